Background: an optimization exercise with open tools, aiming at small area. Do not read the settings as production practice.
Function was checked by simulation only, so behaviour that the tests miss may differ from the original.
Runs are listed by start time; runs that overlapped did not see each other's results, and the first one shown may already differ from the original design.
Some runs may be left out. An edit can pass the tests and still lose a function that they never use.

==> flow/design.v <==
module stepgen (
    input             clk,
    input             rst_n,         
    input             h_req,
    input             h_we,
    input      [11:0] h_addr,
    input      [31:0] h_wdata,
    output            h_ready,
    output reg        h_rvalid,
    output reg [31:0] h_rdata,
    output     [2:0]  step,
    output     [2:0]  dir,
    output            en,
    output            pins_oe,
    output     [15:0] spindle_pwm,
    output            spindle_we,
    output            probe_poll
);
    localparam N_SEG = 10;
    localparam N_BLK = 9;
    localparam [15:0] STEP_TIMER_MIN = 16'd4;
    localparam [15:0] CCR_MIN        = 16'd3;       
    localparam [15:0] CLK_PER_MS     = 16'd240;
    localparam [15:0] T_WAKE         = 16'd2400;
    localparam [11:0] A_CMD       = 12'h000;
    localparam [11:0] A_STATUS    = 12'h004;
    localparam [11:0] A_FLAGS     = 12'h008;
    localparam [11:0] A_HEAD      = 12'h00C;
    localparam [11:0] A_TAIL      = 12'h010;
    localparam [11:0] A_SSTEPINV  = 12'h014;
    localparam [11:0] A_SDIRINV   = 12'h018;
    localparam [11:0] A_SFLAGS    = 12'h01C;
    localparam [11:0] A_SIDLE     = 12'h020;
    localparam [11:0] A_SYSCTL    = 12'h024;
    localparam [11:0] A_SEGW0     = 12'h028;
    localparam [11:0] A_SEGW1     = 12'h02C;
    localparam [11:0] A_STEPINV   = 12'h030;
    localparam [11:0] A_DIRINV    = 12'h034;
    localparam [11:0] A_PINS      = 12'h038;
    localparam [11:0] A_SPINDLE   = 12'h03C;
    localparam [11:0] A_TIMARR    = 12'h060;
    localparam [11:0] A_TIMCCR    = 12'h064;
    localparam [11:0] A_TIMCNT    = 12'h068;
    localparam [1:0] S_IDLE  = 2'd0;
    localparam [1:0] S_WAKE  = 2'd1;    
    localparam [1:0] S_HOLD  = 2'd2;    
    localparam [1:0] S_DWELL = 2'd3;    
    localparam [1:0] P_DISABLE = 2'd0;  
    localparam [1:0] P_EMPTY   = 2'd1;  
    localparam [1:0] P_FAULT   = 2'd2;  
    reg [15:0] seg_nstep [0:N_SEG-1];
    reg [15:0] seg_cpt   [0:N_SEG-1];
    reg [7:0]  seg_blk   [0:N_SEG-1];
    reg [3:0]  seg_amass [0:N_SEG-1];
    reg        seg_bl    [0:N_SEG-1];
    reg [15:0] seg_pwm   [0:N_SEG-1];
    reg [31:0] blk_sec   [0:N_BLK-1];
    reg [2:0]  blk_dir   [0:N_BLK-1];
    reg        blk_adj   [0:N_BLK-1];
    reg [31:0] blk_st0   [0:N_BLK-1];
    reg [31:0] blk_st1   [0:N_BLK-1];
    reg [31:0] blk_st2   [0:N_BLK-1];
    reg [31:0] counter0, counter1, counter2;
    reg [31:0] steps0, steps1, steps2;
    reg [15:0] step_count;
    reg [3:0]  exec_blk;
    reg        blk_valid;
    reg        seg_valid;
    reg [2:0]  outbits;
    reg [2:0]  dir_q;
    reg [3:0]  head, tail;
    reg        f_cycle_stop, f_err_full, f_err_cmd, f_err_bus, f_fault;
    reg [31:0] pos0, pos1, pos2;
    reg [2:0]  set_step_inv, set_dir_inv;
    reg [1:0]  set_flags;
    reg [7:0]  set_idle_lock;
    reg        sys_homing, sys_probe;
    reg [2:0]  sys_hlock;
    reg [2:0]  step_inv, dir_inv;
    reg [15:0] tcnt, arr, ccr;
    reg        run;
    reg [2:0]  step_q;
    reg        en_q, drv_en, pins_driven;
    reg [15:0] spindle_q;
    reg        spindle_we_q, probe_q;
    reg [1:0]  state;
    reg [1:0]  pend;
    reg [15:0] wcnt;
    assign step        = step_q;
    assign dir         = dir_q;
    assign en          = en_q;
    assign pins_oe     = pins_driven;
    assign spindle_pwm = spindle_q;
    assign spindle_we  = spindle_we_q;
    assign probe_poll  = probe_q;
    wire [16:0] tcnt_inc = {1'b0, tcnt} + 17'd1;
    wire tick_ev   = run && (tcnt_inc == {1'b0, arr});
    wire preset_ev = run && !tick_ev && (tcnt_inc == {1'b0, ccr});
    wire busy = (state != S_IDLE);
    assign h_ready = !busy && !tick_ev && !preset_ev;
    wire acc = h_req && h_ready;
    wire [3:0] head_inc = (head == N_SEG - 1) ? 4'd0 : head + 4'd1;
    wire [3:0] tail_inc = (tail == N_SEG - 1) ? 4'd0 : tail + 4'd1;
    wire empty = (head == tail);
    wire full  = (tail == head_inc);
    wire [15:0] t_nstep = seg_nstep[tail];
    wire [15:0] t_cpt   = seg_cpt[tail];
    wire [7:0]  t_blk   = seg_blk[tail];
    wire [3:0]  t_amass = seg_amass[tail];
    wire        t_bl    = seg_bl[tail];
    wire [15:0] t_pwm   = seg_pwm[tail];
    wire load   = !seg_valid;
    wire badidx = (t_blk >= N_BLK);
    wire newblk = !blk_valid || (t_blk != {4'd0, exec_blk});
    wire [3:0] bidx = load ? t_blk[3:0] : exec_blk;
    wire [31:0] sec  = blk_sec[bidx];
    wire [2:0]  bdir = blk_dir[bidx];
    wire [15:0] arr_new = (t_cpt < STEP_TIMER_MIN) ? STEP_TIMER_MIN : t_cpt;
    wire [17:0] arr_x3  = 18'd3 * {2'd0, arr_new};
    wire [15:0] ccr_new = arr_x3[17:2];
    wire [31:0] steps_eff0 = load ? (blk_st0[bidx] >> t_amass) : steps0;
    wire [31:0] steps_eff1 = load ? (blk_st1[bidx] >> t_amass) : steps1;
    wire [31:0] steps_eff2 = load ? (blk_st2[bidx] >> t_amass) : steps2;
    wire do_bind = load && newblk;
    wire [31:0] cbase0 = do_bind ? (sec >> 1) : counter0;
    wire [31:0] cbase1 = do_bind ? (sec >> 1) : counter1;
    wire [31:0] cbase2 = do_bind ? (sec >> 1) : counter2;
    wire [31:0] sum0 = cbase0 + steps_eff0;
    wire [31:0] sum1 = cbase1 + steps_eff1;
    wire [31:0] sum2 = cbase2 + steps_eff2;
    wire stp0 = sum0 > sec;
    wire stp1 = sum1 > sec;
    wire stp2 = sum2 > sec;
    wire [31:0] cnext0 = stp0 ? sum0 - sec : sum0;
    wire [31:0] cnext1 = stp1 ? sum1 - sec : sum1;
    wire [31:0] cnext2 = stp2 ? sum2 - sec : sum2;
    wire [31:0] pnext0 = (stp0 && !t_bl) ? (bdir[0] ? pos0 - 32'd1 : pos0 + 32'd1) : pos0;
    wire [31:0] pnext1 = (stp1 && !t_bl) ? (bdir[1] ? pos1 - 32'd1 : pos1 + 32'd1) : pos1;
    wire [31:0] pnext2 = (stp2 && !t_bl) ? (bdir[2] ? pos2 - 32'd1 : pos2 + 32'd1) : pos2;
    wire [2:0] stp_bits = {stp2, stp1, stp0};
    wire [2:0] out_next = sys_homing ? (stp_bits & sys_hlock) : stp_bits;
    wire [15:0] sc      = load ? t_nstep : step_count;
    wire [15:0] sc_next = sc - 16'd1;
    wire        retire  = (sc_next == 16'd0);
    wire [6:0] pool_b   = h_addr[11:5] - 7'd8;
    wire [2:0] pool_w   = h_addr[4:2];
    wire       pool_hit = (h_addr[11:8] != 4'd0) && (pool_b < N_BLK) && (pool_w < 3'd5)
                          && (h_addr[1:0] == 2'b00);
    wire [3:0] pb       = pool_b[3:0];
    wire       pos_hit  = (h_addr[11:5] == 7'd2) && (h_addr[4:2] < 3'd3) && (h_addr[1:0] == 2'b00);
    reg        rd_ok;
    reg [31:0] rd_val;
    always @(*) begin
        rd_ok  = 1'b1;
        rd_val = 32'd0;
        if (pool_hit) begin
            case (pool_w)
                3'd0: rd_val = blk_sec[pb];
                3'd1: rd_val = {23'd0, blk_adj[pb], 5'd0, blk_dir[pb]};
                3'd2: rd_val = blk_st0[pb];
                3'd3: rd_val = blk_st1[pb];
                default: rd_val = blk_st2[pb];
            endcase
        end else if (pos_hit) begin
            case (h_addr[3:2])
                2'd0: rd_val = pos0;
                2'd1: rd_val = pos1;
                default: rd_val = pos2;
            endcase
        end else begin
            case (h_addr)
                A_STATUS:   rd_val = {26'd0, f_fault, pins_driven, drv_en, run, full, empty};
                A_FLAGS:    rd_val = {23'd0, f_fault, 4'd0, f_err_bus, f_err_cmd, f_err_full, f_cycle_stop};
                A_HEAD:     rd_val = {28'd0, head};
                A_TAIL:     rd_val = {28'd0, tail};
                A_SSTEPINV: rd_val = {29'd0, set_step_inv};
                A_SDIRINV:  rd_val = {29'd0, set_dir_inv};
                A_SFLAGS:   rd_val = {30'd0, set_flags};
                A_SIDLE:    rd_val = {24'd0, set_idle_lock};
                A_SYSCTL:   rd_val = {21'd0, sys_hlock, 6'd0, sys_probe, sys_homing};
                A_SEGW0:    rd_val = {seg_cpt[head], seg_nstep[head]};
                A_SEGW1:    rd_val = {seg_pwm[head], 3'd0, seg_bl[head], seg_amass[head], seg_blk[head]};
                A_STEPINV:  rd_val = {29'd0, step_inv};
                A_DIRINV:   rd_val = {29'd0, dir_inv};
                A_PINS:     rd_val = {14'd0, pins_driven, en_q, 5'd0, dir_q, 5'd0, step_q};
                A_SPINDLE:  rd_val = {16'd0, spindle_q};
                A_TIMARR:   rd_val = {16'd0, arr};
                A_TIMCCR:   rd_val = {16'd0, ccr};
                A_TIMCNT:   rd_val = {16'd0, tcnt};
                default:    rd_ok  = 1'b0;        
            endcase
        end
    end
    reg wr_ok;
    always @(*) begin
        if (pool_hit)
            wr_ok = 1'b1;
        else begin
            case (h_addr)
                A_CMD, A_FLAGS, A_SSTEPINV, A_SDIRINV, A_SFLAGS, A_SIDLE,
                A_SYSCTL, A_SEGW0, A_SEGW1: wr_ok = 1'b1;
                default:                    wr_ok = 1'b0;
            endcase
        end
    end
    wire c_init    = (h_wdata == 32'h00000001);
    wire c_wake    = (h_wdata == 32'h00000002);
    wire c_disable = ((h_wdata & 32'hFFFFFEFF) == 32'h00000003);
    wire c_reset   = (h_wdata == 32'h00000004);
    wire c_genmask = (h_wdata == 32'h00000005);
    wire c_publish = (h_wdata == 32'h00000006);
    wire c_ovr     = h_wdata[8];
    wire        idle_keep = (set_idle_lock == 8'hFF);
    wire        dwell_req = !idle_keep && !sys_homing;
    wire [15:0] dwell_len = {8'd0, set_idle_lock} * CLK_PER_MS;
    integer k;
    always @(posedge clk) begin
        if (!rst_n) begin
            counter0 <= 32'd0; counter1 <= 32'd0; counter2 <= 32'd0;
            steps0 <= 32'd0; steps1 <= 32'd0; steps2 <= 32'd0;
            step_count <= 16'd0;
            exec_blk <= 4'd0; blk_valid <= 1'b0; seg_valid <= 1'b0;
            outbits <= 3'd0; dir_q <= 3'd0;
            head <= 4'd0; tail <= 4'd0;
            f_cycle_stop <= 1'b0; f_err_full <= 1'b0; f_err_cmd <= 1'b0;
            f_err_bus <= 1'b0; f_fault <= 1'b0;
            pos0 <= 32'd0; pos1 <= 32'd0; pos2 <= 32'd0;
            set_step_inv <= 3'd0; set_dir_inv <= 3'd0; set_flags <= 2'd0;
            set_idle_lock <= 8'd0;
            sys_homing <= 1'b0; sys_probe <= 1'b0; sys_hlock <= 3'd0;
            step_inv <= 3'd0; dir_inv <= 3'd0;
            tcnt <= 16'd0; arr <= STEP_TIMER_MIN; ccr <= CCR_MIN; run <= 1'b0;
            step_q <= 3'd0; en_q <= 1'b1; drv_en <= 1'b0; pins_driven <= 1'b0;
            spindle_q <= 16'd0; spindle_we_q <= 1'b0; probe_q <= 1'b0;
            state <= S_IDLE; pend <= P_DISABLE; wcnt <= 16'd0;
            h_rvalid <= 1'b0; h_rdata <= 32'd0;
        end else begin
            spindle_we_q <= 1'b0;
            probe_q      <= 1'b0;
            h_rvalid     <= 1'b0;
            if (run) begin
                if (tick_ev)
                    tcnt <= 16'd0;
                else
                    tcnt <= tcnt + 16'd1;
            end
            if (preset_ev)
                step_q <= step_inv;
            if (tick_ev) begin
                for (k = 0; k < 3; k = k + 1)
                    if (outbits[k])
                        step_q[k] <= ~step_inv[k];
                outbits <= 3'd0;
                if (load && empty) begin
                    run   <= 1'b0;
                    state <= S_HOLD;
                    pend  <= P_EMPTY;
                    wcnt  <= ccr;
                end else if (load && badidx) begin
                    run   <= 1'b0;
                    state <= S_HOLD;
                    pend  <= P_FAULT;
                    wcnt  <= ccr;
                end else begin
                    if (load) begin
                        seg_valid <= 1'b1;
                        arr <= arr_new;
                        ccr <= ccr_new;
                        if (newblk) begin
                            exec_blk  <= t_blk[3:0];
                            blk_valid <= 1'b1;
                            dir_q     <= blk_dir[t_blk[3:0]] ^ dir_inv;
                        end
                        steps0 <= steps_eff0;
                        steps1 <= steps_eff1;
                        steps2 <= steps_eff2;
                        spindle_q    <= t_pwm;
                        spindle_we_q <= 1'b1;
                    end
                    counter0 <= cnext0;
                    counter1 <= cnext1;
                    counter2 <= cnext2;
                    pos0 <= pnext0;
                    pos1 <= pnext1;
                    pos2 <= pnext2;
                    outbits <= out_next;
                    probe_q <= sys_probe;
                    step_count <= sc_next;
                    if (retire) begin
                        seg_valid <= 1'b0;
                        tail <= tail_inc;
                    end
                end
            end
            case (state)
                S_WAKE: begin
                    if (wcnt == 16'd1) begin
                        tcnt  <= 16'd0;
                        run   <= 1'b1;
                        state <= S_IDLE;
                    end else
                        wcnt <= wcnt - 16'd1;
                end
                S_HOLD: begin
                    if (wcnt == 16'd1) begin
                        step_q <= step_inv;
                        if (pend == P_FAULT) begin
                            f_fault <= 1'b1;
                            state   <= S_IDLE;
                        end else if (dwell_req && set_idle_lock != 8'd0) begin
                            state <= S_DWELL;
                            wcnt  <= dwell_len;
                        end else begin
                            drv_en <= !dwell_req;
                            en_q   <= dwell_req ^ set_flags[0];
                            if (blk_valid && blk_adj[exec_blk]) begin
                                spindle_q    <= 16'd0;
                                spindle_we_q <= 1'b1;
                            end
                            f_cycle_stop <= 1'b1;
                            state <= S_IDLE;
                        end
                    end else
                        wcnt <= wcnt - 16'd1;
                end
                S_DWELL: begin
                    if (wcnt == 16'd1) begin
                        drv_en <= 1'b0;
                        en_q   <= 1'b1 ^ set_flags[0];
                        if (pend == P_EMPTY) begin
                            if (blk_valid && blk_adj[exec_blk]) begin
                                spindle_q    <= 16'd0;
                                spindle_we_q <= 1'b1;
                            end
                            f_cycle_stop <= 1'b1;
                        end
                        state <= S_IDLE;
                    end else
                        wcnt <= wcnt - 16'd1;
                end
                default: ;
            endcase
            if (acc) begin
                if (!h_we) begin
                    h_rvalid <= 1'b1;
                    h_rdata  <= rd_ok ? rd_val : 32'd0;
                    if (!rd_ok)
                        f_err_bus <= 1'b1;
                end else if (!wr_ok) begin
                    f_err_bus <= 1'b1;
                end else if (pool_hit) begin
                    case (pool_w)
                        3'd0: blk_sec[pb] <= h_wdata;
                        3'd1: begin
                            blk_dir[pb] <= h_wdata[2:0];
                            blk_adj[pb] <= h_wdata[8];
                        end
                        3'd2: blk_st0[pb] <= h_wdata;
                        3'd3: blk_st1[pb] <= h_wdata;
                        default: blk_st2[pb] <= h_wdata;
                    endcase
                end else begin
                    case (h_addr)
                        A_CMD: begin
                            if (c_init) begin
                                pins_driven <= 1'b1;
                                run  <= 1'b0;
                                tcnt <= 16'd0;
                                arr  <= STEP_TIMER_MIN;
                                ccr  <= CCR_MIN;
                            end else if (c_wake) begin
                                if (f_fault)
                                    f_err_cmd <= 1'b1;
                                else begin
                                    drv_en <= 1'b1;
                                    en_q   <= set_flags[0];
                                    if (!run) begin
                                        state <= S_WAKE;
                                        wcnt  <= T_WAKE;
                                    end
                                end
                            end else if (c_disable) begin
                                run    <= 1'b0;
                                step_q <= step_inv;
                                pend   <= P_DISABLE;
                                if (dwell_req && set_idle_lock != 8'd0) begin
                                    state <= S_DWELL;
                                    wcnt  <= dwell_len;
                                end else begin
                                    drv_en <= !(dwell_req | c_ovr);
                                    en_q   <= (dwell_req | c_ovr) ^ set_flags[0];
                                end
                            end else if (c_reset) begin
                                run  <= 1'b0;
                                tcnt <= 16'd0;
                                arr  <= STEP_TIMER_MIN;
                                ccr  <= CCR_MIN;
                                counter0 <= 32'd0; counter1 <= 32'd0; counter2 <= 32'd0;
                                steps0 <= 32'd0; steps1 <= 32'd0; steps2 <= 32'd0;
                                step_count <= 16'd0;
                                exec_blk <= 4'd0; blk_valid <= 1'b0; seg_valid <= 1'b0;
                                outbits <= 3'd0; dir_q <= 3'd0;
                                head <= 4'd0; tail <= 4'd0;
                                f_cycle_stop <= 1'b0; f_err_full <= 1'b0; f_err_cmd <= 1'b0;
                                f_err_bus <= 1'b0; f_fault <= 1'b0;
                                step_inv <= set_step_inv;
                                dir_inv  <= set_dir_inv;
                                step_q   <= 3'd0;
                            end else if (c_genmask) begin
                                step_inv <= set_step_inv;
                                dir_inv  <= set_dir_inv;
                            end else if (c_publish) begin
                                if (full)
                                    f_err_full <= 1'b1;
                                else
                                    head <= head_inc;
                            end else
                                f_err_cmd <= 1'b1;
                        end
                        A_FLAGS: begin
                            if (h_wdata[0]) f_cycle_stop <= 1'b0;
                            if (h_wdata[1]) f_err_full   <= 1'b0;
                            if (h_wdata[2]) f_err_cmd    <= 1'b0;
                            if (h_wdata[3]) f_err_bus    <= 1'b0;
                        end
                        A_SSTEPINV: set_step_inv  <= h_wdata[2:0];
                        A_SDIRINV:  set_dir_inv   <= h_wdata[2:0];
                        A_SFLAGS:   set_flags     <= h_wdata[1:0];
                        A_SIDLE:    set_idle_lock <= h_wdata[7:0];
                        A_SYSCTL: begin
                            sys_homing <= h_wdata[0];
                            sys_probe  <= h_wdata[1];
                            sys_hlock  <= h_wdata[10:8];
                        end
                        A_SEGW0: begin
                            seg_nstep[head] <= h_wdata[15:0];
                            seg_cpt[head]   <= h_wdata[31:16];
                        end
                        A_SEGW1: begin
                            seg_blk[head]   <= h_wdata[7:0];
                            seg_amass[head] <= h_wdata[11:8];
                            seg_bl[head]    <= h_wdata[12];
                            seg_pwm[head]   <= h_wdata[31:16];
                        end
                        default: ;
                    endcase
                end
            end
        end
    end
endmodule
==> flow/run.sh <==
#!/bin/bash
# synth_recipe.tcl (not shown) runs the flow's synth.tcl, then flattens the netlist and writes it again
# the make line also repeats each setting of config.mk as NAME=value (left out here)
make -C /OpenROAD-flow-scripts/flow DESIGN_CONFIG=/design/flow/config.mk WORK_HOME=/design/flow/orfs CLKGATE_MAP_FILE= SYNTH_SCRIPT=/design/flow/synth_recipe.tcl finish
==> flow/config.mk <==
export PLATFORM = sky130hd
export DESIGN_NAME = stepgen
export DESIGN_NICKNAME = stepgen
export VERILOG_FILES = /design/flow/design.v
export SDC_FILE = /design/flow/constraint.sdc
export NUM_CORES = 4
export LEC_CHECK = 0
export CAP_MARGIN = 35
export CORE_MARGIN = 2
export CORE_UTILIZATION = 25
export PLACE_DENSITY = 0.35
export SLEW_MARGIN = 35
==> flow/constraint.sdc <==
create_clock -name core_clock -period 15.0 [get_ports {clk}]
set_input_delay 3.0000 -clock core_clock [delete_from_list [all_inputs] [get_ports {clk}]]
set_output_delay 3.0000 -clock core_clock [all_outputs]
set_load 0.01 [all_outputs]
==> results of run 1 <==
-- routing by layer --
layer | GRT usage [%] | vias to the layer above | wire [um]
li1 | - | 46700 | -
met1 | 34.3 | 56800 | 297000
met2 | 37.0 | 5476 | 292000
met3 | 4.00 | 1048 | 52200
met4 | 10.4 | 10 | 34100
met5 | 0 | - | 98
-- cells by family after synthesis --
kind of cell | share of synthesized area (%)
flip-flops | 48.2
AND/OR/NAND/NOR | 12.8
buffers and inverters | 3.14
XOR/XNOR | 2.41
multiplexers | 14.0
adder cells (fa/ha/maj) | 3.42
AO/OA/AOI/OAI | 16.0
-- flip-flops by register name, summed over array words and instances (netlist names), 27 cells and up, named ones only --
name and cells:
blk_st0 288, seg_nstep 160, pos0 32, seg_blk 80, h_rdata 32, pos1 32
blk_st2 288, steps2 32, seg_cpt 160, blk_sec 288, counter0 32, steps1 32
pos2 32, seg_amass 40, blk_dir 27, steps0 32, counter2 32, seg_pwm 160
blk_st1 288, counter1 32
-- tightest hold or removal path, delay by kind of cell, from the launching register on --
kind / cells / cell delay (ns)
and+or+nand+nor: 1 / 0.04
AOI/OAI and AO/OA: 1 / 0.05
DFF: 1 / 0.32
-- cell usage after synthesis (all sizes together), types with 24 or more instances --
master / instances
a21boi: 94
nor2b: 146
nand3: 442
dfxtp: 486
o31ai: 33
ha: 325
edfxtp: 1798
o21bai: 53
o211ai: 77
nor3: 201
mux2: 54
or3: 42
a21oi: 767
a22oi: 132
mux4: 566
a221oi: 63
o21a: 51
or2: 27
nand2b: 92
a22o: 45
o2111ai: 27
xnor2: 216
nor4: 55
a32oi: 68
nand4: 67
a31oi: 177
a311o: 30
and2: 78
clkbuf: 632
o211a: 37
a211o: 24
buf: 268
mux2i: 512
o21ai: 681
a311oi: 134
xor2: 110
and3: 125
a211oi: 265
nand2: 1789
inv: 147
o221ai: 27
nor2: 674
o22ai: 87
a2111oi: 29
a21o: 181
-- final timing paths --
path | endpoint | slack, ns | cells after the start
worst max-delay path | pos0[20]$_SDFFE_PN0P_ | 2.17 | 37
worst min-delay path | steps0[13]$_SDFF_PN0_ | 0.45 | 2
worst max register to register | pos0[20]$_SDFFE_PN0P_ | 2.17 | 37
worst min register to register | steps0[13]$_SDFF_PN0_ | 0.45 | 2
-- stage by stage --
step	utilization (%)	hold slack (ns)	area [sq um]	setup slack [ns]
after floorplan	-	0.425	132000	5.83
after global placement	27.1	0.434	143000	2.23
after detailed placement	27.2	0.444	143000	2.52
after CTS	29.0	0.454	153000	2.45
after global routing	29.1	0.470	153000	1.56
final	29.1	0.449	153000	2.17
-- cell type report --
cell class,instances,area share [%]
antenna,20,0.0326
clock buffer,369,5.20
clock inverter,159,1.09
inverter,149,0.370
multi-input combinational,8838,42.8
sequential,2284,41.6
tap,6994,5.71
timing repair buffer,577,3.24
==> results.tsv, run 1 <==
stage	metric	value	unit
run_status	outcome	finished clean	
sta	setup_viol	0	
synth	synth_nets	12600	
layout	fillers	54000	
global_route	grtUsageTotal	24.4	%
clock_tree	cts_tree	done	
layout	drive_above_1_share	14.7	%
setup_path	slowest_delay	0.76	ns
sta	worst_pin_slew	1.14	ns
synth	synthArstFlopShare	0	%
placement	dp_cells	18800	
floorplanning	die_h	731	um
setup_path	critPathLaunch	tail[0]$_SDFF_PN0_	
layout	multi_input_area	0.0657	sq mm
floorplanning	coreArea	0.528	sq mm
sta	setup_tns	0	ns
setup_path	cp_num_buf_inv	4	
setup_path	end_kind	flip-flop	
clock_tree	cts_max_path_buffers	4	
routing	ant_nets	0	
setup_path	start_kind	flip-flop	
layout	seqCellArea	0.0638	sq mm
clock_tree	htreeDepth	5	
clock_tree	hold_buffers	0	
sta	clock_skew	0.107	ns
synth	ys_seq_area_share	48.2	%
routing	viasPerCell	5.68	
layout	fin_cells	19400	
clock_tree	cts.clk_slew.worst_paths	0.06	ns
clock_tree	cts_setup_buffers	0	
floorplanning	start_util	25.1	%
routing	wirelength	676000	um
routing	firstDrtPassIters	9	
global_route	grt_max_degree	110	
synth	ys.warnings.count	1	
sta	clock.fmax	77.9	MHz
layout	mostFrequentLayoutCells	edfxtp_1, nand2_1, a21oi_1	
synth	syn_inst	12200	
synth	synth_edf_count	1798	
placement	gp_congestion	0.927	
sta	drv_slew	0	
clock_tree	clock_sinks	2284	
global_route	grt_pass1_vias	105000	
synth	syn_avg_cell_area	10.9	sq um
sta	finalCritPeriodShare	85.5	%
routing	dr.first_iter.drc_count	13600	
routing	drcViolationCount	0	
setup_path	required	15.88	ns
routing	post_drt_wl_per_cell	34.8	um
setup_path	r2r_start	tail[0]$_SDFF_PN0_	
clock_tree	cts_root_buf	clkbuf_16	
job	cap_violations	0	
layout	area_delta_synth_final	16.0	%
sta	max-slew-margin-rel	23.7	%
global_route	antenna_found_initial	62	
setup_path	worst_ep_arrival_time	13.71	ns
sta	finalCriticalPeriod	12.83	ns
sta	rsz0062_at_grt	false	
clock_tree	cts_made_buffers	297	
layout	mostFrequentLayoutCell	edfxtp_1	
floorplanning	pin_count	108	
floorplanning	die-area	0.535	sq mm
synth	yosysTopAreaCellShare	40.8	%
clock_tree	cts_resized	0	
setup_path	critPathKind	flip-flop to flip-flop	
synth	synth-seq-cells	2284	
global_route	grt_overflow	0	
setup_path	cp_slowest_cell	dfxtp_4	
synth	ys.flop_type	edfxtp_1	
min_path	hp-class	flip-flop to flip-flop	
layout	final_nets	12500	
global_route	grt_pass1_wl	913000	um
synth	synthTopCellsByArea	edfxtp_1, mux4_2, dfxtp_1, nand2_1, mux2i_1	
placement	dpl.hpwl	459000	um
routing	dr_total_vias	110000	
synth	yosys.area.top_type	edfxtp_1	
setup_path	critPathTopFamily	compound AO/OA/AOI/OAI gates	
setup_path	critPathMaxFanout	104	
floorplanning	die_w	731	um
placement	port_buffers	107	
min_path	holdCritStartpoint	steps0[13]$_SDFF_PN0_	
sta	hold_violations	0	
synth	netlist_area	0.132	sq mm
synth	ys_types	103	
clock_tree	clk_latency	1.03	ns
floorplanning	row_count	267	
Power of run 1 is not shown: the default activity estimate is doubtful for this run.
==> run 2, diff against run 1 <==
==> flow/design.v (replaced) <==
module stepgen_axis (
    input             clk,
    input             rst_n,
    input             tick,        
    input             load,        
    input             nbind,        
    input      [31:0] sec,         
    input      [31:0] st,          
    input      [3:0]  amass,
    input             dir,
    input             move,        
    output            stp,
    output     [31:0] pos
);
    reg [31:0] counter, steps, pos_q;
    assign pos = pos_q;
    wire [31:0] steff = load ? (st >> amass) : steps;
    wire [31:0] cbase = nbind ? (sec >> 1) : counter;
    wire [31:0] sum   = cbase + steff;
    wire [32:0] dif   = {1'b0, sum} + {1'b0, ~sec} + 33'd1;
    assign stp = dif[32] && (dif[31:0] != 32'd0);
    wire [31:0] cnext = stp ? dif[31:0] : sum;
    wire [31:0] pc;
    assign pc[0] = 1'b1;
    genvar g;
    generate for (g = 1; g < 32; g = g + 1) begin : pcg
        assign pc[g] = pc[g-1] & (pos_q[g-1] ^ dir);
    end endgenerate
    always @(posedge clk) begin
        if (tick) begin
            counter <= cnext;
            if (load) steps <= steff;
        end
    end
    always @(posedge clk) begin
        if (!rst_n)
            pos_q <= 32'd0;
        else if (tick && stp && move)
            pos_q <= pos_q ^ pc;
    end
endmodule
module stepgen_ring (
    input             clk,
    input      [3:0]  widx,
    input             we0,
    input             we1,
    input      [31:0] wdata,
    input      [3:0]  ridx,
    output reg [31:0] r0,
    output reg [28:0] r1
);
    reg [31:0] ring0 [0:9];
    reg [28:0] ring1 [0:9];
    integer i;
    always @(*) begin
        r0 = 32'd0; r1 = 29'd0;
        for (i = 0; i < 10; i = i + 1)
            if (ridx == i) begin
                r0 = r0 | ring0[i];
                r1 = r1 | ring1[i];
            end
    end
    always @(posedge clk)
        for (i = 0; i < 10; i = i + 1) begin
            if (we0 && widx == i) ring0[i] <= wdata;
            if (we1 && widx == i) ring1[i] <= {wdata[31:16], wdata[12:0]};
        end
endmodule
module stepgen_pool (
    input             clk,
    input             we,
    input      [3:0]  wb,
    input      [2:0]  ww,
    input      [31:0] wdata,
    input      [3:0]  ridx,
    output reg [31:0] psec,
    output reg [31:0] pst0,
    output reg [31:0] pst1,
    output reg [31:0] pst2,
    output reg [3:0]  pflg,
    input      [3:0]  aidx,
    output reg        adj
);
    reg [31:0] p_sec [0:8];
    reg [3:0]  p_flg [0:8];
    reg [31:0] p_st0 [0:8];
    reg [31:0] p_st1 [0:8];
    reg [31:0] p_st2 [0:8];
    integer i;
    always @(*) begin
        psec = 32'd0; pst0 = 32'd0; pst1 = 32'd0; pst2 = 32'd0; pflg = 4'd0; adj = 1'b0;
        for (i = 0; i < 9; i = i + 1) begin
            if (ridx == i) begin
                psec = psec | p_sec[i];
                pst0 = pst0 | p_st0[i];
                pst1 = pst1 | p_st1[i];
                pst2 = pst2 | p_st2[i];
                pflg = pflg | p_flg[i];
            end
            if (aidx == i) adj = p_flg[i][3];
        end
    end
    always @(posedge clk)
        for (i = 0; i < 9; i = i + 1)
            if (we && wb == i) begin
                if (ww == 3'd0) p_sec[i] <= wdata;
                if (ww == 3'd1) p_flg[i] <= {wdata[8], wdata[2:0]};
                if (ww == 3'd2) p_st0[i] <= wdata;
                if (ww == 3'd3) p_st1[i] <= wdata;
                if (ww == 3'd4) p_st2[i] <= wdata;
            end
endmodule
module stepgen (
    input             clk,
    input             rst_n,
    input             h_req,
    input             h_we,
    input      [11:0] h_addr,
    input      [31:0] h_wdata,
    output            h_ready,
    output reg        h_rvalid,
    output reg [31:0] h_rdata,
    output     [2:0]  step,
    output     [2:0]  dir,
    output            en,
    output            pins_oe,
    output     [15:0] spindle_pwm,
    output            spindle_we,
    output            probe_poll
);
    localparam N_SEG = 10;
    localparam N_BLK = 9;
    localparam [1:0] S_IDLE  = 2'd0;
    localparam [1:0] S_WAKE  = 2'd1;
    localparam [1:0] S_HOLD  = 2'd2;
    localparam [1:0] S_DWELL = 2'd3;
    reg [15:0] step_count;
    reg [3:0]  exec_blk;
    reg        blk_valid, seg_valid;
    reg [2:0]  outbits;
    reg [2:0]  dir_q;
    reg [3:0]  head, tail;
    reg        f_cycle_stop, f_err_full, f_err_cmd, f_err_bus, f_fault;
    reg [2:0]  set_step_inv, set_dir_inv;
    reg [1:0]  set_flags;
    reg [7:0]  set_idle_lock;
    reg        sys_homing, sys_probe;
    reg [2:0]  sys_hlock;
    reg [2:0]  step_inv, dir_inv;
    reg [15:0] tcnt, arr;
    reg        run;
    reg [2:0]  step_q;
    reg        en_q, drv_en, pins_driven;
    reg [15:0] spindle_q;
    reg        spindle_we_q, probe_q;
    reg [1:0]  state;
    reg        pend;       
    assign step        = step_q;
    assign dir         = dir_q;
    assign en          = en_q;
    assign pins_oe     = pins_driven;
    assign spindle_pwm = spindle_q;
    assign spindle_we  = spindle_we_q;
    assign probe_poll  = probe_q;
    wire [17:0] arr_x3 = {1'b0, arr, 1'b0} + {2'b0, arr};
    wire [15:0] ccr    = arr_x3[17:2];
    wire [15:0] tcnt_inc = tcnt + 16'd1;
    wire hit_arr = (tcnt_inc == arr) && (tcnt != 16'hFFFF);
    wire hit_ccr = (tcnt_inc == ccr) && (tcnt != 16'hFFFF);
    wire tick_ev   = run && hit_arr;
    wire preset_ev = run && hit_ccr;
    wire busy = (state != S_IDLE);
    assign h_ready = !busy && !tick_ev && !preset_ev;
    wire acc = h_req && h_ready;
    wire [15:0] wcnt = h_rdata[15:0];
    wire wdone = (wcnt == 16'h0100);
    wire hold_end = (state == S_HOLD) && hit_ccr;
    wire        aligned  = (h_addr[1:0] == 2'b00);
    wire [6:0]  pool_b   = h_addr[11:5] - 7'd8;
    wire [2:0]  pool_w   = h_addr[4:2];
    wire        pool_hit = (h_addr[11:8] != 4'd0) && (pool_b < N_BLK) && (pool_w < 3'd5) && aligned;
    wire [3:0]  pb       = pool_b[3:0];
    wire        lowpage  = (h_addr[11:7] == 5'd0) && aligned;
    wire [4:0]  ra       = h_addr[6:2];
    wire        r_cmd    = lowpage && (ra == 5'd0);
    wire        r_status = lowpage && (ra == 5'd1);
    wire        r_flags  = lowpage && (ra == 5'd2);
    wire        r_head   = lowpage && (ra == 5'd3);
    wire        r_tail   = lowpage && (ra == 5'd4);
    wire        r_sstep  = lowpage && (ra == 5'd5);
    wire        r_sdir   = lowpage && (ra == 5'd6);
    wire        r_sflags = lowpage && (ra == 5'd7);
    wire        r_sidle  = lowpage && (ra == 5'd8);
    wire        r_sysctl = lowpage && (ra == 5'd9);
    wire        r_segw0  = lowpage && (ra == 5'd10);
    wire        r_segw1  = lowpage && (ra == 5'd11);
    wire        r_stepinv= lowpage && (ra == 5'd12);
    wire        r_dirinv = lowpage && (ra == 5'd13);
    wire        r_pins   = lowpage && (ra == 5'd14);
    wire        r_spindle= lowpage && (ra == 5'd15);
    wire        r_pos0   = lowpage && (ra == 5'd16);
    wire        r_pos1   = lowpage && (ra == 5'd17);
    wire        r_pos2   = lowpage && (ra == 5'd18);
    wire        r_arr    = lowpage && (ra == 5'd24);
    wire        r_ccr    = lowpage && (ra == 5'd25);
    wire        r_cnt    = lowpage && (ra == 5'd26);
    wire wr  = acc && h_we;
    wire [3:0] head_inc = (head == N_SEG - 1) ? 4'd0 : head + 4'd1;
    wire [3:0] tail_inc = (tail == N_SEG - 1) ? 4'd0 : tail + 4'd1;
    wire empty = (head == tail);
    wire full  = (tail == head_inc);
    wire [31:0] r0;
    wire [28:0] r1;
    stepgen_ring u_ring (
        .clk(clk), .widx(head), .we0(wr && r_segw0), .we1(wr && r_segw1), .wdata(h_wdata),
        .ridx(tick_ev ? tail : head), .r0(r0), .r1(r1));
    wire [15:0] t_nstep = r0[15:0];
    wire [15:0] t_cpt   = r0[31:16];
    wire [7:0]  t_blk   = r1[7:0];
    wire [3:0]  t_amass = r1[11:8];
    wire        t_bl    = r1[12];
    wire [15:0] t_pwm   = r1[28:13];
    wire load   = !seg_valid;
    wire badidx = (t_blk >= N_BLK);
    wire newblk = !blk_valid || (t_blk != {4'd0, exec_blk});
    wire [3:0] bidx = load ? t_blk[3:0] : exec_blk;
    wire [31:0] psec, pst0, pst1, pst2;
    wire [3:0]  pflg;
    wire        cur_adj;
    stepgen_pool u_pool (
        .clk(clk), .we(wr && pool_hit), .wb(pb), .ww(pool_w), .wdata(h_wdata),
        .ridx(tick_ev ? bidx : pb), .psec(psec), .pst0(pst0), .pst1(pst1), .pst2(pst2),
        .pflg(pflg), .aidx(exec_blk), .adj(cur_adj));
    wire [2:0] bdir = pflg[2:0];
    wire [15:0] arr_new = (t_cpt < 16'd4) ? 16'd4 : t_cpt;
    wire normal = tick_ev && !(load && (empty || badidx));
    wire do_bind = load && newblk;
    wire stp0, stp1, stp2;
    wire [31:0] pos0, pos1, pos2;
    stepgen_axis u_ax0 (.clk(clk), .rst_n(rst_n), .tick(normal), .load(load), .nbind(do_bind),
        .sec(psec), .st(pst0), .amass(t_amass), .dir(bdir[0]), .move(!t_bl), .stp(stp0), .pos(pos0));
    stepgen_axis u_ax1 (.clk(clk), .rst_n(rst_n), .tick(normal), .load(load), .nbind(do_bind),
        .sec(psec), .st(pst1), .amass(t_amass), .dir(bdir[1]), .move(!t_bl), .stp(stp1), .pos(pos1));
    stepgen_axis u_ax2 (.clk(clk), .rst_n(rst_n), .tick(normal), .load(load), .nbind(do_bind),
        .sec(psec), .st(pst2), .amass(t_amass), .dir(bdir[2]), .move(!t_bl), .stp(stp2), .pos(pos2));
    wire [2:0] stp_bits = {stp2, stp1, stp0};
    wire [2:0] out_next = sys_homing ? (stp_bits & sys_hlock) : stp_bits;
    wire [15:0] sc      = load ? t_nstep : step_count;
    wire [15:0] sc_next = sc - 16'd1;
    wire        retire  = (sc_next == 16'd0);
    reg [31:0] pword;
    always @(*) begin
        case (pool_w)
            3'd0: pword = psec;
            3'd1: pword = {23'd0, pflg[3], 5'd0, pflg[2:0]};
            3'd2: pword = pst0;
            3'd3: pword = pst1;
            default: pword = pst2;
        endcase
    end
    wire [31:0] rd_val =
          ({32{pool_hit}}  & pword)
        | ({32{r_pos0}}    & pos0)
        | ({32{r_pos1}}    & pos1)
        | ({32{r_pos2}}    & pos2)
        | ({32{r_status}}  & {26'd0, f_fault, pins_driven, drv_en, run, full, empty})
        | ({32{r_flags}}   & {23'd0, f_fault, 4'd0, f_err_bus, f_err_cmd, f_err_full, f_cycle_stop})
        | ({32{r_head}}    & {28'd0, head})
        | ({32{r_tail}}    & {28'd0, tail})
        | ({32{r_sstep}}   & {29'd0, set_step_inv})
        | ({32{r_sdir}}    & {29'd0, set_dir_inv})
        | ({32{r_sflags}}  & {30'd0, set_flags})
        | ({32{r_sidle}}   & {24'd0, set_idle_lock})
        | ({32{r_sysctl}}  & {21'd0, sys_hlock, 6'd0, sys_probe, sys_homing})
        | ({32{r_segw0}}   & r0)
        | ({32{r_segw1}}   & {r1[28:13], 3'd0, r1[12:0]})
        | ({32{r_stepinv}} & {29'd0, step_inv})
        | ({32{r_dirinv}}  & {29'd0, dir_inv})
        | ({32{r_pins}}    & {14'd0, pins_driven, en_q, 5'd0, dir_q, 5'd0, step_q})
        | ({32{r_spindle}} & {16'd0, spindle_q})
        | ({32{r_arr}}     & {16'd0, arr})
        | ({32{r_ccr}}     & {16'd0, ccr})
        | ({32{r_cnt}}     & {16'd0, tcnt});
    wire rd_ok = pool_hit | r_pos0 | r_pos1 | r_pos2 | r_status | r_flags | r_head | r_tail |
                 r_sstep | r_sdir | r_sflags | r_sidle | r_sysctl | r_segw0 | r_segw1 |
                 r_stepinv | r_dirinv | r_pins | r_spindle | r_arr | r_ccr | r_cnt;
    wire wr_ok = pool_hit | r_cmd | r_flags | r_sstep | r_sdir | r_sflags | r_sidle |
                 r_sysctl | r_segw0 | r_segw1;
    wire c_init    = (h_wdata == 32'h00000001);
    wire c_wake    = (h_wdata == 32'h00000002);
    wire c_disable = ((h_wdata & 32'hFFFFFEFF) == 32'h00000003);
    wire c_reset   = (h_wdata == 32'h00000004);
    wire c_genmask = (h_wdata == 32'h00000005);
    wire c_publish = (h_wdata == 32'h00000006);
    wire c_ovr     = h_wdata[8];
    wire w_cmd = wr && r_cmd;
    wire        idle_keep = (set_idle_lock == 8'hFF);
    wire        dwell_req = !idle_keep && !sys_homing;
    wire        dwell_go  = dwell_req && (set_idle_lock != 8'd0);
    wire [7:0] w_hi = wcnt[15:8];
    wire [7:0] w_lo = wcnt[7:0];
    wire [15:0] wdec = (w_lo == 8'd0) ? {w_hi - 8'd1, 8'd239} : {w_hi, w_lo - 8'd1};
    wire ld_wake  = w_cmd && c_wake && !f_fault && !run;
    wire ld_dwell = (w_cmd && c_disable && dwell_go) || (hold_end && !pend && dwell_go);
    always @(posedge clk) begin
        if (ld_wake)
            h_rdata[15:0] <= {8'd10, 8'd239};
        else if (ld_dwell)
            h_rdata[15:0] <= {set_idle_lock, 8'd239};
        else if (busy)
            h_rdata[15:0] <= wdec;
        else
            h_rdata[15:0] <= rd_val[15:0];
        h_rdata[31:16] <= rd_val[31:16];
    end
    always @(posedge clk) begin
        if (normal) begin
            step_count <= sc_next;
            if (do_bind) exec_blk <= t_blk[3:0];
        end
    end
    integer k;
    always @(posedge clk) begin
        if (!rst_n) begin
            blk_valid <= 1'b0; seg_valid <= 1'b0;
            outbits <= 3'd0; dir_q <= 3'd0;
            head <= 4'd0; tail <= 4'd0;
            f_cycle_stop <= 1'b0; f_err_full <= 1'b0; f_err_cmd <= 1'b0;
            f_err_bus <= 1'b0; f_fault <= 1'b0;
            set_step_inv <= 3'd0; set_dir_inv <= 3'd0; set_flags <= 2'd0;
            set_idle_lock <= 8'd0;
            sys_homing <= 1'b0; sys_probe <= 1'b0; sys_hlock <= 3'd0;
            step_inv <= 3'd0; dir_inv <= 3'd0;
            tcnt <= 16'd0; arr <= 16'd4; run <= 1'b0;
            step_q <= 3'd0; en_q <= 1'b1; drv_en <= 1'b0; pins_driven <= 1'b0;
            spindle_q <= 16'd0; spindle_we_q <= 1'b0; probe_q <= 1'b0;
            state <= S_IDLE; pend <= 1'b0;
            h_rvalid <= 1'b0;
        end else begin
            spindle_we_q <= 1'b0;
            probe_q      <= 1'b0;
            h_rvalid     <= 1'b0;
            if (run || state == S_HOLD) begin
                if (tick_ev || hold_end)
                    tcnt <= 16'd0;
                else
                    tcnt <= tcnt_inc;
            end
            if (preset_ev)
                step_q <= step_inv;
            if (tick_ev) begin
                for (k = 0; k < 3; k = k + 1)
                    if (outbits[k])
                        step_q[k] <= ~step_inv[k];
                outbits <= 3'd0;
                if (load && empty) begin
                    run   <= 1'b0;
                    state <= S_HOLD;
                    pend  <= 1'b0;
                end else if (load && badidx) begin
                    run   <= 1'b0;
                    state <= S_HOLD;
                    pend  <= 1'b1;
                end else begin
                    if (load) begin
                        seg_valid <= 1'b1;
                        arr <= arr_new;
                        if (newblk) begin
                            blk_valid <= 1'b1;
                            dir_q     <= bdir ^ dir_inv;
                        end
                        spindle_q    <= t_pwm;
                        spindle_we_q <= 1'b1;
                    end
                    outbits <= out_next;
                    probe_q <= sys_probe;
                    if (retire) begin
                        seg_valid <= 1'b0;
                        tail <= tail_inc;
                    end
                end
            end
            case (state)
                S_WAKE: begin
                    if (wdone) begin
                        tcnt  <= 16'd0;
                        run   <= 1'b1;
                        state <= S_IDLE;
                    end
                end
                S_HOLD: begin
                    if (hit_ccr) begin
                        step_q <= step_inv;
                        if (pend) begin
                            f_fault <= 1'b1;
                            state   <= S_IDLE;
                        end else if (dwell_go) begin
                            state <= S_DWELL;
                            pend  <= 1'b1;
                        end else begin
                            drv_en <= !dwell_req;
                            en_q   <= dwell_req ^ set_flags[0];
                            if (blk_valid && cur_adj) begin
                                spindle_q    <= 16'd0;
                                spindle_we_q <= 1'b1;
                            end
                            f_cycle_stop <= 1'b1;
                            state <= S_IDLE;
                        end
                    end
                end
                S_DWELL: begin
                    if (wdone) begin
                        drv_en <= 1'b0;
                        en_q   <= 1'b1 ^ set_flags[0];
                        if (pend) begin
                            if (blk_valid && cur_adj) begin
                                spindle_q    <= 16'd0;
                                spindle_we_q <= 1'b1;
                            end
                            f_cycle_stop <= 1'b1;
                        end
                        state <= S_IDLE;
                    end
                end
                default: ;
            endcase
            if (acc) begin
                if (!h_we) begin
                    h_rvalid <= 1'b1;
                    if (!rd_ok)
                        f_err_bus <= 1'b1;
                end else if (!wr_ok) begin
                    f_err_bus <= 1'b1;
                end else if (r_cmd) begin
                    if (c_init) begin
                        pins_driven <= 1'b1;
                        run  <= 1'b0;
                        tcnt <= 16'd0;
                        arr  <= 16'd4;
                    end else if (c_wake) begin
                        if (f_fault)
                            f_err_cmd <= 1'b1;
                        else begin
                            drv_en <= 1'b1;
                            en_q   <= set_flags[0];
                            if (!run)
                                state <= S_WAKE;
                        end
                    end else if (c_disable) begin
                        run    <= 1'b0;
                        step_q <= step_inv;
                        pend   <= 1'b0;
                        if (dwell_go)
                            state <= S_DWELL;
                        else begin
                            drv_en <= !(dwell_req | c_ovr);
                            en_q   <= (dwell_req | c_ovr) ^ set_flags[0];
                        end
                    end else if (c_reset) begin
                        run  <= 1'b0;
                        tcnt <= 16'd0;
                        arr  <= 16'd4;
                        blk_valid <= 1'b0; seg_valid <= 1'b0;
                        outbits <= 3'd0; dir_q <= 3'd0;
                        head <= 4'd0; tail <= 4'd0;
                        f_cycle_stop <= 1'b0; f_err_full <= 1'b0; f_err_cmd <= 1'b0;
                        f_err_bus <= 1'b0; f_fault <= 1'b0;
                        step_inv <= set_step_inv;
                        dir_inv  <= set_dir_inv;
                        step_q   <= 3'd0;
                    end else if (c_genmask) begin
                        step_inv <= set_step_inv;
                        dir_inv  <= set_dir_inv;
                    end else if (c_publish) begin
                        if (full)
                            f_err_full <= 1'b1;
                        else
                            head <= head_inc;
                    end else
                        f_err_cmd <= 1'b1;
                end else if (r_flags) begin
                    if (h_wdata[0]) f_cycle_stop <= 1'b0;
                    if (h_wdata[1]) f_err_full   <= 1'b0;
                    if (h_wdata[2]) f_err_cmd    <= 1'b0;
                    if (h_wdata[3]) f_err_bus    <= 1'b0;
                end else if (r_sstep)  set_step_inv  <= h_wdata[2:0];
                else if (r_sdir)   set_dir_inv   <= h_wdata[2:0];
                else if (r_sflags) set_flags     <= h_wdata[1:0];
                else if (r_sidle)  set_idle_lock <= h_wdata[7:0];
                else if (r_sysctl) begin
                    sys_homing <= h_wdata[0];
                    sys_probe  <= h_wdata[1];
                    sys_hlock  <= h_wdata[10:8];
                end
            end
        end
    end
endmodule
==> flow/config.mk (replaced) <==
export PLATFORM = sky130hd
export DESIGN_NAME = stepgen
export DESIGN_NICKNAME = stepgen
export VERILOG_FILES = /design/flow/design.v
export SDC_FILE = /design/flow/constraint.sdc
export NUM_CORES = 4
export LEC_CHECK = 0
export CAP_MARGIN = 15
export CORE_MARGIN = 2
export CORE_UTILIZATION = 45
export CTS_BUF_LIST = sky130_fd_sc_hd__clkbuf_8
export PLACE_DENSITY = 0.55
export SLEW_MARGIN = 15
==> run 2 against run 1 <==
Against the previous run:
- still clean on timing, DRC and antenna
- synthesized area fell by 20%
- via count fell by 27%
- final cell count fell by 35%
- sequential share of layout area rose by 12 points
- critical path depth rose by 21
- routed wire length fell by 38%
- first-iteration DRC count fell by 17%
- utilization rose by 23 points
- clock-buffer cell count rose by 32
- flip-flop and latch count fell by 37
- global-route usage rose by 10 points
- setup slack got worse by 1.7 ns
- highest routed layer unchanged
==> results.tsv, run 2 <==
stage	metric	value	unit
synth	synth_edf_count	2010	
clock_tree	cts_max_path_buffers	4	
job	cap_violations	0	
floorplanning	die-area	0.240	sq mm
floorplanning	coreArea	0.235	sq mm
synth	syn_inst	8581	
synth	synth_commonest_cells	edfxtp_1, nand2_1, nor2_1	
routing	highest_layer	met5	
layout	fin_area	0.122	sq mm
floorplanning	row_count	178	
floorplanning	pin_count	108	
routing	wl_met2	185000	um
layout	drive_above_1_share	17.1	%
sta	rsz0062_at_grt	true	
setup_path	worstRegToRegCells	58	
routing	dr_total_vias	80700	
setup_path	r2r_end	u_ax1.pos_q[18]$_SDFFE_PN0P_	
clock_tree	cts.clk_slew.worst_paths	0.06	ns
placement	place_area	0.115	sq mm
layout	multi_input_area	0.0391	sq mm
clock_tree	htreeDepth	5	
floorplanning	die_h	489	um
setup_path	ff2ff_setup_slack	0.46	ns
global_route	antenna_found_initial	34	
routing	firstDrtPassIters	9	
min_path	hp-class	flip-flop to flip-flop	
routing	met3_length	38900	um
sta	clock.fmax	68.8	MHz
setup_path	slowest_delay	0.65	ns
setup_path	critPathMaxFanout	22	
synth	syn_avg_cell_area	12.4	sq um
placement	port_buffers	107	
sta	hold_violations	0	
routing	wirelength	422000	um
synth	yosysTopAreaCellShare	56.9	%
global_route	grt_pass1_wl	585000	um
sta	finalCritPeriodShare	96.9	%
placement	gp_congestion	1.04	
synth	synthArstFlopShare	0	%
synth	ys_types	110	
layout	final_nets	9502	
global_route	grt_max_degree	95	
floorplanning	die_w	489	um
setup_path	timing.critical_path.mode_cell	o21ai_0	
min_path	holdCritStartpoint	outbits[0]$_SDFF_PN0_	
synth	synthTopCellsByArea	edfxtp_1, dfxtp_1, nand2_1, ha_1, mux2_2	
layout	fillers	20500	
setup_path	critical_path.endpoint	u_ax1.pos_q[18]$_SDFFE_PN0P_	
setup_path	required	15.90	ns
sta	clock_skew	0.0919	ns
sta	setup_tns	0	ns
synth	synth_nets	8850	
clock_tree	cts_made_buffers	389	
global_route	grt_pass1_vias	76500	
sta	setup_viol	0	
layout	seqCellArea	0.0651	sq mm
clock_tree	cts_root_buf	clkbuf_8	
synth	ys.flop_type	edfxtp_1	
routing	viasPerCell	6.37	
setup_path	cp_slowest_cell	nor4b_2	
setup_path	critPathLaunch	tcnt[8]$_SDFF_PN0_	
setup_path	start_kind	flip-flop	
synth	ys_seq_area_share	61.4	%
routing	ant_nets	0	
layout	top_register	u_ring.ring0	
synth	ys.warnings.count	11	
layout	mostFrequentLayoutCells	edfxtp_1, nand2_1, nor2_1	
clock_tree	cts_tree	done	
routing	dr.first_iter.drc_count	11200	
synth	yosysMostFrequentCell	edfxtp_1	
clock_tree	hold_buffers	0	
sta	worst_pin_slew	1.27	ns
setup_path	critPathKind	flip-flop to flip-flop	
sta	max-slew-margin-rel	15.2	%
layout	area_delta_synth_final	15.1	%
global_route	grt_overflow	0	
clock_tree	clk_latency	1.11	ns
setup_path	r2r_start	tcnt[8]$_SDFF_PN0_	
synth	synth-seq-cells	2247	
floorplanning	start_util	45.2	%
routing	wl_met1	166000	um
sta	drv_slew	0	
clock_tree	clock_sinks	2247	
routing	post_drt_wl_per_cell	33.3	um
sta	finalCriticalPeriod	14.54	ns
placement	dpl.hpwl	289000	um
layout	mostFrequentLayoutCell	edfxtp_1	
routing	drcViolationCount	0	
setup_path	worst_ep_arrival_time	15.44	ns
setup_path	end_kind	flip-flop	
layout	reg.largest.list	u_ring.ring0 (320), u_ring.ring1 (290)	
run_status	outcome	finished clean	
layout	largest_reg_flops	320	
synth	yosys.area.top_type	edfxtp_1	
synth	netlist_area	0.106	sq mm
global_route	grtUsageTotal	34.5	%
[run 2: cell families after synthesis]
group / Yosys count / synth area share, %
flops: 2247 / 61.4
xor+xnor: 354 / 2.98
compound gates: 2128 / 14.2
mux: 511 / 5.20
simple gates: 2456 / 11.0
buf+inv: 664 / 2.54
fa+ha+maj: 221 / 2.66
[run 2: routing by layer]
metal,up-vias,GRT usage (%)
met1,40500,45.6
met2,4463,52.0
li1,34800,-
met5,-,0
met3,953,6.86
met4,20,22.0
[run 2: what timing repair did]
item,in CTS,in global routing
gates resized for setup,0,29
setup buffers,0,7
setup endpoints to repair,0,194
[run 2: worst max-delay path: cells and delay by family, from the launching register on]
kind | cells | cell delay, ns
fa+ha+maj | 2 | 0.82
xor+xnor | 3 | 0.62
simple gates | 17 | 4.59
compound gates | 23 | 4.65
buf+inv | 7 | 1.47
mux | 6 | 1.63
flops | 1 | 0.50
[run 2: layout make-up]
type | count | area share [%]
Sequential cell | 2247 | 53.3
Multi-Input combinational cell | 5670 | 32.1
Timing Repair Buffer | 776 | 5.26
Clock buffer | 401 | 4.52
Tap cell | 3150 | 3.23
Clock inverter | 267 | 1.11
Inverter | 149 | 0.462
Antenna cell | 11 | 0.0225
[run 2: worst min-delay path by stage]
stage	to	slack [ns]	cells after the start
floorplan	f_err_bus$_SDFFE_PN0P_	0.43	2
global placement	outbits[0]$_SDFF_PN0_	0.46	2
detailed placement	outbits[0]$_SDFF_PN0_	0.47	2
CTS	outbits[0]$_SDFF_PN0_	0.47	2
global route	outbits[0]$_SDFF_PN0_	0.50	2
finish	outbits[0]$_SDFF_PN0_	0.48	2
[run 2: metrics by stage]
step | util (%) | hold WS, ns | cells | setup slack (ns)
floorplan | - | 0.432 | 8581 | 2.50
global placement | 49.0 | 0.460 | 12000 | -0.0979
detailed placement | 49.0 | 0.466 | 12000 | -0.105
CTS | 51.9 | 0.474 | 12700 | 0.127
global route | 52.0 | 0.495 | 12700 | -0.137
finish | 52.0 | 0.479 | 12700 | 0.463
Power of run 2 is not shown: the default activity estimate is doubtful for this run.
==> run 3, diff against run 2 <==
==> flow/config.mk (replaced) <==
export PLATFORM = sky130hd
export DESIGN_NAME = stepgen
export DESIGN_NICKNAME = stepgen
export VERILOG_FILES = /design/flow/design.v
export SDC_FILE = /design/flow/constraint.sdc
export NUM_CORES = 4
export LEC_CHECK = 0
export CAP_MARGIN = 10
export CORE_MARGIN = 2
export CORE_UTILIZATION = 50
export CTS_BUF_LIST = sky130_fd_sc_hd__clkbuf_4
export PLACE_DENSITY = 0.6
export SLEW_MARGIN = 10
==> run 3 against run 2 <==
Against the previous run:
- die area decreased by 9.9%
- clock-buffer cell count increased by 432
- final cell count is 0.18% higher
- flip-flop and latch count unchanged
- largest cell class unchanged
==> results.tsv, run 3 <==
stage	metric	value	unit
run_status	outcome	finished clean	
synth	syn_avg_cell_area	12.4	sq um
clock_tree	cts_max_path_buffers	4	
sta	max-slew-margin-rel	7.99	%
placement	gp_congestion	1.06	
layout	reg.largest.list	u_ring.ring0 (320), u_ring.ring1 (290)	
setup_path	cp_slowest_cell	o21ai_0	
floorplanning	die_h	465	um
setup_path	required	16.24	ns
setup_path	start_kind	flip-flop	
setup_path	r2r_start	tcnt[1]$_SDFF_PN0_	
floorplanning	die-area	0.216	sq mm
setup_path	slowest_delay	0.53	ns
job	cap_violations	0	
layout	seqCellArea	0.0651	sq mm
synth	ys.flop_type	edfxtp_1	
sta	hold_violations	0	
synth	syn_inst	8581	
layout	mostFrequentLayoutCells	edfxtp_1, clkbuf_4, nand2_1	
sta	rsz0062_at_grt	false	
synth	synth_edf_count	2010	
routing	drcViolationCount	0	
layout	drive_above_1_share	20.9	%
global_route	grtUsageTotal	36.5	%
global_route	antenna_found_initial	27	
setup_path	critPathKind	flip-flop to flip-flop	
sta	finalCriticalPeriod	14.43	ns
setup_path	critical_path.endpoint	u_ax0.pos_q[17]$_SDFFE_PN0P_	
floorplanning	row_count	169	
setup_path	worst_ep_arrival_time	15.68	ns
synth	ys.warnings.count	11	
synth	synthTopCellsByArea	edfxtp_1, dfxtp_1, nand2_1, ha_1, mux2_2	
setup_path	timing.critical_path.mode_cell	buf_4	
floorplanning	die_w	465	um
floorplanning	start_util	50.2	%
layout	mostFrequentLayoutCell	edfxtp_1	
layout	top_register	u_ring.ring0	
routing	viasPerCell	6.54	
clock_tree	cts_root_buf	clkbuf_4	
clock_tree	cts.clk_slew.worst_paths	0.07	ns
synth	netlist_area	0.106	sq mm
global_route	grt_overflow	0	
routing	dr.first_iter.drc_count	12800	
floorplanning	coreArea	0.211	sq mm
routing	ant_nets	0	
sta	finalCritPeriodShare	96.2	%
floorplanning	pin_count	108	
min_path	hp-class	flip-flop to flip-flop	
layout	fillers	17700	
synth	ys_types	110	
setup_path	critPathMaxFanout	53	
clock_tree	cts_made_buffers	601	
routing	post_drt_wl_per_cell	31.8	um
synth	yosysTopAreaCellShare	56.9	%
sta	drv_slew	0	
setup_path	worstRegToRegCells	62	
global_route	grt_pass1_vias	78200	
layout	largest_reg_flops	320	
sta	worst_pin_slew	1.37	ns
sta	fin_ws	0.566	ns
sta	clock_skew	0.188	ns
synth	synthArstFlopShare	0	%
layout	final_nets	9749	
clock_tree	clk_latency	1.49	ns
synth	yosys.area.top_type	edfxtp_1	
routing	dr_total_vias	83000	
placement	port_buffers	107	
synth	synth_nets	8850	
layout	multi_input_area	0.0391	sq mm
global_route	grt_max_degree	101	
setup_path	end_kind	flip-flop	
synth	ys_seq_area_share	61.4	%
routing	firstDrtPassIters	9	
synth	yosysMostFrequentCell	edfxtp_1	
clock_tree	htreeDepth	6	
setup_path	r2r_end	u_ax0.pos_q[17]$_SDFFE_PN0P_	
placement	dpl.hpwl	272000	um
global_route	grt_pass1_wl	568000	um
synth	synth-seq-cells	2247	
setup_path	critPathLaunch	tcnt[1]$_SDFF_PN0_	
sta	setup_tns	0	ns
placement	dp_cells	11700	
clock_tree	clock_sinks	2247	
clock_tree	cts_tree	done	
layout	area_delta_synth_final	15.1	%
placement	pre_cts_ws	0.0328	ns
sta	clock.fmax	69.3	MHz
layout	fin_cells	12700	
setup_path	ff2ff_setup_slack	0.57	ns
synth	synth_commonest_cells	edfxtp_1, nand2_1, nor2_1	
sta	setup_viol	0	
routing	wirelength	404000	um
layout	post-route-util	57.7	%
## run 3: routing by layer
metal  routed length, um  global-route usage (%)
met3               50600                    10.5
met1              164000                    51.7
met4               17800                    15.4
met2              171000                    52.3
met5                 134                       0
## run 3: through the flow
stage	hold WS (ns)	area, sq um
6_report	0.458	122000
5_1_grt	0.498	122000
4_1_cts	0.459	122000
3_5_place_dp	0.450	115000
3_3_place_gp	0.443	115000
2_1_floorplan	0.432	106000
## run 3: kinds of logic after synthesis
family          synth area share (%)
compound gates                  14.2
xor+xnor                        2.98
fa+ha+maj                       2.66
buf+inv                         2.54
flops                           61.4
mux                             5.20
simple gates                    11.0
## run 3: worst min path at each step
stage / end / cells after the start / from
2_1_floorplan: f_err_bus$_SDFFE_PN0P_ / 2 / f_err_bus$_SDFFE_PN0P_
3_3_place_gp: f_err_bus$_SDFFE_PN0P_ / 2 / f_err_bus$_SDFFE_PN0P_
3_5_place_dp: f_err_bus$_SDFFE_PN0P_ / 2 / f_err_bus$_SDFFE_PN0P_
4_1_cts: f_err_bus$_SDFFE_PN0P_ / 2 / f_err_bus$_SDFFE_PN0P_
5_1_grt: f_err_bus$_SDFFE_PN0P_ / 2 / f_err_bus$_SDFFE_PN0P_
6_report: f_err_bus$_SDFFE_PN0P_ / 2 / f_err_bus$_SDFFE_PN0P_
## run 3: worst max-delay path: cells and delay by family (launching register included)
kind                       cells  cell delay (ns)
and+or+nand+nor               15             2.96
muxes                          2             0.64
buffers and inverters         15             2.75
adders and majority gates      3             0.85
DFF                            1             0.46
AOI/OAI and AO/OA             24             6.04
xor gates and xnor gates       3             0.45
## run 3: what timing repair did
action / in CTS / in global routing
setup buffers: 0 / 9
hold buffers: 0 / 0
endpoints found under the setup margin: 0 / 189
gates resized for setup: 0 / 29
## run 3: area by class of cell
cell class | instances | share of cell area, %
tap | 2821 | 2.89
multi-input combinational | 5671 | 32.0
sequential | 2247 | 53.4
clock buffer | 833 | 5.12
inverter | 149 | 0.462
antenna | 22 | 0.0451
timing repair buffer | 810 | 5.43
clock inverter | 141 | 0.669
Power of run 3 is not shown: the default activity estimate is doubtful for this run.
==> run 4, diff against run 3 <==
--- a/flow/design.v
+++ b/flow/design.v
@@ -165,9 +165,9 @@
     wire [17:0] arr_x3 = {1'b0, arr, 1'b0} + {2'b0, arr};
     wire [15:0] ccr    = arr_x3[17:2];
     wire [15:0] tcnt_inc = tcnt + 16'd1;
-    wire hit_arr = (tcnt_inc == arr) && (tcnt != 16'hFFFF);
-    wire hit_ccr = (tcnt_inc == ccr) && (tcnt != 16'hFFFF);
-    wire tick_ev   = run && hit_arr;
+    wire hit_ccr = (tcnt_inc == ccr);
+    reg  tick_q;
+    wire tick_ev   = tick_q;
     wire preset_ev = run && hit_ccr;
     wire busy = (state != S_IDLE);
     assign h_ready = !busy && !tick_ev && !preset_ev;
@@ -294,6 +294,14 @@
     wire c_publish = (h_wdata == 32'h00000006);
     wire c_ovr     = h_wdata[8];
     wire w_cmd = wr && r_cmd;
+    wire [15:0] tcnt_inc2 = {tcnt[15:1] + 15'd1, tcnt[0]};
+    wire stop_cmd = w_cmd && (c_init || c_reset || c_disable);
+    always @(posedge clk) begin
+        if (!rst_n)
+            tick_q <= 1'b0;
+        else
+            tick_q <= run && !tick_ev && (tcnt_inc2 == arr) && !stop_cmd;
+    end
     wire        idle_keep = (set_idle_lock == 8'hFF);
     wire        dwell_req = !idle_keep && !sys_homing;
     wire        dwell_go  = dwell_req && (set_idle_lock != 8'd0);
==> flow/flow/run.sh (new file) <==
#!/bin/bash
# Own flow: the standard layout, except that the synthesis maps the logic with an
# area-oriented ABC script (flow/abc_area.script) instead of ORFS's speed script.
# Registers, names, and every other synthesis step are the standard ones.
set -euo pipefail
W=$(pwd)
cat > "$W/my_synth.tcl" <<EOT
proc abc {args} {
  set i [lsearch -exact \$args -script]
  if {\$i >= 0} { set args [lreplace \$args [expr {\$i+1}] [expr {\$i+1}] $W/flow/abc_area.script] }
  puts "own flow abc: \$args"
  yosys abc {*}\$args
}
source $W/synth_recipe.tcl
EOT
sed "s#SYNTH_SCRIPT=[^ ]*#SYNTH_SCRIPT=$W/my_synth.tcl#" standard.sh > "$W/my_standard.sh"
grep -q "SYNTH_SCRIPT=$W/my_synth.tcl" "$W/my_standard.sh"
bash "$W/my_standard.sh" > "$W/flow_make.log" 2>&1
==> flow/flow/abc_area.script (new file) <==
&get -n
&st
&dch -f
&nf -p -R 1000
&put
topo
stime -c
buffer -c
upsize -c
dnsize -c
==> flow/standard.sh (new file) <==
#!/bin/bash
# synth_recipe.tcl (not shown) runs the flow's synth.tcl, then flattens the netlist and writes it again
# the make line also repeats each setting of config.mk as NAME=value (left out here)
make -C /OpenROAD-flow-scripts/flow DESIGN_CONFIG=/design/flow/config.mk WORK_HOME=/design/flow/orfs CLKGATE_MAP_FILE= SYNTH_SCRIPT=/design/flow/synth_recipe.tcl "${@:-finish}"
--- a/flow/config.mk
+++ b/flow/config.mk
@@ -8,6 +8,8 @@
 export CAP_MARGIN = 10
 export CORE_MARGIN = 2
 export CORE_UTILIZATION = 50
-export CTS_BUF_LIST = sky130_fd_sc_hd__clkbuf_4
+export CTS_BUF_LIST = sky130_fd_sc_hd__clkbuf_16
+export CTS_CLUSTER_DIAMETER = 100
+export CTS_CLUSTER_SIZE = 20
 export PLACE_DENSITY = 0.6
 export SLEW_MARGIN = 10
removed: flow/run.sh
==> run 4 against run 3 <==
Against the previous run:
- routed wire length down 11%
- final area down 5.9%
- sequential share of layout area up 3.4 points
- critical path type is now primary input to flip-flop
- critical endpoint is now u_ax0.pos_q[29]$_SDFFE_PN0P_
==> results.tsv, run 4 <==
stage	metric	value	unit
routing	drcViolationCount	0	
placement	port_buffers	107	
routing	wirelength	358000	um
sta	setup_viol	0	
routing	met3_length	42300	um
clock_tree	cts_made_buffers	135	
job	cap_violations	0	
sta	rsz0062_at_grt	false	
synth	syn_avg_cell_area	12.8	sq um
sta	clock.fmax	70.1	MHz
clock_tree	htreeDepth	4	
setup_path	cp_slowest_cell	clkdlybuf4s50_1	
routing	ant_nets	0	
clock_tree	hold_buffers	0	
routing	wl_met1	145000	um
synth	ys_seq_area_share	65.2	%
routing	dr.first_iter.drc_count	12500	
floorplanning	row_count	164	
global_route	antenna_found_initial	21	
setup_path	ff2ff_setup_slack	0.93	ns
sta	worst_pin_slew	1.42	ns
routing	dr_total_vias	73500	
layout	final_nets	8840	
synth	yosysTopAreaCellShare	60.4	%
layout	post-route-util	57.6	%
setup_path	timing.critical_path.mode_cell	nand2_1	
floorplanning	pin_count	108	
clock_tree	cts_root_buf	clkbuf_16	
min_path	hp-class	flip-flop to flip-flop	
synth	yosysMostFrequentCell	edfxtp_1	
setup_path	required	15.73	ns
floorplanning	die_h	451	um
routing	wl_met2	156000	um
synth	synthArstFlopShare	0	%
layout	mostFrequentLayoutCell	edfxtp_1	
synth	yosys.area.top_type	edfxtp_1	
setup_path	critPathMaxFanout	7	
setup_path	start_kind	primary input	
sta	hold_violations	0	
routing	firstDrtPassIters	12	
sta	finalCritPeriodShare	95.1	%
layout	reg.largest.list	u_ring.ring0 (320), u_ring.ring1 (290)	
sta	max-slew-margin-rel	4.56	%
synth	netlist_area	0.0999	sq mm
setup_path	worst_ep_arrival_time	15.00	ns
floorplanning	coreArea	0.199	sq mm
synth	synthTopCellsByArea	edfxtp_1, dfxtp_1, nand2_1, a222oi_1, ha_1	
placement	dpl.hpwl	243000	um
floorplanning	die_w	451	um
synth	synth_commonest_cells	edfxtp_1, nand2_1, nor2_1	
synth	synth-seq-cells	2248	
clock_tree	clk_latency	0.85	ns
global_route	grt_overflow	0	
run_status	outcome	finished clean	
synth	synth_nets	8062	
floorplanning	start_util	50.2	%
layout	mostFrequentLayoutCells	edfxtp_1, nand2_1, buf_4	
routing	viasPerCell	6.51	
synth	ys.warnings.count	11	
synth	syn_inst	7792	
layout	top_register	u_ring.ring0	
layout	largest_reg_flops	320	
synth	synth_edf_count	2010	
synth	ys.flop_type	edfxtp_1	
clock_tree	cts.clk_slew.worst_paths	0.10	ns
global_route	grtUsageTotal	34.3	%
sta	drv_slew	0	
global_route	grt_pass1_wl	502000	um
setup_path	end_kind	flip-flop	
global_route	grt_pass1_vias	68100	
clock_tree	clock_sinks	2248	
routing	highest_layer	met5	
clock_tree	cts_tree	done	
layout	drive_above_1_share	16.9	%
setup_path	critPathKind	primary input to flip-flop	
setup_path	slowest_delay	0.55	ns
floorplanning	die-area	0.203	sq mm
sta	finalCriticalPeriod	14.27	ns
placement	gp_congestion	0.999	
sta	clock_skew	0.0442	ns
synth	ys_types	96	
routing	post_drt_wl_per_cell	31.7	um
global_route	grt_max_degree	120	
layout	area_delta_synth_final	14.9	%
clock_tree	cts_max_path_buffers	3	
-- run 4: cell count changes after synthesis, sizes merged, moves of 50 or more --
cell	previous run	this run
buf	177	71
nand2	754	949
nand4	100	45
nor2	709	628
inv	146	72
nor3	168	118
a22oi	330	63
a222oi	155	352
mux2i	263	123
a221o	42	185
mux2	242	97
o22ai	110	24
-- run 4: logic make-up after synthesis --
logic type,after synthesis,share of synthesized area (%)
adder cells (fa/ha/maj),222,2.83
XOR/XNOR,344,3.01
flip-flops,2248,65.2
AO/OA/AOI/OAI,1937,14.3
multiplexers,221,2.35
buffers and inverters,498,1.92
AND/OR/NAND/NOR,2322,10.4
-- run 4: worst paths after layout --
check                                    start  cells after the start                      endpoint
setup / recovery                     h_addr[7]                     71  u_ax0.pos_q[29]$_SDFFE_PN0P_
hold / removal    u_ax2.pos_q[11]$_SDFFE_PN0P_                      1  u_ax2.pos_q[11]$_SDFFE_PN0P_
setup reg to reg             tick_q$_SDFF_PN0_                     78  u_ax0.pos_q[29]$_SDFFE_PN0P_
hold reg to reg   u_ax2.pos_q[11]$_SDFFE_PN0P_                      1  u_ax2.pos_q[11]$_SDFFE_PN0P_
-- run 4: critical path: cells and delay by family --
family | cells | cell delay, ns
fa+ha+maj | 2 | 0.72
compound gates | 34 | 6.02
xor+xnor | 2 | 0.27
buf+inv | 5 | 1.22
mux | 2 | 0.46
simple gates | 26 | 3.26
-- run 4: stage by stage --
stage               instance area (sq um)  setup TNS [ns]  cells  hold WS (ns)  setup WS (ns)
finish                             115000               0  11300         0.508          0.728
global route                       115000               0  11300         0.526        0.00671
CTS                                114000               0  11300         0.500          0.299
detailed placement                 111000           -6.37  11100         0.479         -0.533
global placement                   111000           -3.52  11100         0.476         -0.423
floorplan                           99900               0   7792         0.442           1.02
-- run 4: routing by layer --
layer	GRT usage [%]	vias up
met1	49.7	36500
met5	0	-
met2	51.1	4435
li1	-	32000
met4	12.1	6
met3	7.46	555
-- run 4: final cells by class --
class / count / area (sq um)
diodes: 5 / 12.5
repair buffers: 1059 / 8370
clock buffers: 137 / 3430
fillers: 16100 / 84400
flip-flops and latches: 2248 / 65100
well taps: 2656 / 3320
multi-input cells: 5052 / 33800
clock inverters: 59 / 477
inverters: 74 / 283
-- run 4: repair_timing --
action / CTS / global route
setup buffers: 0 / 9
gates resized for setup: 0 / 56
endpoints found under the hold margin: 0 / 0
setup endpoints to repair: 0 / 38
Power of run 4 is not shown: the default activity estimate is doubtful for this run.
==> run 5, diff against run 4 <==
--- a/flow/design.v
+++ b/flow/design.v
@@ -3,40 +3,43 @@
     input             rst_n,
     input             tick,        
     input             load,        
-    input             nbind,        
+    input             nbind,       
     input      [31:0] sec,         
     input      [31:0] st,          
     input      [3:0]  amass,
-    input             dir,
+    input             ph2,         
+    input      [31:0] sec_q,       
+    input             dir,         
     input             move,        
-    output            stp,
-    output     [31:0] pos
+    output            stp,         
+    output     [31:0] pos          
 );
     reg [31:0] counter, steps, pos_q;
-    assign pos = pos_q;
     wire [31:0] steff = load ? (st >> amass) : steps;
     wire [31:0] cbase = nbind ? (sec >> 1) : counter;
     wire [31:0] sum   = cbase + steff;
-    wire [32:0] dif   = {1'b0, sum} + {1'b0, ~sec} + 33'd1;
-    assign stp = dif[32] && (dif[31:0] != 32'd0);
-    wire [31:0] cnext = stp ? dif[31:0] : sum;
+    wire [32:0] dif   = {1'b0, counter} - {1'b0, sec_q};
+    assign stp = !dif[32] && (dif[31:0] != 32'd0);
     wire [31:0] pc;
     assign pc[0] = 1'b1;
     genvar g;
     generate for (g = 1; g < 32; g = g + 1) begin : pcg
         assign pc[g] = pc[g-1] & (pos_q[g-1] ^ dir);
     end endgenerate
+    wire pmove = ph2 && stp && move;
+    assign pos = pos_q ^ (pc & {32{pmove}});
     always @(posedge clk) begin
         if (tick) begin
-            counter <= cnext;
+            counter <= sum;
             if (load) steps <= steff;
-        end
+        end else if (ph2 && stp)
+            counter <= dif[31:0];
     end
     always @(posedge clk) begin
         if (!rst_n)
             pos_q <= 32'd0;
-        else if (tick && stp && move)
-            pos_q <= pos_q ^ pc;
+        else
+            pos_q <= pos;
     end
 endmodule
 module stepgen_ring (
@@ -235,14 +238,28 @@
     wire [15:0] arr_new = (t_cpt < 16'd4) ? 16'd4 : t_cpt;
     wire normal = tick_ev && !(load && (empty || badidx));
     wire do_bind = load && newblk;
+    reg        ph2;
+    reg [31:0] sec_q;
+    reg [2:0]  bdir_q;
+    reg        move_q;
+    always @(posedge clk) begin
+        if (normal) begin
+            sec_q  <= psec;
+            bdir_q <= bdir;
+            move_q <= !t_bl;
+        end
+    end
     wire stp0, stp1, stp2;
     wire [31:0] pos0, pos1, pos2;
     stepgen_axis u_ax0 (.clk(clk), .rst_n(rst_n), .tick(normal), .load(load), .nbind(do_bind),
-        .sec(psec), .st(pst0), .amass(t_amass), .dir(bdir[0]), .move(!t_bl), .stp(stp0), .pos(pos0));
+        .sec(psec), .st(pst0), .amass(t_amass), .ph2(ph2), .sec_q(sec_q), .dir(bdir_q[0]),
+        .move(move_q), .stp(stp0), .pos(pos0));
     stepgen_axis u_ax1 (.clk(clk), .rst_n(rst_n), .tick(normal), .load(load), .nbind(do_bind),
-        .sec(psec), .st(pst1), .amass(t_amass), .dir(bdir[1]), .move(!t_bl), .stp(stp1), .pos(pos1));
+        .sec(psec), .st(pst1), .amass(t_amass), .ph2(ph2), .sec_q(sec_q), .dir(bdir_q[1]),
+        .move(move_q), .stp(stp1), .pos(pos1));
     stepgen_axis u_ax2 (.clk(clk), .rst_n(rst_n), .tick(normal), .load(load), .nbind(do_bind),
-        .sec(psec), .st(pst2), .amass(t_amass), .dir(bdir[2]), .move(!t_bl), .stp(stp2), .pos(pos2));
+        .sec(psec), .st(pst2), .amass(t_amass), .ph2(ph2), .sec_q(sec_q), .dir(bdir_q[2]),
+        .move(move_q), .stp(stp2), .pos(pos2));
     wire [2:0] stp_bits = {stp2, stp1, stp0};
     wire [2:0] out_next = sys_homing ? (stp_bits & sys_hlock) : stp_bits;
     wire [15:0] sc      = load ? t_nstep : step_count;
@@ -343,11 +360,14 @@
             step_q <= 3'd0; en_q <= 1'b1; drv_en <= 1'b0; pins_driven <= 1'b0;
             spindle_q <= 16'd0; spindle_we_q <= 1'b0; probe_q <= 1'b0;
             state <= S_IDLE; pend <= 1'b0;
-            h_rvalid <= 1'b0;
+            h_rvalid <= 1'b0; ph2 <= 1'b0;
         end else begin
             spindle_we_q <= 1'b0;
             probe_q      <= 1'b0;
             h_rvalid     <= 1'b0;
+            ph2          <= normal;
+            if (ph2)
+                outbits <= out_next;
             if (run || state == S_HOLD) begin
                 if (tick_ev || hold_end)
                     tcnt <= 16'd0;
@@ -380,7 +400,6 @@
                         spindle_q    <= t_pwm;
                         spindle_we_q <= 1'b1;
                     end
-                    outbits <= out_next;
                     probe_q <= sys_probe;
                     if (retire) begin
                         seg_valid <= 1'b0;
==> flow/flow/abc_area.script (replaced) <==
strash
dch -f
amap -m
topo
--- a/flow/config.mk
+++ b/flow/config.mk
@@ -11,5 +11,6 @@
 export CTS_BUF_LIST = sky130_fd_sc_hd__clkbuf_16
 export CTS_CLUSTER_DIAMETER = 100
 export CTS_CLUSTER_SIZE = 20
+export GPL_TIMING_DRIVEN = 0
 export PLACE_DENSITY = 0.6
 export SLEW_MARGIN = 10
==> run 5 against run 4 <==
Against the previous run:
- global-route usage decreased by 0.66 points
- clock-buffer cell count is 3 higher
- final area shrank 1.9%
- final cell count down 3.7%
- worst hold slack worse by 0.027 ns
- setup slack better by 0.50 ns
- synthesized cell count is 1.5% lower
- largest cell class unchanged
- register-to-register slack improved by 0.30 ns
- non-clock buffer count is 692 lower
- still clean on timing, DRC and antenna
- highest routed layer unchanged
- routed wire length decreased by 3.1%
==> results.tsv, run 5 <==
stage	metric	value	unit
placement	gp_congestion	1.03	
clock_tree	clock_sinks	2285	
setup_path	required	15.56	ns
floorplanning	die_w	449	um
setup_path	r2r_start	tick_q$_SDFF_PN0_	
synth	syn_inst	7674	
setup_path	cp_slowest_cell	nor3_4	
setup_path	timing.critical_path.mode_cell	a21oi_1	
layout	largest_reg_flops	320	
clock_tree	htreeDepth	4	
global_route	grt_max_degree	100	
setup_path	start_kind	flip-flop	
sta	setup_viol	0	
layout	top_register	u_ring.ring0	
synth	ys_types	61	
global_route	grt_pass1_wl	494000	um
layout	fin_cells	10900	
synth	synth_edf_count	2046	
floorplanning	die_h	449	um
synth	yosysTopAreaCellShare	62.2	%
setup_path	critical_path.endpoint	u_ax1.counter[30]$_DFFE_PP_	
placement	dp_cells	10700	
sta	worst_pin_slew	1.41	ns
routing	drcViolationCount	0	
synth	synth-seq-cells	2285	
synth	ys_seq_area_share	67.0	%
layout	area_delta_synth_final	14.0	%
routing	post_drt_wl_per_cell	31.9	um
floorplanning	pin_count	108	
clock_tree	hold_buffers	0	
floorplanning	start_util	50.2	%
run_status	outcome	finished clean	
global_route	grt_overflow	0	
synth	synthArstFlopShare	0	%
sta	clock_skew	0.0478	ns
synth	netlist_area	0.0988	sq mm
synth	ys.warnings.count	11	
setup_path	slowest_delay	0.87	ns
clock_tree	cts_max_path_buffers	3	
clock_tree	cts_made_buffers	137	
layout	reg.largest.list	u_ring.ring0 (320), u_ring.ring1 (290)	
layout	mostFrequentLayoutCell	edfxtp_1	
clock_tree	cts_tree	done	
global_route	antenna_found_initial	21	
setup_path	critPathMaxFanout	18	
clock_tree	cts_setup_buffers	0	
synth	synth_nets	7944	
placement	pre_cts_ws	0.0357	ns
layout	drive_above_1_share	7.03	%
sta	hold_violations	0	
setup_path	ff2ff_setup_slack	1.23	ns
sta	finalCriticalPeriod	13.77	ns
sta	drv_slew	0	
global_route	grtUsageTotal	33.7	%
placement	dpl.hpwl	250000	um
job	cap_violations	0	
routing	viasPerCell	6.85	
synth	ys.flop_type	edfxtp_1	
floorplanning	row_count	163	
setup_path	worstRegToRegCells	52	
sta	fin_hold_ws	0.481	ns
synth	yosysMostFrequentCell	edfxtp_1	
synth	synth_commonest_cells	edfxtp_1, nor2_1, a222oi_1	
layout	mostFrequentLayoutCells	edfxtp_1, nor2_1, a222oi_1	
routing	firstDrtPassIters	8	
floorplanning	coreArea	0.197	sq mm
sta	fin_ws	1.23	ns
synth	yosys.area.top_type	edfxtp_1	
setup_path	critPathLaunch	tick_q$_SDFF_PN0_	
routing	dr.first_iter.drc_count	13100	
setup_path	r2r_end	u_ax1.counter[30]$_DFFE_PP_	
sta	max-slew-margin-rel	6.06	%
global_route	grt_pass1_vias	68800	
layout	fillers	16000	
synth	syn_avg_cell_area	12.9	sq um
placement	port_buffers	107	
clock_tree	cts_root_buf	clkbuf_16	
min_path	hp-class	flip-flop to flip-flop	
synth	synthTopCellsByArea	edfxtp_1, a222oi_1, dfxtp_1, nor2_1, a21oi_1	
routing	dr_total_vias	74500	
sta	rsz0062_at_grt	false	
layout	final_nets	8450	
routing	wirelength	347000	um
setup_path	critPathKind	flip-flop to flip-flop	
clock_tree	cts.clk_slew.worst_paths	0.09	ns
clock_tree	clk_latency	0.86	ns
floorplanning	die-area	0.201	sq mm
setup_path	worst_ep_arrival_time	14.33	ns
routing	ant_nets	0	
setup_path	end_kind	flip-flop	
sta	clock.fmax	72.6	MHz
clock_tree	cts_resized	0	
sta	finalCritPeriodShare	91.8	%
## run 5: cell types whose count changed after synthesis, moves of 184 or more
cell      previous run  this run
a222oi_1           352       597
clkbuf_1           352         0
o22ai_1             24       297
nor2_1             617       891
o21ai_0            304       497
nand2_1            948       416
xnor2_1            199         1
clkinv_1             2       553
a221o_1            185         1
## run 5: stage by stage
stage | setup TNS [ns] | util, % | cell area, sq um
floorplan | 0 | - | 98900
global placement | -8226.58 | 52.5 | 103000
detailed placement | 0 | 55.2 | 109000
CTS | 0 | 57.2 | 113000
global route | 0 | 57.2 | 113000
finish | 0 | 57.3 | 113000
## run 5: cells by family (layout without fill, tap and decap cells)
logic type	after synthesis	after routing	synth area share (%)
compound gates	2649	2649	19.1
flops	2285	2285	67.0
simple gates	1960	1960	8.88
buf+inv	553	1102	2.10
fa+ha+maj	222	222	2.86
xor+xnor	4	4	0.0355
mux	1	1	0.0101
other cells	0	11	0
## run 5: final cells by class
class / count / area [sq um] / area share [%]
sequential: 2285 / 66200 / 58.8
multi-input combinational: 4836 / 31300 / 27.8
timing repair buffer: 367 / 5770 / 5.12
clock buffer: 140 / 3500 / 3.11
tap: 2640 / 3300 / 2.93
inverter: 553 / 2100 / 1.86
clock inverter: 42 / 447 / 0.396
antenna: 11 / 27.5 / 0.0244
## run 5: critical path, delay by kind of cell (launching register included)
family                     cells  cell delay [ns]
AOI/OAI and AO/OA             23             5.54
and+or+nand+nor               16             3.92
buffers and inverters         12             2.94
DFF                            1             0.70
adders and majority gates      1             0.30
## run 5: worst min path at each step
stage | endpoint | from | slack (ns) | cells after the start
2_1_floorplan | probe_q$_SDFF_PP0_ | sys_probe$_SDFFE_PN0P_ | 0.41 | 2
3_3_place_gp | blk_valid$_SDFF_PN0_ | blk_valid$_SDFF_PN0_ | 0.46 | 2
3_5_place_dp | sys_hlock[0]$_SDFFE_PN0P_ | sys_hlock[0]$_SDFFE_PN0P_ | 0.47 | 2
4_1_cts | sys_hlock[0]$_SDFFE_PN0P_ | sys_hlock[0]$_SDFFE_PN0P_ | 0.48 | 2
5_1_grt | sys_hlock[0]$_SDFFE_PN0P_ | sys_hlock[0]$_SDFFE_PN0P_ | 0.50 | 2
6_report | blk_valid$_SDFF_PN0_ | blk_valid$_SDFF_PN0_ | 0.48 | 2
## run 5: routing by layer
layer,wire (um),vias up,global-route usage [%]
li1,-,32600,-
met1,141000,36800,48.5
met2,149000,4409,49.5
met3,42200,637,8.02
met4,14700,10,12.7
met5,63,-,0
Power of run 5 is not shown: the default activity estimate is doubtful for this run.
==> run 6, diff against run 5 <==
--- a/flow/design.v
+++ b/flow/design.v
@@ -239,12 +239,11 @@
     wire normal = tick_ev && !(load && (empty || badidx));
     wire do_bind = load && newblk;
     reg        ph2;
-    reg [31:0] sec_q;
+    wire [31:0] sec_q = h_rdata;
     reg [2:0]  bdir_q;
     reg        move_q;
     always @(posedge clk) begin
         if (normal) begin
-            sec_q  <= psec;
             bdir_q <= bdir;
             move_q <= !t_bl;
         end
@@ -328,7 +327,9 @@
     wire ld_wake  = w_cmd && c_wake && !f_fault && !run;
     wire ld_dwell = (w_cmd && c_disable && dwell_go) || (hold_end && !pend && dwell_go);
     always @(posedge clk) begin
-        if (ld_wake)
+        if (normal)
+            h_rdata <= psec;
+        else if (ld_wake)
             h_rdata[15:0] <= {8'd10, 8'd239};
         else if (ld_dwell)
             h_rdata[15:0] <= {set_idle_lock, 8'd239};
@@ -336,7 +337,8 @@
             h_rdata[15:0] <= wdec;
         else
             h_rdata[15:0] <= rd_val[15:0];
-        h_rdata[31:16] <= rd_val[31:16];
+        if (!normal)
+            h_rdata[31:16] <= rd_val[31:16];
     end
     always @(posedge clk) begin
         if (normal) begin
--- a/flow/config.mk
+++ b/flow/config.mk
@@ -7,10 +7,10 @@
 export LEC_CHECK = 0
 export CAP_MARGIN = 10
 export CORE_MARGIN = 2
-export CORE_UTILIZATION = 50
+export CORE_UTILIZATION = 60
 export CTS_BUF_LIST = sky130_fd_sc_hd__clkbuf_16
 export CTS_CLUSTER_DIAMETER = 100
 export CTS_CLUSTER_SIZE = 20
 export GPL_TIMING_DRIVEN = 0
-export PLACE_DENSITY = 0.6
+export PLACE_DENSITY = 0.7
 export SLEW_MARGIN = 10
==> run 6 against run 5 <==
Against the previous run:
- setup slack worse by 0.72 ns
- sequential share of layout area is 0.21 points lower
- synthesized area decreased by 0.38%
- via count grew 1.2%
- final area shrank 0.97%
- die area shrank 17%
- worst hold slack improved by 0.039 ns
- routed wire length down 1.3%
- clock-buffer cell count decreased by 4
- critical path type is now primary input to flip-flop
- highest routed layer unchanged
==> results.tsv, run 6 <==
stage	metric	value	unit
sta	clock.fmax	69.0	MHz
sta	finalCriticalPeriod	14.49	ns
routing	firstDrtPassIters	10	
setup_path	required	15.56	ns
sta	max-slew-margin-rel	11.1	%
routing	post_drt_wl_per_cell	32.6	um
clock_tree	htreeDepth	4	
clock_tree	cts_max_path_buffers	3	
floorplanning	pin_count	108	
global_route	antenna_found_initial	10	
setup_path	timing.critical_path.mode_cell	a21oi_1	
sta	worst_pin_slew	1.32	ns
synth	syn_inst	7785	
routing	ant_nets	0	
synth	ys_types	59	
synth	syn_avg_cell_area	12.6	sq um
placement	dpl.hpwl	247000	um
layout	top_register	u_ring.ring0	
sta	hold_violations	0	
layout	drive_above_1_share	6.77	%
run_status	outcome	finished clean	
global_route	grt_pass1_wl	485000	um
global_route	grt_overflow	0	
clock_tree	cts.clk_slew.worst_paths	0.09	ns
layout	mostFrequentLayoutCell	edfxtp_1	
placement	gp_congestion	1.04	
setup_path	end_kind	flip-flop	
setup_path	slowest_delay	1.01	ns
floorplanning	coreArea	0.163	sq mm
sta	setup_viol	0	
global_route	grtUsageTotal	40.2	%
setup_path	critPathMaxFanout	25	
floorplanning	row_count	148	
setup_path	cp_num_buf_inv	7	
job	cap_violations	0	
sta	finalCritPeriodShare	96.6	%
synth	synth_commonest_cells	edfxtp_1, nor2_1, a21oi_1	
routing	drcViolationCount	0	
setup_path	critPathKind	primary input to flip-flop	
synth	yosysTopAreaCellShare	61.7	%
floorplanning	die_w	409	um
routing	dr_total_vias	75300	
setup_path	critPathTopFamily	compound AO/OA/AOI/OAI gates	
synth	synthArstFlopShare	0	%
synth	synth_edf_count	2022	
synth	yosysMostFrequentCell	edfxtp_1	
clock_tree	cts_tree	done	
clock_tree	cts_root_buf	clkbuf_16	
placement	port_buffers	107	
clock_tree	cts_setup_buffers	0	
synth	synth-seq-cells	2253	
synth	ys.warnings.count	11	
setup_path	start_kind	primary input	
clock_tree	clk_latency	0.83	ns
floorplanning	die-area	0.167	sq mm
floorplanning	start_util	60.5	%
global_route	grt_pass1_vias	70100	
clock_tree	clock_sinks	2253	
synth	netlist_area	0.0984	sq mm
global_route	grt_max_degree	98	
layout	post-route-util	68.6	%
setup_path	cp_slowest_cell	a221oi_1	
synth	yosys.area.top_type	edfxtp_1	
sta	clock_skew	0.0482	ns
synth	ys.flop_type	edfxtp_1	
layout	reg.largest.list	u_ring.ring0 (320), u_ring.ring1 (290)	
layout	largest_reg_flops	320	
layout	area_delta_synth_final	13.4	%
routing	dr.first_iter.drc_count	12600	
min_path	hp-class	flip-flop to flip-flop	
synth	synth_nets	8055	
synth	ys_seq_area_share	66.4	%
routing	wirelength	343000	um
routing	viasPerCell	7.16	
floorplanning	die_h	409	um
synth	synthTopCellsByArea	edfxtp_1, dfxtp_1, a222oi_1, nor2_1, a21oi_1	
clock_tree	cts_made_buffers	132	
sta	rsz0062_at_grt	false	
layout	final_nets	8548	
layout	mostFrequentLayoutCells	edfxtp_1, nor2_1, a21oi_1	
setup_path	worst_ep_arrival_time	15.05	ns
sta	drv_slew	0	
[run 6: final timing paths]
path	to	from	cells after the start	slack [ns]
hold / removal	blk_valid$_SDFF_PN0_	blk_valid$_SDFF_PN0_	2	0.52
hold reg to reg	blk_valid$_SDFF_PN0_	blk_valid$_SDFF_PN0_	2	0.52
setup / recovery	u_ax0.counter[28]$_DFFE_PP_	h_addr[5]	46	0.51
setup reg to reg	u_ax0.counter[28]$_DFFE_PP_	tick_q$_SDFF_PN0_	53	0.68
[run 6: logic make-up after synthesis]
family,Yosys count,synth area share [%]
DFF,2253,66.4
adders and majority gates,222,2.88
xor gates and xnor gates,4,0.0356
and+or+nand+nor,2161,10.1
buffers and inverters,544,2.07
AOI/OAI and AO/OA,2601,18.6
[run 6: what timing repair did]
action | CTS | global route
gates resized for setup | 0 | 4
hold buffers | 0 | 0
endpoints found under the setup margin | 0 | 5
[run 6: tightest hold or removal path: cells and delay by family, from the launching register on]
kind                   cells  cell delay, ns
DFF                        1            0.31
buffers and inverters      1            0.09
AOI/OAI and AO/OA          1            0.07
[run 6: area by class of cell]
type / instances / area (sq um)
multi-input cells: 4988 / 31900
fillers: 11500 / 51200
inverters: 544 / 2080
flip-flops and latches: 2253 / 65400
diodes: 8 / 20.0
clock inverters: 60 / 465
repair buffers: 359 / 5670
clock buffers: 136 / 3400
well taps: 2175 / 2720
[run 6: metrics by stage]
| step | area [sq um] | hold slack, ns | worst slack [ns] | cells | TNS [ns] |
|---|---|---|---|---|---|
| after floorplan | 98700 | 0.413 | -0.493 | 7785 | -12.18 |
| after global placement | 102000 | 0.481 | -19.82 | 10100 | -5356.69 |
| after detailed placement | 108000 | 0.506 | -0.212 | 10300 | -0.361 |
| after CTS | 112000 | 0.518 | 0.604 | 10500 | 0 |
| after global routing | 112000 | 0.545 | 0.00566 | 10500 | 0 |
| final | 112000 | 0.521 | 0.507 | 10500 | 0 |
[run 6: metal layers]
metal | global-route usage [%] | wire [um] | up-vias
li1 | - | - | 32700
met1 | 52.6 | 123000 | 36600
met2 | 60.9 | 153000 | 5048
met3 | 9.84 | 42100 | 946
met4 | 24.3 | 24600 | 6
met5 | 0.0287 | 39 | -
Power of run 6 is not shown: the default activity estimate is doubtful for this run.
==> run 7, diff against run 6 <==
--- a/flow/design.v
+++ b/flow/design.v
@@ -16,10 +16,12 @@
 );
     reg [31:0] counter, steps, pos_q;
     wire [31:0] steff = load ? (st >> amass) : steps;
-    wire [31:0] cbase = nbind ? (sec >> 1) : counter;
-    wire [31:0] sum   = cbase + steff;
-    wire [32:0] dif   = {1'b0, counter} - {1'b0, sec_q};
-    assign stp = !dif[32] && (dif[31:0] != 32'd0);
+    wire [31:0] cbase = (tick && nbind) ? (sec >> 1) : counter;
+    wire [31:0] opb = tick ? steff : ~sec_q;
+    wire [32:0] res = {1'b0, cbase} + {1'b0, opb} + {32'd0, !tick};
+    wire [31:0] sum = res[31:0];
+    wire [31:0] dif = res[31:0];
+    assign stp = res[32] && (res[31:0] != 32'd0);
     wire [31:0] pc;
     assign pc[0] = 1'b1;
     genvar g;
@@ -28,13 +30,11 @@
     end endgenerate
     wire pmove = ph2 && stp && move;
     assign pos = pos_q ^ (pc & {32{pmove}});
-    always @(posedge clk) begin
-        if (tick) begin
-            counter <= sum;
-            if (load) steps <= steff;
-        end else if (ph2 && stp)
-            counter <= dif[31:0];
-    end
+    always @(posedge clk)
+        steps <= steff;
+    always @(posedge clk)
+        if (tick || (ph2 && stp))
+            counter <= res[31:0];
     always @(posedge clk) begin
         if (!rst_n)
             pos_q <= 32'd0;
==> flow/flow/abc_area.script (replaced) <==
strash
dc2
dc2
dch -f
amap -m
topo
--- a/flow/config.mk
+++ b/flow/config.mk
@@ -7,10 +7,10 @@
 export LEC_CHECK = 0
 export CAP_MARGIN = 10
 export CORE_MARGIN = 2
-export CORE_UTILIZATION = 60
+export CORE_UTILIZATION = 50
 export CTS_BUF_LIST = sky130_fd_sc_hd__clkbuf_16
 export CTS_CLUSTER_DIAMETER = 100
 export CTS_CLUSTER_SIZE = 20
 export GPL_TIMING_DRIVEN = 0
-export PLACE_DENSITY = 0.7
+export PLACE_DENSITY = 0.6
 export SLEW_MARGIN = 10
==> run 7 against run 6 <==
Against the previous run:
- the layout now fails its checks (negative setup slack)
- critical path depth up 63
- non-clock buffer count up 220
- via count down 9.7%
- critical endpoint is now h_rdata[5]$_DFF_P_
- utilization down 8.8 points
- highest routed layer unchanged
- global-route usage down 5.7 points
- worst hold slack worse by 0.071 ns
- maximum frequency down 19%
- critical path type is now flip-flop to flip-flop
==> results.tsv, run 7 <==
stage	metric	value	unit
setup_path	r2r_start	tick_q$_SDFF_PN0_	
clock_tree	cts_tree	done	
routing	firstDrtPassIters	7	
setup_path	critPathKind	flip-flop to flip-flop	
sta	setup_viol	83	
global_route	met3_usage	10.9	%
synth	synthTopCellsByArea	edfxtp_1, dfxtp_1, a222oi_1, nor2_1, clkinv_1	
global_route	met1_usage	48.0	%
synth	ys_seq_area_share	70.0	%
synth	synth_edf_count	1926	
routing	dr.first_iter.drc_count	12600	
layout	seqCellArea	0.0644	sq mm
synth	syn_inst	6815	
placement	dpl.hpwl	226000	um
setup_path	cp_num_buf_inv	37	
sta	max-slew-margin-rel	12.9	%
layout	reg.largest.list	u_ring.ring0 (320), u_ring.ring1 (290)	
placement	port_buffers	107	
clock_tree	cts_made_buffers	132	
routing	wirelength	331000	um
layout	final_nets	7703	
synth	synth-simple-area-share	8.68	%
layout	mostFrequentLayoutCells	edfxtp_1, nor2_1, a222oi_1	
synth	yosys.area.top_type	edfxtp_1	
synth	synth_compound_area_share	17.1	%
global_route	met2_usage	49.5	%
sta	rsz0062_at_grt	true	
clock_tree	cts_max_path_buffers	3	
layout	largest_reg_flops	320	
global_route	grt_pass1_wl	460000	um
sta	fin_ws	-2.94	ns
synth	syn_avg_cell_area	13.5	sq um
floorplanning	start_util	50.3	%
sta	hold_violations	0	
global_route	grt_overflow	0	
global_route	grtUsageTotal	34.4	%
floorplanning	pin_count	108	
floorplanning	die_h	433	um
synth	synth_adder_area_share	1.77	%
setup_path	start_kind	flip-flop	
synth	synth_commonest_cells	edfxtp_1, nor2_1, clkinv_1	
floorplanning	row_count	157	
layout	drive_above_1_share	14.4	%
synth	yosysTopAreaCellShare	62.9	%
clock_tree	hold_buffers	0	
synth	ys.flop_type	edfxtp_1	
setup_path	required	15.71	ns
routing	viasPerCell	6.77	
min_path	hp-class	flip-flop to flip-flop	
sta	worst_pin_slew	1.31	ns
layout	multi_input_area	0.0278	sq mm
job	cap_violations	0	
setup_path	critPathLaunch	tick_q$_SDFF_PN0_	
clock_tree	clk_latency	0.85	ns
global_route	grt_pass1_vias	62100	
synth	synth_comb_area_leader	compound AO/OA/AOI/OAI gates	
setup_path	critPathMaxFanout	23	
routing	drcViolationCount	0	
layout	top_register	u_ring.ring0	
clock_tree	cts.clk_slew.worst_paths	0.10	ns
setup_path	timing.critical_path.mode_cell	buf_4	
setup_path	slowest_delay	0.42	ns
clock_tree	clock_sinks	2253	
run_status	outcome	complete, but fails checks	
floorplanning	die-area	0.187	sq mm
floorplanning	coreArea	0.183	sq mm
synth	netlist_area	0.0920	sq mm
layout	mostFrequentLayoutCell	edfxtp_1	
global_route	antenna_found_initial	27	
placement	pre_cts_ws	-6.50	ns
synth	synth_xor_area_share	0.0190	%
min_path	holdCritStartpoint	u_ax0.steps[26]$_DFF_P_	
routing	ant_nets	0	
synth	synthArstFlopShare	0	%
synth	synthMuxAreaShare	0	%
setup_path	worst_ep_arrival_time	18.65	ns
synth	ys_types	52	
routing	post_drt_wl_per_cell	32.9	um
synth	yosysMostFrequentCell	edfxtp_1	
layout	fillers	14200	
layout	area_delta_synth_final	18.8	%
sta	clock_skew	0.0503	ns
sta	finalCritPeriodShare	120	%
floorplanning	die_w	433	um
global_route	grt_max_degree	108	
synth	synth-seq-cells	2253	
sta	clock.fmax	55.7	MHz
setup_path	end_kind	flip-flop	
synth	synth_nets	6989	
clock_tree	htreeDepth	4	
setup_path	cp_slowest_cell	o32ai_4	
clock_tree	cts_root_buf	clkbuf_16	
global_route	top_usage_layer	met2	
setup_path	critPathTopFamily	simple AND/OR/NAND/NOR gates	
placement	gp_congestion	0.992	
routing	dr_total_vias	68000	
synth	ys.warnings.count	11	
sta	finalCriticalPeriod	17.94	ns
sta	drv_slew	0	
run_status	violations	negative setup slack	
-- run 7: timing repair --
item,4_1_cts,5_1_grt
cloned,3,6
resized for setup,124,228
endpoints found under the setup margin,192,144
pin swaps,54,93
hold endpoints to repair,0,0
setup buffers,135,109
-- run 7: cell families after synthesis --
| family | after synthesis |
|---|---|
| flops | 2253 |
| compound gates | 2132 |
| simple gates | 1720 |
| buf+inv | 582 |
| fa+ha+maj | 126 |
| xor+xnor | 2 |
-- run 7: cell type report --
type	instances	area share (%)
multi-input cells	3981	25.5
inverters	582	2.13
well taps	2464	2.82
diodes	18	0.0412
clock inverters	37	0.259
clock buffers	140	3.21
flip-flops and latches	2253	58.9
repair buffers	579	7.12
-- run 7: metrics by stage --
| step | TNS (ns) | std cells | utilization, % | hold WS, ns | area (sq um) |
|---|---|---|---|---|---|
| floorplan | -407.42 | 6815 | - | 0.410 | 92700 |
| global placement | -3092.53 | 9386 | 53.0 | 0.423 | 96900 |
| detailed placement | -490.07 | 9630 | 55.8 | 0.428 | 102000 |
| CTS | -130.99 | 9945 | 58.8 | 0.449 | 108000 |
| global route | -180.70 | 10000 | 59.7 | 0.466 | 109000 |
| finish | -109.81 | 10100 | 59.7 | 0.449 | 109000 |
-- run 7: worst register-to-register path: cells and delay by family (launching register included) --
| kind | cells | cell delay (ns) |
|---|---|---|
| AOI/OAI and AO/OA | 32 | 5.42 |
| adders and majority gates | 2 | 0.51 |
| buffers and inverters | 37 | 4.84 |
| DFF | 1 | 0.40 |
| and+or+nand+nor | 38 | 6.68 |
-- run 7: final timing paths --
path | to | slack (ns) | depth (start not counted)
worst max register to register | h_rdata[5]$_DFF_P_ | -2.94 | 109
worst max-delay path | h_rdata[5]$_DFF_P_ | -2.94 | 109
worst min-delay path | u_ax0.steps[26]$_DFF_P_ | 0.45 | 2
worst min register to register | u_ax0.steps[26]$_DFF_P_ | 0.45 | 2
-- run 7: routing by layer --
layer	part of all wire [%]	vias up
li1	-	29100
met2	43	4255
met5	0.030	-
met4	4.8	12
met3	14	710
met1	39	33900
Power of run 7 is not shown: the default activity estimate is doubtful for this run.
==> run 8, diff against run 7 <==
--- a/flow/design.v
+++ b/flow/design.v
@@ -12,7 +12,8 @@
     input             dir,         
     input             move,        
     output            stp,         
-    output     [31:0] pos          
+    output     [31:0] pos,         
+    output     [31:0] posq         
 );
     reg [31:0] counter, steps, pos_q;
     wire [31:0] steff = load ? (st >> amass) : steps;
@@ -28,8 +29,11 @@
     generate for (g = 1; g < 32; g = g + 1) begin : pcg
         assign pc[g] = pc[g-1] & (pos_q[g-1] ^ dir);
     end endgenerate
-    wire pmove = ph2 && stp && move;
-    assign pos = pos_q ^ (pc & {32{pmove}});
+    reg  pend;
+    always @(posedge clk)
+        pend <= rst_n && ph2 && stp && move;
+    assign pos  = pos_q ^ (pc & {32{pend}});
+    assign posq = pos;
     always @(posedge clk)
         steps <= steff;
     always @(posedge clk)
@@ -50,18 +54,22 @@
     input      [31:0] wdata,
     input      [3:0]  ridx,
     output reg [31:0] r0,
-    output reg [28:0] r1
+    output reg [28:0] r1,
+    input      [3:0]  tidx,
+    output reg [3:0]  tblk
 );
     reg [31:0] ring0 [0:9];
     reg [28:0] ring1 [0:9];
     integer i;
     always @(*) begin
-        r0 = 32'd0; r1 = 29'd0;
-        for (i = 0; i < 10; i = i + 1)
+        r0 = 32'd0; r1 = 29'd0; tblk = 4'd0;
+        for (i = 0; i < 10; i = i + 1) begin
             if (ridx == i) begin
                 r0 = r0 | ring0[i];
                 r1 = r1 | ring1[i];
             end
+            if (tidx == i) tblk = tblk | ring1[i][3:0];
+        end
     end
     always @(posedge clk)
         for (i = 0; i < 10; i = i + 1) begin
@@ -122,7 +130,7 @@
     input      [31:0] h_wdata,
     output            h_ready,
     output reg        h_rvalid,
-    output reg [31:0] h_rdata,
+    output     [31:0] h_rdata,
     output     [2:0]  step,
     output     [2:0]  dir,
     output            en,
@@ -175,7 +183,8 @@
     wire busy = (state != S_IDLE);
     assign h_ready = !busy && !tick_ev && !preset_ev;
     wire acc = h_req && h_ready;
-    wire [15:0] wcnt = h_rdata[15:0];
+    reg  [31:0] rdata_q;
+    wire [15:0] wcnt = rdata_q[15:0];
     wire wdone = (wcnt == 16'h0100);
     wire hold_end = (state == S_HOLD) && hit_ccr;
     wire        aligned  = (h_addr[1:0] == 2'b00);
@@ -214,9 +223,11 @@
     wire full  = (tail == head_inc);
     wire [31:0] r0;
     wire [28:0] r1;
+    wire [3:0]  tail_blk;
     stepgen_ring u_ring (
         .clk(clk), .widx(head), .we0(wr && r_segw0), .we1(wr && r_segw1), .wdata(h_wdata),
-        .ridx(tick_ev ? tail : head), .r0(r0), .r1(r1));
+        .ridx(tick_ev ? tail : head), .r0(r0), .r1(r1),
+        .tidx(tail), .tblk(tail_blk));
     wire [15:0] t_nstep = r0[15:0];
     wire [15:0] t_cpt   = r0[31:16];
     wire [7:0]  t_blk   = r1[7:0];
@@ -226,7 +237,7 @@
     wire load   = !seg_valid;
     wire badidx = (t_blk >= N_BLK);
     wire newblk = !blk_valid || (t_blk != {4'd0, exec_blk});
-    wire [3:0] bidx = load ? t_blk[3:0] : exec_blk;
+    wire [3:0] bidx = load ? tail_blk : exec_blk;
     wire [31:0] psec, pst0, pst1, pst2;
     wire [3:0]  pflg;
     wire        cur_adj;
@@ -239,7 +250,7 @@
     wire normal = tick_ev && !(load && (empty || badidx));
     wire do_bind = load && newblk;
     reg        ph2;
-    wire [31:0] sec_q = h_rdata;
+    wire [31:0] sec_q = rdata_q;
     reg [2:0]  bdir_q;
     reg        move_q;
     always @(posedge clk) begin
@@ -250,15 +261,16 @@
     end
     wire stp0, stp1, stp2;
     wire [31:0] pos0, pos1, pos2;
+    wire [31:0] posq0, posq1, posq2;
     stepgen_axis u_ax0 (.clk(clk), .rst_n(rst_n), .tick(normal), .load(load), .nbind(do_bind),
         .sec(psec), .st(pst0), .amass(t_amass), .ph2(ph2), .sec_q(sec_q), .dir(bdir_q[0]),
-        .move(move_q), .stp(stp0), .pos(pos0));
+        .move(move_q), .stp(stp0), .pos(pos0), .posq(posq0));
     stepgen_axis u_ax1 (.clk(clk), .rst_n(rst_n), .tick(normal), .load(load), .nbind(do_bind),
         .sec(psec), .st(pst1), .amass(t_amass), .ph2(ph2), .sec_q(sec_q), .dir(bdir_q[1]),
-        .move(move_q), .stp(stp1), .pos(pos1));
+        .move(move_q), .stp(stp1), .pos(pos1), .posq(posq1));
     stepgen_axis u_ax2 (.clk(clk), .rst_n(rst_n), .tick(normal), .load(load), .nbind(do_bind),
         .sec(psec), .st(pst2), .amass(t_amass), .ph2(ph2), .sec_q(sec_q), .dir(bdir_q[2]),
-        .move(move_q), .stp(stp2), .pos(pos2));
+        .move(move_q), .stp(stp2), .pos(pos2), .posq(posq2));
     wire [2:0] stp_bits = {stp2, stp1, stp0};
     wire [2:0] out_next = sys_homing ? (stp_bits & sys_hlock) : stp_bits;
     wire [15:0] sc      = load ? t_nstep : step_count;
@@ -274,11 +286,13 @@
             default: pword = pst2;
         endcase
     end
+    reg [2:0] rd_pos;
+    always @(posedge clk)
+        rd_pos <= (acc && !h_we) ? {r_pos2, r_pos1, r_pos0} : 3'd0;
+    assign h_rdata = ({32{rd_pos[0]}} & posq0) | ({32{rd_pos[1]}} & posq1) |
+                     ({32{rd_pos[2]}} & posq2) | ({32{rd_pos == 3'd0}} & rdata_q);
     wire [31:0] rd_val =
           ({32{pool_hit}}  & pword)
-        | ({32{r_pos0}}    & pos0)
-        | ({32{r_pos1}}    & pos1)
-        | ({32{r_pos2}}    & pos2)
         | ({32{r_status}}  & {26'd0, f_fault, pins_driven, drv_en, run, full, empty})
         | ({32{r_flags}}   & {23'd0, f_fault, 4'd0, f_err_bus, f_err_cmd, f_err_full, f_cycle_stop})
         | ({32{r_head}}    & {28'd0, head})
@@ -328,17 +342,17 @@
     wire ld_dwell = (w_cmd && c_disable && dwell_go) || (hold_end && !pend && dwell_go);
     always @(posedge clk) begin
         if (normal)
-            h_rdata <= psec;
+            rdata_q <= psec;
         else if (ld_wake)
-            h_rdata[15:0] <= {8'd10, 8'd239};
+            rdata_q[15:0] <= {8'd10, 8'd239};
         else if (ld_dwell)
-            h_rdata[15:0] <= {set_idle_lock, 8'd239};
+            rdata_q[15:0] <= {set_idle_lock, 8'd239};
         else if (busy)
-            h_rdata[15:0] <= wdec;
+            rdata_q[15:0] <= wdec;
         else
-            h_rdata[15:0] <= rd_val[15:0];
+            rdata_q[15:0] <= rd_val[15:0];
         if (!normal)
-            h_rdata[31:16] <= rd_val[31:16];
+            rdata_q[31:16] <= rd_val[31:16];
     end
     always @(posedge clk) begin
         if (normal) begin
==> flow/flow/abc_area.script (replaced) <==
strash
dch -f
amap -m
topo
--- a/flow/config.mk
+++ b/flow/config.mk
@@ -5,7 +5,7 @@
 export SDC_FILE = /design/flow/constraint.sdc
 export NUM_CORES = 4
 export LEC_CHECK = 0
-export CAP_MARGIN = 10
+export CAP_MARGIN = 20
 export CORE_MARGIN = 2
 export CORE_UTILIZATION = 50
 export CTS_BUF_LIST = sky130_fd_sc_hd__clkbuf_16
==> run 8 against run 7 <==
Against the previous run:
- now clean on timing, DRC and antenna
- critical path depth is 62 lower
- maximum frequency is 26% higher
- utilization fell by 1.5 points
- register-to-register slack gained 4.2 ns
- final area down 0.98%
- worst hold slack hardly changed
==> results.tsv, run 8 <==
stage	metric	value	unit
setup_path	start_kind	primary input	
synth	synth_edf_count	1926	
setup_path	worst_ep_arrival_time	14.77	ns
synth	yosys.area.top_type	edfxtp_1	
sta	rsz0062_at_grt	false	
synth	synth-seq-cells	2259	
sta	hold_violations	0	
routing	ant_nets	0	
synth	synth_nets	7354	
clock_tree	htreeDepth	4	
synth	ys_seq_area_share	68.8	%
floorplanning	die_w	437	um
clock_tree	cts_max_path_buffers	3	
placement	place_area	0.104	sq mm
setup_path	worstRegToRegCells	52	
setup_path	critPathTopFamily	compound AO/OA/AOI/OAI gates	
sta	clock_skew	0.0463	ns
run_status	outcome	finished clean	
floorplanning	die-area	0.191	sq mm
setup_path	critPathLaunch	h_addr[7]	
sta	finalCriticalPeriod	14.19	ns
synth	netlist_area	0.0937	sq mm
routing	dr_total_vias	69600	
global_route	grt_pass1_vias	63900	
layout	fin_cells	10300	
setup_path	r2r_end	u_ax0.counter[26]$_DFFE_PP_	
sta	fin_ws	0.815	ns
layout	final_nets	7902	
sta	finalCritPeriodShare	94.6	%
clock_tree	clk_latency	0.85	ns
global_route	antenna_found_initial	15	
layout	mostFrequentLayoutCell	edfxtp_1	
setup_path	slowest_delay	0.79	ns
floorplanning	start_util	50.4	%
layout	fillers	14900	
layout	top_register	u_ring.ring0	
routing	post_drt_wl_per_cell	32.4	um
clock_tree	cts_made_buffers	133	
floorplanning	coreArea	0.186	sq mm
setup_path	ff2ff_setup_slack	1.30	ns
synth	syn_inst	7180	
placement	pre_cts_ws	-2.24	ns
clock_tree	clock_sinks	2259	
placement	dpl.hpwl	234000	um
setup_path	critPathMaxFanout	26	
synth	ys.flop_type	edfxtp_1	
synth	yosysTopAreaCellShare	61.7	%
layout	mostFrequentLayoutCells	edfxtp_1, nor2_1, clkinv_1	
synth	synth_commonest_cells	edfxtp_1, nor2_1, clkinv_1	
routing	firstDrtPassIters	14	
routing	viasPerCell	6.77	
global_route	grt_max_degree	165	
sta	drv_slew	0	
routing	drcViolationCount	0	
sta	clock.fmax	70.5	MHz
layout	reg.largest.list	u_ring.ring0 (320), u_ring.ring1 (290)	
placement	gp_congestion	1.04	
synth	synthTopCellsByArea	edfxtp_1, dfxtp_1, a222oi_1, nor2_1, o22ai_1	
setup_path	required	15.59	ns
layout	fin_area	0.108	sq mm
synth	ys_types	57	
floorplanning	die_h	437	um
synth	yosysMostFrequentCell	edfxtp_1	
setup_path	r2r_start	tail[1]$_SDFF_PN0_	
job	cap_violations	0	
layout	drive_above_1_share	8.59	%
routing	dr.first_iter.drc_count	12000	
routing	wirelength	333000	um
sta	max-slew-margin-rel	7.38	%
layout	multi_input_area	0.0280	sq mm
clock_tree	cts_root_buf	clkbuf_16	
setup_path	critical_path.endpoint	u_ax0.counter[26]$_DFFE_PP_	
clock_tree	cts.clk_slew.worst_paths	0.08	ns
synth	ys.warnings.count	11	
setup_path	cp_slowest_cell	a221oi_1	
setup_path	end_kind	flip-flop	
floorplanning	row_count	158	
clock_tree	cts_tree	done	
min_path	hp-class	flip-flop to flip-flop	
sta	worst_pin_slew	1.39	ns
sta	setup_viol	0	
floorplanning	pin_count	108	
layout	seqCellArea	0.0645	sq mm
layout	largest_reg_flops	320	
synth	synthArstFlopShare	0	%
setup_path	crit_cells	47	
global_route	grt_pass1_wl	469000	um
synth	syn_avg_cell_area	13.1	sq um
global_route	grt_overflow	0	
global_route	grtUsageTotal	34.2	%
setup_path	critPathKind	primary input to flip-flop	
layout	area_delta_synth_final	15.4	%
setup_path	cp_num_buf_inv	16	
placement	dp_cells	10100	
setup_path	timing.critical_path.mode_cell	clkinv_1	
placement	port_buffers	107	
==> run 8: final cells by class <==
type                       count  share of cell area [%]
antenna                       15                  0.0347
tap                         2480                    2.87
timing repair buffer         412                    5.77
multi-input combinational   4275                    25.9
inverter                     647                    2.28
clock inverter                55                   0.397
clock buffer                 136                    3.15
sequential                  2259                    59.6
==> run 8: worst min-delay path by stage <==
stage / cells after the start / slack (ns) / endpoint / start
6_report: 2 / 0.45 / u_ax0.steps[31]$_DFF_P_ / u_ax0.steps[31]$_DFF_P_
5_1_grt: 2 / 0.47 / u_ax1.steps[30]$_DFF_P_ / u_ax1.steps[30]$_DFF_P_
4_1_cts: 2 / 0.45 / u_ax2.steps[28]$_DFF_P_ / u_ax2.steps[28]$_DFF_P_
3_5_place_dp: 2 / 0.43 / u_ax2.steps[30]$_DFF_P_ / u_ax2.steps[30]$_DFF_P_
3_3_place_gp: 2 / 0.42 / u_ax2.steps[30]$_DFF_P_ / u_ax2.steps[30]$_DFF_P_
2_1_floorplan: 2 / 0.41 / u_ax0.steps[28]$_DFF_P_ / u_ax0.steps[28]$_DFF_P_
==> run 8: tightest hold or removal path, stage by stage, from the launching register on <==
cell and delay [ns]:
dfxtp_1 0.31, a32oi_1 0.07, clkinv_1 0.05
==> run 8: logic make-up after synthesis <==
logic type | Yosys count | share of synthesized area (%)
simple gates | 1790 | 8.74
fa+ha+maj | 126 | 1.74
xor+xnor | 1 | 0.00935
buf+inv | 647 | 2.59
compound gates | 2357 | 18.1
flops | 2259 | 68.8
==> run 8: layer usage <==
| metal | vias up | routed length (um) | global-route usage [%] |
|---|---|---|---|
| li1 | 30300 | - | - |
| met3 | 739 | 40200 | 9.58 |
| met2 | 4170 | 143000 | 49.6 |
| met4 | 4 | 19400 | 17.4 |
| met5 | - | 50 | 0 |
| met1 | 34300 | 131000 | 47.0 |
==> run 8: timing repair <==
action                                  4_1_cts  5_1_grt
pin swaps                                     2        4
endpoints found under the setup margin      100       70
endpoints found under the hold margin         0        0
gates resized for setup                      11        9
hold buffers                                  0        0
cloned                                        1        0
setup buffers                                 2        8
==> run 8: metrics by stage <==
| step | setup TNS [ns] | hold WS, ns | utilization (%) |
|---|---|---|---|
| floorplan | -43.48 | 0.410 | - |
| detailed placement | -173.91 | 0.429 | 56.0 |
| global placement | -2531.89 | 0.424 | 52.9 |
| global route | 0 | 0.472 | 58.2 |
| CTS | 0 | 0.452 | 58.1 |
| finish | 0 | 0.449 | 58.2 |
Power of run 8 is not shown: the default activity estimate is doubtful for this run.
==> run 9, diff against run 8 <==
--- a/flow/config.mk
+++ b/flow/config.mk
@@ -7,10 +7,10 @@
 export LEC_CHECK = 0
 export CAP_MARGIN = 20
 export CORE_MARGIN = 2
-export CORE_UTILIZATION = 50
+export CORE_UTILIZATION = 55
 export CTS_BUF_LIST = sky130_fd_sc_hd__clkbuf_16
 export CTS_CLUSTER_DIAMETER = 100
 export CTS_CLUSTER_SIZE = 20
 export GPL_TIMING_DRIVEN = 0
-export PLACE_DENSITY = 0.6
+export PLACE_DENSITY = 0.65
 export SLEW_MARGIN = 10
==> run 9 against run 8 <==
Against the previous run:
- global-route usage is 3.0 points higher
- utilization is 5.3 points higher
- flip-flop and latch count stayed put
- largest cell class unchanged
- critical endpoint is now u_ax1.counter[23]$_DFFE_PP_
- via count rose by 0.58%
- routed wire length decreased by 1.2%
- clock-buffer cell count down 1
- critical path depth rose by 5
- final area fell by 0.66%
- worst hold slack improved by 0.0013 ns
==> results.tsv, run 9 <==
stage	metric	value	unit
routing	dr.first_iter.drc_count	12100	
synth	ys.flop_type	edfxtp_1	
synth	synth-simple-area-share	8.74	%
placement	gp_congestion	1.03	
min_path	hp-class	flip-flop to flip-flop	
job	cap_violations	0	
setup_path	critPathMaxFanout	25	
routing	firstDrtPassIters	10	
sta	setup_viol	0	
floorplanning	die_w	417	um
sta	fin_hold_ws	0.451	ns
floorplanning	die_h	417	um
synth	synthArstFlopShare	0	%
synth	syn_avg_cell_area	13.1	sq um
layout	drive_above_1_share	8.54	%
layout	mostFrequentLayoutCells	edfxtp_1, nor2_1, clkinv_1	
global_route	antenna_found_initial	18	
floorplanning	row_count	151	
synth	synth_commonest_cells	edfxtp_1, nor2_1, clkinv_1	
setup_path	slowest_delay	0.67	ns
layout	mostFrequentLayoutCell	edfxtp_1	
layout	final_nets	7895	
clock_tree	clock_sinks	2259	
layout	top_register	u_ring.ring0	
synth	netlist_area	0.0937	sq mm
synth	synthTopCellsByArea	edfxtp_1, dfxtp_1, a222oi_1, nor2_1, o22ai_1	
clock_tree	clk_latency	0.84	ns
routing	dr_total_vias	70000	
sta	drv_slew	0	
setup_path	required	15.56	ns
setup_path	ff2ff_setup_slack	0.81	ns
floorplanning	die-area	0.174	sq mm
global_route	grt_max_degree	165	
floorplanning	start_util	55.4	%
layout	largest_reg_flops	320	
global_route	grt_pass1_wl	463000	um
min_path	hold_depth	2	
setup_path	cp_num_buf_inv	16	
clock_tree	htreeDepth	4	
setup_path	critPathTopFamily	compound AO/OA/AOI/OAI gates	
routing	viasPerCell	7.00	
synth	yosys.area.top_type	edfxtp_1	
run_status	outcome	finished clean	
floorplanning	coreArea	0.169	sq mm
global_route	grt_pass1_vias	63900	
clock_tree	cts_made_buffers	132	
global_route	grtUsageTotal	37.2	%
layout	fillers	12700	
synth	synth_nets	7354	
sta	max-slew-margin-rel	4.44	%
synth	syn_inst	7180	
layout	area_delta_synth_final	14.6	%
synth	yosysTopAreaCellShare	61.7	%
setup_path	timing.critical_path.mode_cell	clkinv_1	
synth	synth-seq-cells	2259	
synth	ys.warnings.count	11	
synth	ys_types	57	
sta	hold_violations	0	
routing	post_drt_wl_per_cell	32.9	um
clock_tree	cts_tree	done	
setup_path	start_kind	primary input	
routing	drcViolationCount	0	
sta	worst_pin_slew	1.43	ns
setup_path	crit_cells	52	
synth	synth_comb_area_leader	compound AO/OA/AOI/OAI gates	
layout	post-route-util	63.5	%
setup_path	cp_slowest_cell	o311ai_0	
synth	synthMuxAreaShare	0	%
sta	finalCritPeriodShare	96.3	%
global_route	grt_overflow	0	
routing	ant_nets	0	
clock_tree	cts.clk_slew.worst_paths	0.09	ns
layout	reg.largest.list	u_ring.ring0 (320), u_ring.ring1 (290)	
placement	port_buffers	107	
sta	clock.fmax	69.3	MHz
clock_tree	cts_max_path_buffers	3	
synth	synth_edf_count	1926	
clock_tree	cts_root_buf	clkbuf_16	
synth	yosysMostFrequentCell	edfxtp_1	
sta	clock_skew	0.0410	ns
placement	dpl.hpwl	231000	um
synth	synth_compound_area_share	18.1	%
synth	ys_seq_area_share	68.8	%
setup_path	critPathKind	primary input to flip-flop	
clock_tree	hold_buffers	0	
synth	synth_xor_area_share	0.00934	%
routing	wirelength	329000	um
setup_path	worst_ep_arrival_time	15.00	ns
setup_path	end_kind	flip-flop	
synth	synth_adder_area_share	1.74	%
sta	rsz0062_at_grt	false	
floorplanning	pin_count	108	
setup_path	worstRegToRegCells	53	
layout	multi_input_area	0.0280	sq mm
layout	seqCellArea	0.0645	sq mm
sta	finalCriticalPeriod	14.44	ns
-- run 9: cell counts after synthesis --
Identical to the previous run, type by type.
-- run 9: repair_timing --
item,CTS,global route
pin swaps,2,2
setup buffers,2,2
cloned,0,0
endpoints found under the setup margin,100,68
resized for setup,8,14
-- run 9: per-layer routing --
metal | global-route usage (%) | part of all wire [%] | up-vias
li1 | - | - | 30300
met2 | 54.2 | 43 | 4450
met1 | 50.6 | 38 | 34500
met4 | 18.6 | 5.8 | 12
met5 | 0 | 0.030 | -
met3 | 11.7 | 13 | 751
-- run 9: tightest hold or removal path, delay by kind of cell, from the launching register on --
family | cells | cell delay [ns]
DFF | 1 | 0.31
AOI/OAI and AO/OA | 1 | 0.08
buffers and inverters | 1 | 0.04
-- run 9: final timing paths --
check,endpoint,startpoint
worst min-delay path,u_ax1.steps[30]$_DFF_P_,u_ax1.steps[30]$_DFF_P_
worst min register to register,u_ax1.steps[30]$_DFF_P_,u_ax1.steps[30]$_DFF_P_
worst max-delay path,u_ax1.counter[23]$_DFFE_PP_,h_addr[6]
worst max register to register,u_ax1.counter[23]$_DFFE_PP_,tick_q$_SDFF_PN0_
-- run 9: logic make-up (layout without fill, tap and decap cells) --
kind of cell | after synthesis | in the layout
and+or+nand+nor | 1790 | 1790
DFF | 2259 | 2259
buffers and inverters | 647 | 1244
AOI/OAI and AO/OA | 2357 | 2357
xor gates and xnor gates | 1 | 1
adders and majority gates | 126 | 126
other | 0 | 9
-- run 9: stage by stage --
| stage | cells | cell area [sq um] | TNS [ns] | setup slack [ns] |
|---|---|---|---|---|
| 6_report | 10000 | 107000 | 0 | 0.560 |
| 5_1_grt | 9996 | 107000 | 0 | 0.0231 |
| 4_1_cts | 9982 | 107000 | 0 | 0.0377 |
| 3_5_place_dp | 9790 | 103000 | -182.94 | -2.35 |
| 3_3_place_gp | 9505 | 98000 | -3560.02 | -14.22 |
| 2_1_floorplan | 7180 | 94100 | -43.48 | -0.637 |
-- run 9: layout make-up --
type	count	share of cell area, %
diodes	9	0.0210
flip-flops and latches	2259	60.0
repair buffers	407	5.50
clock buffers	135	3.14
clock inverters	55	0.389
well taps	2218	2.58
inverters	647	2.30
multi-input cells	4274	26.0
Power of run 9 is not shown: the default activity estimate is doubtful for this run.

what the ideal ports hide:
The flow's constraints put no driver on any port. The routed layouts listed below were extracted and timed again, unchanged, in two steps. Step 1, drivers: a clkbuf_16 drives clk and a buf_2 each remaining input, both assumed. Step 2 times the ports against the registers' clock, not the clock port: input delays grow and output delays shrink by t, the midpoint of the rising clock arrivals with the driver on. Slacks: no drivers / after step 1 / after step 2; pairs: no drivers / after step 1.
| run | t, ns | setup slack, ns | clock arrival spread, ns | pins driven straight from the clock port |
|---|---|---|---|---|
| run 1 | 1.106 | 2.171 / 2.171 / 2.171 | 0.111 / 0.112 | 1 |
| run 2 | 1.165 | 0.463 / 0.463 / -0.461 | 0.120 / 0.120 | 1 |
| run 3 | 1.476 | 0.566 / 0.566 / -0.159 | 0.190 / 0.190 | 1 |
| run 4 | 0.927 | 0.728 / 0.797 / -0.130 | 0.045 / 0.045 | 1 |
| run 5 | 0.920 | 1.225 / 1.225 / 0.839 | 0.048 / 0.048 | 1 |
| run 6 | 0.899 | 0.507 / 0.506 / -0.394 | 0.052 / 0.053 | 1 |
| run 7 | 0.912 | -2.943 / -2.980 / -3.892 | 0.056 / 0.056 | 1 |
| run 8 | 0.920 | 0.815 / 0.815 / -0.105 | 0.046 / 0.046 | 1 |
| run 9 | 0.904 | 0.560 / 0.588 / -0.316 | 0.042 / 0.042 | 1 |
With both steps, setup timing fails in 6 of these runs, where it was met with ideal ports. The setup slack of run 7, which loses most, moves by -0.037 ns with the drivers and by -0.949 ns with both steps.
